This design comes from an exercise in tuning for small area, a short achievable clock period and few clock cycles per item on the open sky130 flow, not from production work.
In this exercise RTL edits were held to simulation tests only and were not proved equivalent to the original.
Order is by start time. A run may have started before the one above it ended, and the first run may already hold edits.
The series may have gaps, and a smaller design here may also do less where the tests do not look.

**flow/run.sh**
```bash
#!/bin/bash
# synth_recipe.tcl (not shown) runs the flow's synth.tcl, then flattens the netlist and writes it again
# the make line also repeats each setting of config.mk as NAME=value (left out here)
make -C /OpenROAD-flow-scripts/flow DESIGN_CONFIG=/design/flow/config.mk WORK_HOME=/design/flow/orfs CLKGATE_MAP_FILE= SYNTH_SCRIPT=/design/flow/synth_recipe.tcl finish
```
**flow/config.mk**
```make
export PLATFORM = sky130hd
export DESIGN_NAME = luniasm_core
export DESIGN_NICKNAME = luniasm_core
export VERILOG_FILES = /design/flow/design.v
export SDC_FILE = /design/flow/constraint.sdc
export NUM_CORES = 4
export LEC_CHECK = 0
export CAP_MARGIN = 20
export CORE_MARGIN = 2
export CORE_UTILIZATION = 40
export SLEW_MARGIN = 20
```
**flow/constraint.sdc**
```tcl
create_clock -name core_clock -period 10.0 [get_ports {clk}]
set_input_delay 2.0000 -clock core_clock [delete_from_list [all_inputs] [get_ports {clk}]]
set_output_delay 2.0000 -clock core_clock [all_outputs]
set_load 0.01 [all_outputs]
```
**flow/design.v**
```verilog
module luniasm_core (
    input  wire        clk,
    input  wire        rst,
    input  wire        tick_valid,
    input  wire        load_valid,
    input  wire [15:0] code_size,
    output wire        ready,
    output reg         done,
    output reg  [2:0]  status,
    output wire [31:0] ip,
    output wire [8:0]  sp,
    output wire [15:0] prog_addr,
    input  wire [7:0]  prog_rdata,
    output reg  [7:0]  stk_addr,
    output reg         stk_we,
    output reg  [31:0] stk_wdata,
    input  wire [31:0] stk_rdata,
    output reg  [15:0] dmem_addr,
    output reg         dmem_we,
    output reg  [31:0] dmem_wdata,
    input  wire [31:0] dmem_rdata
);
    localparam [2:0] ST_OK        = 3'd0,
                     ST_OVERFLOW  = 3'd1,
                     ST_UNDERFLOW = 3'd2,
                     ST_ARITH     = 3'd3,
                     ST_FETCH     = 3'd4;
    localparam [3:0] S_IDLE  = 4'd0,
                     S_DEC   = 4'd1,
                     S_IMM   = 4'd2,
                     S_POP   = 4'd3,
                     S_POPW  = 4'd4,
                     S_EXEC  = 4'd5,
                     S_STKW  = 4'd6,
                     S_MEMW  = 4'd7,
                     S_DIV   = 4'd8,
                     S_DIVF  = 4'd9,
                     S_PUSH  = 4'd10;
    localparam [7:0] OP_PUSH32 = 8'h00, OP_POP   = 8'h01, OP_LOAD  = 8'h02,
                     OP_STORE  = 8'h03, OP_PUSH8 = 8'h04, OP_PUSH16 = 8'h05,
                     OP_CLONE  = 8'h06, OP_LOADS = 8'h07, OP_STORS = 8'h08,
                     OP_SWAP   = 8'h09,
                     OP_JMP    = 8'h10, OP_JZ    = 8'h11, OP_JNZ   = 8'h12,
                     OP_JG     = 8'h13, OP_JGE   = 8'h14, OP_JE    = 8'h15,
                     OP_JNE    = 8'h16,
                     OP_AND    = 8'h20, OP_OR    = 8'h21, OP_XOR   = 8'h22,
                     OP_NOT    = 8'h23, OP_INC   = 8'h24, OP_DEC   = 8'h25,
                     OP_ADD    = 8'h26, OP_SUB   = 8'h27, OP_SHL   = 8'h28,
                     OP_SHR    = 8'h29, OP_MUL   = 8'h2A, OP_DIV   = 8'h2B,
                     OP_MOD    = 8'h2C, OP_NEG   = 8'h2D, OP_ABS   = 8'h2E;
    reg [31:0] ip_q;
    reg [8:0]  sp_q;
    reg [15:0] csize_q;
    reg [3:0]  state;
    reg [7:0]  op_q;
    reg [15:0] fptr;        
    reg [31:0] imm_q;
    reg [1:0]  immcnt;
    reg [1:0]  npop;        
    reg [1:0]  popidx;      
    reg [31:0] p0, p1, p2;  
    reg [31:0] pv, pv2;     
    reg        npush2;      
    reg [31:0] div_d;       
    reg [31:0] div_r;       
    reg [31:0] div_q;       
    reg [5:0]  div_cnt;
    assign ready = (state == S_IDLE);
    assign ip    = ip_q;
    assign sp    = sp_q;
    wire restart = (ip_q >= {16'd0, csize_q});
    wire [31:0] ip_start = restart ? 32'd0 : ip_q;
    assign prog_addr = (state == S_IDLE) ? ip_start[15:0] : fptr;
    function [2:0] imm_width;
        input [7:0] o;
        begin
            case (o)
                OP_PUSH32: imm_width = 3'd4;
                OP_PUSH8:  imm_width = 3'd1;
                OP_PUSH16: imm_width = 3'd2;
                default:   imm_width = 3'd0;
            endcase
        end
    endfunction
    function [1:0] pop_count;
        input [7:0] o;
        begin
            case (o)
                OP_POP, OP_LOAD, OP_LOADS, OP_JMP,
                OP_NOT, OP_INC, OP_DEC, OP_NEG, OP_ABS:         pop_count = 2'd1;
                OP_STORE, OP_STORS, OP_SWAP, OP_JZ, OP_JNZ,
                OP_AND, OP_OR, OP_XOR, OP_ADD, OP_SUB,
                OP_SHL, OP_SHR, OP_MUL, OP_DIV, OP_MOD:         pop_count = 2'd2;
                OP_JG, OP_JGE, OP_JE, OP_JNE:                   pop_count = 2'd3;
                default:                                        pop_count = 2'd0;
            endcase
        end
    endfunction
    wire [7:0]  dec_op   = prog_rdata;
    wire [2:0]  dec_w    = imm_width(dec_op);
    wire [32:0] dec_next = {1'b0, ip_q} + 33'd1 + {30'd0, dec_w};
    wire [31:0] opb = p0;
    wire [31:0] opa = p1;
    reg [31:0] alu_y;
    always @* begin
        case (op_q)
            OP_AND: alu_y = opa & opb;
            OP_OR:  alu_y = opa | opb;
            OP_XOR: alu_y = opa ^ opb;
            OP_NOT: alu_y = ~p0;
            OP_INC: alu_y = p0 + 32'd1;
            OP_DEC: alu_y = p0 - 32'd1;
            OP_ADD: alu_y = opa + opb;
            OP_SUB: alu_y = opa - opb;
            OP_SHL: alu_y = opa << opb[4:0];
            OP_SHR: alu_y = $signed(opa) >>> opb[4:0];
            OP_MUL: alu_y = opa * opb;
            OP_NEG: alu_y = 32'd0 - p0;
            OP_ABS: alu_y = p0[31] ? (32'd0 - p0) : p0;
            default: alu_y = 32'd0;
        endcase
    end
    reg jump_taken;
    always @* begin
        case (op_q)
            OP_JMP: jump_taken = 1'b1;
            OP_JZ:  jump_taken = (p1 == 32'd0);
            OP_JNZ: jump_taken = (p1 != 32'd0);
            OP_JG:  jump_taken = ($signed(p2) >  $signed(p1));
            OP_JGE: jump_taken = ($signed(p2) >= $signed(p1));
            OP_JE:  jump_taken = (p2 == p1);
            OP_JNE: jump_taken = (p2 != p1);
            default: jump_taken = 1'b0;
        endcase
    end
    wire signed [33:0] sidx = $signed({25'd0, sp_q}) + $signed({{2{p0[31]}}, p0});
    wire sidx_neg  = sidx < 0;
    wire sidx_high = sidx > 34'sd255;
    wire [32:0] div_shift = {div_r[31:0], div_q[31]};
    wire        div_ge    = (div_shift >= {1'b0, div_d});
    wire [31:0] abs_a     = p1[31] ? (32'd0 - p1) : p1;
    wire [31:0] abs_b     = p0[31] ? (32'd0 - p0) : p0;
    always @* begin
        stk_addr   = sp_q[7:0];
        stk_we     = 1'b0;
        stk_wdata  = pv;
        dmem_addr  = p0[15:0];
        dmem_we    = 1'b0;
        dmem_wdata = p1;
        case (state)
            S_EXEC: begin
                case (op_q)
                    OP_LOADS: stk_addr = sidx[7:0];
                    OP_STORS: begin
                        stk_addr  = sidx[7:0];
                        stk_wdata = p1;
                        stk_we    = !sidx_neg && !sidx_high;
                    end
                    OP_STORE: dmem_we = 1'b1;
                    default: ;
                endcase
            end
            S_PUSH: begin
                stk_addr = sp_q[7:0] - 8'd1;
                stk_we   = (sp_q != 9'd0);
            end
            default: ;
        endcase
    end
    always @(posedge clk) begin
        done    <= 1'b0;
        if (rst) begin
            state   <= S_IDLE;
            ip_q    <= 32'd0;
            sp_q    <= 9'd256;
            csize_q <= 16'd0;
            status  <= ST_OK;
            op_q    <= 8'd0;
            fptr    <= 16'd0;
            npop    <= 2'd0;
            popidx  <= 2'd0;
            immcnt  <= 2'd0;
            npush2  <= 1'b0;
            div_cnt <= 6'd0;
        end else begin
            case (state)
                S_IDLE: begin
                    if (load_valid) begin
                        csize_q <= code_size;
                        ip_q    <= 32'd0;
                        sp_q    <= 9'd256;
                    end else if (tick_valid) begin
                        ip_q <= ip_start;
                        if (restart)
                            sp_q <= 9'd256;
                        if (csize_q == 16'd0) begin
                            status <= ST_FETCH;
                            done   <= 1'b1;
                        end else begin
                            fptr  <= ip_start[15:0] + 16'd1;
                            state <= S_DEC;
                        end
                    end
                end
                S_DEC: begin
                    op_q   <= dec_op;
                    imm_q  <= 32'd0;
                    immcnt <= 2'd0;
                    npop   <= pop_count(dec_op);
                    popidx <= 2'd0;
                    fptr   <= fptr + 16'd1;
                    ip_q   <= dec_next[31:0];
                    if (dec_next > {17'd0, csize_q}) begin
                        status <= ST_FETCH;
                        done   <= 1'b1;
                        state  <= S_IDLE;
                    end else if (dec_w != 3'd0) begin
                        state <= S_IMM;
                    end else begin
                        state <= S_POP;
                    end
                end
                S_IMM: begin
                    case (immcnt)
                        2'd0: imm_q[7:0]   <= prog_rdata;
                        2'd1: imm_q[15:8]  <= prog_rdata;
                        2'd2: imm_q[23:16] <= prog_rdata;
                        2'd3: imm_q[31:24] <= prog_rdata;
                    endcase
                    fptr   <= fptr + 16'd1;
                    immcnt <= immcnt + 2'd1;
                    if ({1'b0, immcnt} == imm_width(op_q) - 3'd1)
                        state <= S_POP;
                end
                S_POP: begin
                    if (npop == 2'd0) begin
                        state <= S_EXEC;
                    end else if (sp_q == 9'd256) begin
                        status <= ST_UNDERFLOW;
                        done   <= 1'b1;
                        state  <= S_IDLE;
                    end else begin
                        sp_q  <= sp_q + 9'd1;
                        state <= S_POPW;
                    end
                end
                S_POPW: begin
                    case (popidx)
                        2'd0:    p0 <= stk_rdata;
                        2'd1:    p1 <= stk_rdata;
                        default: p2 <= stk_rdata;
                    endcase
                    popidx <= popidx + 2'd1;
                    npop   <= npop - 2'd1;
                    state  <= S_POP;
                end
                S_EXEC: begin
                    npush2 <= 1'b0;
                    state  <= S_IDLE;
                    status <= ST_OK;
                    case (op_q)
                        OP_PUSH32, OP_PUSH8, OP_PUSH16: begin
                            pv    <= imm_q;
                            state <= S_PUSH;
                        end
                        OP_LOAD: begin
                            state <= S_MEMW;
                        end
                        OP_STORE: begin
                            done <= 1'b1;
                        end
                        OP_CLONE: begin
                            if (sp_q == 9'd256) begin
                                status <= ST_UNDERFLOW;
                                done   <= 1'b1;
                            end else begin
                                state <= S_STKW;
                            end
                        end
                        OP_LOADS: begin
                            if (sidx_neg) begin
                                status <= ST_OVERFLOW;
                                done   <= 1'b1;
                            end else if (sidx_high) begin
                                status <= ST_UNDERFLOW;
                                done   <= 1'b1;
                            end else begin
                                state <= S_STKW;
                            end
                        end
                        OP_STORS: begin
                            if (sidx_neg) begin
                                status <= ST_OVERFLOW;
                            end else if (sidx_high) begin
                                status <= ST_UNDERFLOW;
                            end
                            done <= 1'b1;
                        end
                        OP_SWAP: begin
                            pv     <= p0;
                            pv2    <= p1;
                            npush2 <= 1'b1;
                            state  <= S_PUSH;
                        end
                        OP_JMP, OP_JZ, OP_JNZ, OP_JG, OP_JGE, OP_JE, OP_JNE: begin
                            if (jump_taken)
                                ip_q <= p0;
                            done <= 1'b1;
                        end
                        OP_DIV, OP_MOD: begin
                            if (p0 == 32'd0) begin
                                status <= ST_ARITH;
                                done   <= 1'b1;
                            end else begin
                                div_d   <= abs_b;
                                div_q   <= abs_a;
                                div_r   <= 32'd0;
                                div_cnt <= 6'd0;
                                state   <= S_DIV;
                            end
                        end
                        OP_AND, OP_OR, OP_XOR, OP_NOT, OP_INC, OP_DEC, OP_ADD,
                        OP_SUB, OP_SHL, OP_SHR, OP_MUL, OP_NEG, OP_ABS: begin
                            pv    <= alu_y;
                            state <= S_PUSH;
                        end
                        default: begin
                            done <= 1'b1;
                        end
                    endcase
                end
                S_STKW: begin
                    pv    <= stk_rdata;
                    state <= S_PUSH;
                end
                S_MEMW: begin
                    pv    <= dmem_rdata;
                    state <= S_PUSH;
                end
                S_DIV: begin
                    if (div_ge) begin
                        div_r <= div_shift[31:0] - div_d;
                        div_q <= {div_q[30:0], 1'b1};
                    end else begin
                        div_r <= div_shift[31:0];
                        div_q <= {div_q[30:0], 1'b0};
                    end
                    div_cnt <= div_cnt + 6'd1;
                    if (div_cnt == 6'd31)
                        state <= S_DIVF;
                end
                S_DIVF: begin
                    if (op_q == OP_DIV)
                        pv <= (p1[31] ^ p0[31]) ? (32'd0 - div_q) : div_q;
                    else
                        pv <= p1[31] ? (32'd0 - div_r) : div_r;
                    state <= S_PUSH;
                end
                S_PUSH: begin
                    if (sp_q == 9'd0) begin
                        status <= ST_OVERFLOW;
                        done   <= 1'b1;
                        state  <= S_IDLE;
                    end else begin
                        sp_q <= sp_q - 9'd1;
                        if (npush2) begin
                            pv     <= pv2;
                            npush2 <= 1'b0;
                        end else begin
                            status <= ST_OK;
                            done   <= 1'b1;
                            state  <= S_IDLE;
                        end
                    end
                end
                default: state <= S_IDLE;
            endcase
        end
    end
endmodule
```
==> results of run 1 <==
==> sequential cells by signal, summed over array words and instances (netlist names) <==
name and count:
div_d 32, div_q 32, div_r 32, imm_q 32, ip_q 32, p0 32
p1 32, p2 32, pv2 32, pv 32, csize_q 16, fptr 16
sp_q 9, op_q 8, div_cnt 6, state 4, status 3, immcnt 2
npop 2, popidx 2, done 1, npush2 1
==> stage by stage <==
step,std cells,setup WS (ns),hold slack [ns]
4_1_cts,7866,1.47,0.475
3_3_place_gp,7768,1.41,0.459
3_5_place_dp,7770,1.38,0.468
2_1_floorplan,6017,1.31,0.441
5_1_grt,7872,0.902,0.499
6_report,7894,1.29,0.470
==> worst max-delay path by stage <==
stage	from	endpoint	slack [ns]	cells after the start
3_3_place_gp	prog_rdata[3]	state[1]	1.41	23
5_1_grt	p1[12]	pv[23]	0.90	27
3_5_place_dp	prog_rdata[3]	state[1]	1.38	23
4_1_cts	p1[14]	pv[27]	1.47	28
2_1_floorplan	p0[2]	pv[31]	1.31	32
6_report	p1[0]	pv[22]	1.29	24
==> final cells by class <==
cell class                 count  area [um2]  share of cell area
timing repair buffer         502        4430              0.0771
inverter                     610        2290              0.0399
sequential                   390       10700               0.186
antenna                       25        62.6             0.00109
clock inverter                31         428             0.00744
tap                         1650        2060              0.0359
multi-input combinational   4621       36100               0.628
clock buffer                  65        1430              0.0249
==> worst min-delay path: stages (launching register included) <==
cell and delay [ns]:
dfxtp_1 0.32, nand2_1 0.05, a21oi_1 0.05
==> cell families after synthesis <==
group / Yosys count / share of synthesized area
flip-flops: 390 / 0.212
adder cells (fa/ha/maj): 799 / 0.260
buffers and inverters: 1006 / 0.0766
multiplexers: 162 / 0.0470
XOR/XNOR: 358 / 0.0622
AND/OR/NAND/NOR: 2005 / 0.175
AO/OA/AOI/OAI: 1297 / 0.167
==> layout by cell type, fill, tap and decap left out, types with 25 or more instances in the layout <==
cell,instances
or2_2,27
a21o_1,74
fa_1,414
o22ai_1,37
diode_2,25
o211ai_1,64
nor2b_1,34
nor3_1,77
nor2_1,636
inv_1,580
nor4_1,41
clkbuf_16,51
nand3_1,101
a211oi_1,44
o21a_1,33
or3_1,48
a221oi_1,35
and3_1,38
nand4_1,54
o31ai_1,38
a222oi_1,35
ha_1,385
a31oi_1,40
edfxtp_1,288
nand2b_1,42
and2_1,26
xnor2_1,252
xor2_1,102
o21ai_0,346
dfxtp_1,101
clkdlybuf4s50_1,242
nand2_1,794
a21oi_1,296
buf_4,253
mux4_2,59
mux2i_1,94
==> layer usage <==
layer / routed length (um) / up-vias
li1: - / 21141
met1: 107000 / 25434
met2: 117000 / 4019
met3: 44600 / 1013
met4: 24700 / 32
met5: 550 / -
==> flow_summary.ini, run 1 <==
[worst_setup_path]
path_delay_family = adder cells
cpPeakStageDelay_ns = 0.68
r2r_setup_slack_ns = 1.29
critPathKind = reg2reg
crit_fanout = 16
cp_cell_sequence = inv_1 -> buf_4 -> nor2_1 -> fa_1 -> fa_1 -> inv_1 -> fa_1 -> inv_1 -> ha_1 -> fa_1 -> fa_1 -> fa_1 -> inv_1 -> fa_1 -> inv_1 -> ha_1 -> nor2_1 -> mux2i_1 -> o21ai_0 -> a2111oi_0 -> buf_4 -> o311ai_0 -> a21oi_1 -> a32oi_1
cp.arrival_ns = 9.09
cpMostUsedCell = fa_1
endpoint_kind = flop
critPathLaunchType = flop
rr_startpoint = p1[0]
reg2regPathDepth = 24
critPathBufInv = 7
crit_slowest_cell = edfxtp_1
required_ns = 10.38
rr_endpoint = pv[22]

[synth]
synth_edf_count = 288
syn_inst = 6017
yosys.area.top_type_share = 0.171
synthesis.area_mm2 = 0.0504
synth_async_sr_flop_share = 0
synth_nets = 6908
yosysTopAreaCell = edfxtp_1
synth-seq-cells = 390
synth.most_common_cell = nand2_1
yosysWarnings = 1
synthFlopType = edfxtp_1
synth_common_cells = nand2_1, nor2_1, inv_1
synthTopCellsByArea = edfxtp_1, fa_1, ha_1
synth.avg_cell_area_um2 = 8.38
ys_seq_area_frac = 0.212
synth_cell_types = 86

[cts]
hold_buffers = 0
h-tree-depth = 2
cts-root-buf = clkbuf_16
post_cts_buffers = 0
cts_inserted_buffers = 51
cts.sinks = 390
clock_latency_ns = 0.70
cts_resized = 0
cts_tree = built
clkTransAtPathRegs_ns = 0.06
clock_path_buffers = 3

[floorplanning]
chipHeight_um = 359
dieArea_mm2 = 0.129
initial_core_util = 0.402
core_area_mm2 = 0.125
std_cell_rows = 130
die_x_um = 359
io_pins = 244

[sta]
rsz0062_at_grt = false
maxSlewViolCount = 0
max_freq_mhz = 115
finalHoldViolCount = 0
fin_crit_ns = 8.71
fin_worst_skew_ns = 0.0402
slew_headroom = 0.112
setup_viol = 0
tns_ns = 0
fin_crit_sh = 0.871
tightest_slew_ns = 1.33

[grt]
grt_max_degree = 78
use_met2 = 0.613
grt_usage = 0.444
grt_use_met3 = 0.218
antenna_found_initial = 45
grt_pass1_vias = 48779
top_usage_layer = met2
grt_first_pass_wirelength_mm = 399
grtUsageMet1 = 0.536
grt_overflow = 0

[routing]
drt-wirelength-per-cell_um = 37.3
antenna_left = 0
drc = 0
route.vias.total = 51639
drt_iter0_drc = 8624
drt_wl_total_mm = 294
via_per_inst = 6.54
dr.pass1.iters = 10

[worst_hold_path]
whs_path_depth = 2
hp-start = csize_q[10]
min_path_type = reg2reg
hold_end = csize_q[10]

[finish]
drive_gt1_frac = 0.0826
final_cell_area_mm2 = 0.0575
n_fill_cell = 12352
fin_nets = 7067
final_util = 0.458
syn_to_final_growth_pct = 13.9

[flow_run]
max-cap-violations = 0

[place]
gp_congestion = 1.19
place_area_mm2 = 0.0555
dp.final_hpwl_mm = 224
io_buffers = 243

[status]
status = complete, no violations
Testbench counts, summed over its fixed seeds: cycles 164,933, ticks 23,680.
Power of run 1 is not shown: the default activity estimate is doubtful for this run.
==> run 2: changes to the inputs <==
==> flow/design.v (replaced) <==
module luniasm_core (
    input  wire        clk,
    input  wire        rst,
    input  wire        tick_valid,
    input  wire        load_valid,
    input  wire [15:0] code_size,
    output wire        ready,
    output reg         done,
    output reg  [2:0]  status,
    output wire [31:0] ip,
    output wire [8:0]  sp,
    output wire [15:0] prog_addr,
    input  wire [7:0]  prog_rdata,
    output reg  [7:0]  stk_addr,
    output reg         stk_we,
    output reg  [31:0] stk_wdata,
    input  wire [31:0] stk_rdata,
    output wire [15:0] dmem_addr,
    output wire        dmem_we,
    output wire [31:0] dmem_wdata,
    input  wire [31:0] dmem_rdata
);
    localparam [2:0] ST_OK        = 3'd0,
                     ST_OVERFLOW  = 3'd1,
                     ST_UNDERFLOW = 3'd2,
                     ST_ARITH     = 3'd3,
                     ST_FETCH     = 3'd4;
    localparam [4:0] S_A    = 5'd0,    
                     S_W    = 5'd1,    
                     S_IMM  = 5'd2,    
                     S_LD   = 5'd7,    
                     S_LDS  = 5'd4,    
                     S_LDS2 = 5'd5,    
                     S_J3   = 5'd6,    
                     S_SUB  = 5'd8,
                     S_SH   = 5'd9,
                     S_MUL  = 5'd10,
                     S_DS1  = 5'd11,   
                     S_DS2  = 5'd12,
                     S_DIV  = 5'd14,
                     S_DNEG = 5'd15,
                     S_ST   = 5'd3,    
                     S_SW   = 5'd17,   
                     S_UN   = 5'd18;   
    reg [31:0] ip_q;
    reg [8:0]  sp_q;
    reg [15:0] csize;
    reg        rs;         
    reg        cz;         
    reg        cs1;        
    reg [15:0] fp;         
    reg        fv;         
    reg [31:0] T0, T1;
    reg        v0, v1;
    reg        pw0, pw1, pws;   
    reg        rdv, rdx, lkill;
    reg [7:0]  rda;
    reg [4:0]  state;
    reg [7:0]  opr;
    reg [7:0]  opb;        
    reg        opq;        
    reg [1:0]  icnt;
    reg        dp, t4f, ovf;
    reg        lneg, lhi;             
    reg [31:0] ACC;
    reg        sa, sb;
    reg [4:0]  cnt;
    reg        ina;                  
    reg        dwe;                  
    reg        xs_acc, xs_r2, xs_k;  
    reg        xk1, xkm1;            
    reg        asub_r;               
    assign ip         = ip_q;
    assign sp         = sp_q;
    assign prog_addr  = fp;
    assign dmem_addr  = T0[15:0];
    assign dmem_we    = dwe;
    assign dmem_wdata = T1;
    assign ready      = ina && fv;
    wire        in_a  = ina;
    wire [8:0]  sp_c  = (in_a && rs) ? 9'd256 : sp_q;
    wire [16:0] ipe   = (in_a && rs) ? 17'd0 : ip_q[16:0];
    wire [16:0] ipe1  = ipe + 17'd1;
    wire        fz    = (fp == 16'd0);
    wire        nrs   = opq ? (fp == 16'd1 || cs1) : fz;
    wire        fwrap = ({1'b0, fp} + 17'd1 == {1'b0, csize});
    wire [15:0] fnext = fwrap ? 16'd0 : fp + 16'd1;
    wire [7:0]  op    = in_a ? (opq ? opb : prog_rdata) : opr;
    wire u1 = (sp_c == 9'd256);
    wire u2 = (sp_c >= 9'd255);
    wire u3 = (sp_c >= 9'd254);
    wire [16:0] rem  = {1'b0, csize} - ipe;    
    wire t4_1 = (rem < 17'd2);
    wire t4_2 = (rem < 17'd3);
    wire t4_4 = (rem < 17'd5);
    wire pt4  = (op == 8'h04) ? t4_1 : (op == 8'h05) ? t4_2 : t4_4;
    wire        tgt_ge = (T0[31:16] != 16'd0) || (T0[15:0] >= csize);
    wire [15:0] tgt_fp = tgt_ge ? 16'd0 : T0[15:0];
    wire        ofits = (T0[31:10] == 22'd0) || (T0[31:10] == {22{1'b1}});
    wire [11:0] lsum  = {3'd0, sp_c} + 12'd1 + {T0[10], T0[10:0]};
    wire [11:0] ssum  = {3'd0, sp_c} + 12'd2 + {T0[10], T0[10:0]};
    wire        l_neg = ofits ? lsum[11] : T0[31];
    wire        l_hi  = ofits ? (!lsum[11] && lsum[10:8] != 3'd0) : !T0[31];
    wire        s_neg = ofits ? ssum[11] : T0[31];
    wire        s_hi  = ofits ? (!ssum[11] && ssum[10:8] != 3'd0) : !T0[31];
    wire        asub = asub_r;
    wire [31:0] R2   = {ACC[30:0], T1[31]};
    wire [31:0] ax   = xs_acc ? ACC :
                       xs_r2  ? R2 :
                       xs_k   ? {{31{xkm1}}, xk1 | xkm1} : T1;
    wire [31:0] abs0 = T0[31] ? asum[31:0] : T0;
    wire [32:0] asum = {1'b0, ax} + {1'b0, T0 ^ {32{asub}}} + {32'd0, asub};
    wire        ge   = asum[32];           
    wire        sar   = opr[0] & T1[31];    
    wire [31:0] shl1  = {T1[30:0], xs_r2 & ge};
    wire [31:0] shl4  = {T1[27:0], 4'd0};
    wire [31:0] shl16 = {T1[15:0], 16'd0};
    wire [31:0] shr1  = {sar, T1[31:1]};
    wire [31:0] shr4  = {{4{sar}}, T1[31:4]};
    wire [31:0] shr16 = {{16{sar}}, T1[31:16]};
    wire        acc0  = (ACC == 32'd0);
    reg [31:0] alu1;
    always @* begin
        case (op[3:0])
            4'h0:    alu1 = T1 & T0;
            4'h1:    alu1 = T1 | T0;
            4'h2:    alu1 = T1 ^ T0;
            4'h3:    alu1 = ~T0;
            default: alu1 = asum[31:0];
        endcase
    end
    wire [31:0] dq = {T1[30:0], ge};
    wire [31:0] dr = ge ? asum[31:0] : R2;
    wire t1z = (T1 == 32'd0);
    wire [32:0] jd   = {T1[31], T1} - {stk_rdata[31], stk_rdata};
    wire        jeq  = (stk_rdata == T1);
    reg  j3take;
    always @* begin
        case (opr[1:0])
            2'd3:    j3take = jd[32];             
            2'd0:    j3take = jd[32] | jeq;       
            2'd1:    j3take = jeq;                
            default: j3take = !jeq;               
        endcase
    end
    reg       rd_issue, rd_ex;
    wire      land  = rdv && !rdx && !lkill;
    wire      lhit0 = land && (rda == sp_q[7:0]);
    wire      lhit1 = land && (rda == sp_q[7:0] + 8'd1);
    wire      v0e   = v0 || lhit0;
    wire      v1e   = v1 || lhit1;
    wire      le0   = land && ({1'b0, rda} == sp_c);
    wire      le1   = land && ({1'b0, rda} == sp_c + 9'd1);
    wire      le2   = land && ({1'b0, rda} == sp_c + 9'd2);
    wire      wr_ok = !in_a || tick_valid || load_valid;
    always @* begin
        stk_we    = 1'b0;
        stk_addr  = sp_q[7:0] + 8'd2;
        stk_wdata = T1;
        rd_issue  = 1'b0;
        rd_ex     = 1'b0;
        if (pw0 || pw1 || pws) begin
            stk_we = 1'b1;
            if (pw0) begin
                stk_addr  = sp_q[7:0];
                stk_wdata = T0;
            end else if (pw1) begin
                stk_addr  = sp_q[7:0] + 8'd1;
            end else begin
                stk_addr  = sp_q[7:0] + T0[7:0];
            end
        end else if (state == S_LDS) begin
            rd_issue  = 1'b1;
            rd_ex     = 1'b1;
            stk_addr  = sp_q[7:0] + 8'd1 + T0[7:0];
        end else if (!(in_a && rs)) begin
            if (!v0e && !sp_q[8]) begin
                rd_issue = 1'b1;
                stk_addr = sp_q[7:0];
            end else if (!v1e && sp_q < 9'd255) begin
                rd_issue = 1'b1;
                stk_addr = sp_q[7:0] + 8'd1;
            end else if (sp_q < 9'd254) begin
                rd_issue = 1'b1;
            end
        end
    end
    reg [31:0] nT0, nT1;
    reg        nv0, nv1;
    reg [8:0]  nsp;
    reg [2:0]  dsp;       
    localparam [2:0] D_KEEP = 3'd0, D_0 = 3'd1, D_P1 = 3'd2, D_P2 = 3'd3,
                     D_P3 = 3'd4, D_M1 = 3'd5, D_RST = 3'd6;
    reg        to0, to1;
    reg        fin, nosup, jmp, hold, wt;
    reg [2:0]  nst;
    reg [4:0]  nstate;
    always @(posedge clk) begin
        if (rst) begin
            state  <= S_A;
            ina    <= 1'b1;
            dwe    <= 1'b0;
            xs_acc <= 1'b0;
            xs_r2  <= 1'b0;
            xs_k   <= 1'b0;
            xk1    <= 1'b0;
            xkm1   <= 1'b0;
            asub_r <= 1'b0;
            ip_q   <= 32'd0;
            sp_q   <= 9'd256;
            csize  <= 16'd0;
            rs     <= 1'b1;
            cz     <= 1'b1;
            cs1    <= 1'b0;
            fp     <= 16'd0;
            fv     <= 1'b0;
            opq    <= 1'b0;
            pw0    <= 1'b0;
            pw1    <= 1'b0;
            pws    <= 1'b0;
            rdv    <= 1'b0;
            rdx    <= 1'b0;
            lkill  <= 1'b0;
            done   <= 1'b0;
            status <= ST_OK;
            v0     <= 1'b0;
            v1     <= 1'b0;
        end else begin
            nT0 = T0; nT1 = T1; nv0 = v0; nv1 = v1; dsp = D_KEEP;
            fin = 1'b0; nosup = 1'b0; jmp = 1'b0; hold = 1'b0; wt = 1'b0;
            nst = ST_OK;
            nstate = state;
            done  <= 1'b0;
            lkill <= 1'b0;
            rdv   <= rd_issue;
            rdx   <= rd_ex;
            rda   <= stk_addr;
            if (wr_ok) begin
                if (pw0)      pw0 <= 1'b0;
                else if (pw1) pw1 <= 1'b0;
                else if (pws) pws <= 1'b0;
            end
            fp <= fnext;
            fv <= 1'b1;
            if (in_a && !fv) begin
                opq <= 1'b0;
            end else if (in_a && load_valid) begin
                opq   <= 1'b0;
                csize <= code_size;
                cz    <= (code_size == 16'd0);
                cs1   <= (code_size == 16'd1);
                rs    <= (code_size == 16'd0);
                ip_q  <= 32'd0;
                dsp   = D_RST;
                fp    <= 16'd0;
                fv    <= 1'b0;
            end else if (in_a && !tick_valid) begin
                fp  <= ipe[15:0];
                fv  <= 1'b0;
                opq <= 1'b0;
            end else if (in_a && cz) begin
                ip_q   <= 32'd0;
                dsp    = D_RST;
                done   <= 1'b1;
                status <= ST_FETCH;
            end else begin
                if (in_a) begin
                    ip_q <= {15'd0, ipe1};
                    rs   <= nrs;
                    dsp  = D_0;
                    opr  <= op;
                    if (opq) opb <= prog_rdata;
                end else if (state != S_IMM && !opq) begin
                    opb <= prog_rdata;
                    opq <= 1'b1;
                end
                case (state)
                    S_A, S_W: begin
                        case (op)
                            8'h00, 8'h04, 8'h05: begin
                                opq  <= 1'b0;
                                if (opq && !pt4) begin
                                    icnt <= 2'd1;
                                    ip_q <= {15'd0, fz ? {1'b0, csize} : {1'b0, fp}};
                                    rs   <= fz;
                                end else begin
                                    icnt <= 2'd0;
                                end
                                if (opq && !pt4 && op == 8'h04) begin
                                    fin = 1'b1;
                                    if (sp_c == 9'd0) nst = ST_OVERFLOW;
                                    else pw0 <= 1'b1;
                                end else begin
                                    nstate = S_IMM;
                                end
                                t4f <= pt4;
                                ovf <= (sp_c == 9'd0);
                                if (pt4 || sp_c == 9'd0) begin
                                    dp <= 1'b0;
                                end else begin
                                    dp  <= 1'b1;
                                    dsp = D_M1;
                                    nT1 = T0;
                                    nv1 = v0;
                                    nv0 = 1'b1;
                                    if (opq) nT0 = {24'd0, prog_rdata};    
                                end
                            end
                            8'h01: begin   
                                if (u1) begin dsp = D_RST; nst = ST_UNDERFLOW; end
                                else begin dsp = D_P1; nT0 = T1; nv0 = v1; nv1 = 1'b0; end
                                fin = 1'b1;
                            end
                            8'h02: begin   
                                if (u1) begin dsp = D_RST; nst = ST_UNDERFLOW; fin = 1'b1; end
                                else if (!v0) wt = 1'b1;
                                else begin nstate = S_LD; hold = 1'b1; end
                            end
                            8'h03: begin   
                                if (u2) begin dsp = D_RST; nst = ST_UNDERFLOW; fin = 1'b1; end
                                else if (!v0 || !v1) wt = 1'b1;
                                else begin
                                    dsp = D_P2; nv0 = 1'b0; nv1 = 1'b0;
                                    nosup = 1'b1;
                                    nstate = S_ST;
                                    hold = 1'b1;
                                end
                            end
                            8'h06: begin   
                                if (u1) begin nst = ST_UNDERFLOW; fin = 1'b1; end
                                else if (sp_c == 9'd0) begin nst = ST_OVERFLOW; fin = 1'b1; end
                                else if (!v0) wt = 1'b1;
                                else begin
                                    dsp = D_M1; nT1 = T0; nv1 = 1'b1;
                                    pw0 <= 1'b1;
                                    fin = 1'b1;
                                end
                            end
                            8'h07: begin   
                                if (u1) begin dsp = D_RST; nst = ST_UNDERFLOW; fin = 1'b1; end
                                else if (!v0) wt = 1'b1;
                                else begin
                                    lneg <= l_neg;
                                    lhi  <= l_hi;
                                    nstate = S_LDS;
                                    hold = 1'b1;
                                end
                            end
                            8'h08: begin   
                                if (u2) begin dsp = D_RST; nst = ST_UNDERFLOW; fin = 1'b1; end
                                else if (!v0 || !v1) wt = 1'b1;
                                else begin
                                    dsp = D_P2; nv0 = 1'b0; nv1 = 1'b0;
                                    nosup = 1'b1;
                                    if (s_neg) nst = ST_OVERFLOW;
                                    else if (s_hi) nst = ST_UNDERFLOW;
                                    else begin pws <= 1'b1; lkill <= 1'b1; end
                                    fin = 1'b1;
                                end
                            end
                            8'h09: begin   
                                if (u2) begin dsp = D_RST; nst = ST_UNDERFLOW; fin = 1'b1; end
                                else if (!v0 || !v1) wt = 1'b1;
                                else begin
                                    nT0 = T1; nT1 = T0;
                                    pw0 <= 1'b1; pw1 <= 1'b1;
                                    nstate = S_SW;
                                    hold = 1'b1;
                                end
                            end
                            8'h10: begin   
                                if (u1) begin dsp = D_RST; nst = ST_UNDERFLOW; fin = 1'b1; end
                                else if (!v0) wt = 1'b1;
                                else begin
                                    dsp = D_P1; nT0 = T1; nv0 = v1; nv1 = 1'b0;
                                    jmp = 1'b1;
                                    fin = 1'b1;
                                end
                            end
                            8'h11, 8'h12: begin   
                                if (u2) begin dsp = D_RST; nst = ST_UNDERFLOW; fin = 1'b1; end
                                else if (!v0 || !v1) wt = 1'b1;
                                else begin
                                    dsp = D_P2; nv0 = 1'b0; nv1 = 1'b0;
                                    jmp = (t1z ^ ~op[0]);
                                    fin = 1'b1;
                                end
                            end
                            8'h13, 8'h14, 8'h15, 8'h16: begin   
                                if (u3) begin dsp = D_RST; nst = ST_UNDERFLOW; fin = 1'b1; end
                                else if (!v0 || !v1) wt = 1'b1;
                                else begin nstate = S_J3; hold = 1'b1; end
                            end
                            8'h20, 8'h21, 8'h22, 8'h26: begin   
                                if (u2) begin dsp = D_RST; nst = ST_UNDERFLOW; fin = 1'b1; end
                                else if (!v0 || !v1) wt = 1'b1;
                                else begin
                                    nT0 = alu1; dsp = D_P1; nv1 = 1'b0;
                                    pw0 <= 1'b1;
                                    fin = 1'b1;
                                end
                            end
                            8'h27, 8'h28, 8'h29, 8'h2A: begin   
                                if (u2) begin dsp = D_RST; nst = ST_UNDERFLOW; fin = 1'b1; end
                                else if (!v0 || !v1) wt = 1'b1;
                                else begin
                                    nstate = (op == 8'h27) ? S_SUB : (op == 8'h2A) ? S_MUL : S_SH;
                                    ACC <= 32'd0;
                                    cnt <= T0[4:0];
                                    hold = 1'b1;
                                end
                            end
                            8'h2B, 8'h2C: begin   
                                if (u2) begin dsp = D_RST; nst = ST_UNDERFLOW; fin = 1'b1; end
                                else if (!v0 || !v1) wt = 1'b1;
                                else if (T0 == 32'd0) begin
                                    dsp = D_P2; nv0 = 1'b0; nv1 = 1'b0;
                                    nst = ST_ARITH;
                                    fin = 1'b1;
                                end else begin
                                    sa <= T1[31];
                                    sb <= T0[31];
                                    nstate = (T0[31] || T1[31]) ? S_DS1 : S_DIV;
                                    ACC <= 32'd0;
                                    cnt <= 5'd31;
                                    hold = 1'b1;
                                end
                            end
                            8'h23: begin   
                                if (u1) begin dsp = D_RST; nst = ST_UNDERFLOW; fin = 1'b1; end
                                else if (!v0) wt = 1'b1;
                                else begin
                                    nT0 = alu1;
                                    pw0 <= 1'b1;
                                    fin = 1'b1;
                                end
                            end
                            8'h24, 8'h25, 8'h2D, 8'h2E: begin   
                                if (u1) begin dsp = D_RST; nst = ST_UNDERFLOW; fin = 1'b1; end
                                else if (!v0) wt = 1'b1;
                                else begin nstate = S_UN; hold = 1'b1; end
                            end
                            default: fin = 1'b1;   
                        endcase
                        if (wt) begin
                            nstate = S_W;
                            hold = 1'b1;
                        end
                    end
                    S_IMM: begin
                        icnt <= icnt + 2'd1;
                        ip_q <= {15'd0, ipe1};
                        rs   <= fz;
                        if (dp) begin
                            if (icnt == 2'd0) nT0 = {24'd0, prog_rdata};
                            else if (icnt == 2'd1) nT0 = {T0[31:16], prog_rdata, T0[7:0]};
                            else if (icnt == 2'd2) nT0 = {T0[31:24], prog_rdata, T0[15:0]};
                            else nT0 = {prog_rdata, T0[23:0]};
                        end
                        if ((opr == 8'h04) || (opr == 8'h05 && icnt == 2'd1) || (icnt == 2'd3)) begin
                            fin = 1'b1;
                            if (t4f) nst = ST_FETCH;
                            else if (ovf) nst = ST_OVERFLOW;
                            else pw0 <= 1'b1;
                        end
                    end
                    S_ST, S_SW: fin = 1'b1;
                    S_LD: begin
                        nT0 = dmem_rdata;
                        pw0 <= 1'b1;
                        fin = 1'b1;
                    end
                    S_LDS: begin
                        if (lneg || lhi) begin
                            dsp = D_P1; nT0 = T1; nv0 = v1; nv1 = 1'b0;
                            nst = lneg ? ST_OVERFLOW : ST_UNDERFLOW;
                            fin = 1'b1;
                        end else begin
                            if (!pw0 && !pw1 && !pws) nstate = S_LDS2;
                            hold = 1'b1;
                        end
                    end
                    S_LDS2: begin
                        nT0 = stk_rdata;
                        nv0 = 1'b1;
                        pw0 <= 1'b1;
                        fin = 1'b1;
                    end
                    S_J3: begin
                        if (rdv && !lkill && rda == sp_q[7:0] + 8'd2) begin
                            dsp = D_P3; nv0 = 1'b0; nv1 = 1'b0;
                            jmp = j3take;
                            fin = 1'b1;
                        end else begin
                            hold = 1'b1;
                        end
                    end
                    S_SUB: begin
                        nT0 = asum[31:0]; dsp = D_P1; nv1 = 1'b0;
                        pw0 <= 1'b1;
                        fin = 1'b1;
                    end
                    S_SH: begin
                        if (cnt == 5'd0) begin
                            nT0 = T1; dsp = D_P1; nv1 = 1'b0;
                            pw0 <= 1'b1;
                            fin = 1'b1;
                        end else begin
                            if (cnt[4]) begin
                                nT1 = opr[0] ? shr16 : shl16;
                                cnt <= cnt - 5'd16;
                            end else if (cnt[3:2] != 2'd0) begin
                                nT1 = opr[0] ? shr4 : shl4;
                                cnt <= cnt - 5'd4;
                            end else begin
                                nT1 = opr[0] ? shr1 : shl1;
                                cnt <= cnt - 5'd1;
                            end
                            hold = 1'b1;
                        end
                    end
                    S_MUL: begin
                        if (T1[31:1] == 31'd0) begin
                            nT0 = T1[0] ? asum[31:0] : ACC;
                            dsp = D_P1; nv1 = 1'b0;
                            pw0 <= 1'b1;
                            fin = 1'b1;
                        end else begin
                            if (T1[0]) ACC <= asum[31:0];
                            nT0 = {T0[30:0], 1'b0};
                            nT1 = shr1;
                            hold = 1'b1;
                        end
                    end
                    S_DS1, S_DS2: begin
                        nT0 = T1;
                        nT1 = abs0;
                        nstate = (state == S_DS1) ? S_DS2 : S_DIV;
                        hold = 1'b1;
                    end
                    S_DIV: begin
                        if (cnt == 5'd0) begin
                            nT0 = (opr[0]) ? dq : dr;    
                            if (opr[0] ? (sa ^ sb) : sa) begin
                                nstate = S_DNEG;
                                hold = 1'b1;
                            end else begin
                                dsp = D_P1; nv1 = 1'b0;
                                pw0 <= 1'b1;
                                fin = 1'b1;
                            end
                        end else begin
                            if (acc0 && T1[31:16] == 16'd0 && cnt[4]) begin
                                nT1 = shl16;
                                cnt <= cnt - 5'd16;
                            end else if (acc0 && T1[31:28] == 4'd0 && cnt[4:2] != 3'd0) begin
                                nT1 = shl4;
                                cnt <= cnt - 5'd4;
                            end else begin
                                nT1 = dq;
                                ACC <= dr;
                                cnt <= cnt - 5'd1;
                            end
                            hold = 1'b1;
                        end
                    end
                    S_UN: begin
                        nT0 = (opr[3:0] == 4'hE) ? abs0 : asum[31:0];
                        pw0 <= 1'b1;
                        fin = 1'b1;
                    end
                    S_DNEG: begin
                        nT0 = asum[31:0];
                        dsp = D_P1; nv1 = 1'b0;
                        pw0 <= 1'b1;
                        fin = 1'b1;
                    end
                    default: ;
                endcase
                if (fin) begin
                    nstate = S_A;
                    done   <= 1'b1;
                    status <= nst;
                    if (nst == ST_FETCH) begin
                        rs  <= 1'b1;
                        fp  <= 16'd0;
                        fv  <= 1'b0;
                        opq <= 1'b0;
                    end else if (jmp) begin
                        ip_q <= T0;
                        rs   <= tgt_ge;
                        fp   <= tgt_fp;
                        fv   <= 1'b0;
                        opq  <= 1'b0;
                    end
                end else if (hold && (!in_a || opq)) begin
                    fp <= fp;
                end
            end
            state  <= nstate;
            ina    <= (nstate == S_A);
            dwe    <= (nstate == S_ST);
            xs_acc <= (nstate == S_MUL);
            xs_r2  <= (nstate == S_DIV);
            xs_k   <= (nstate == S_UN) || (nstate == S_DS1) || (nstate == S_DS2) ||
                      (nstate == S_DNEG);
            xk1    <= (nstate == S_UN) && (op[3:0] == 4'h4);
            xkm1   <= (nstate == S_UN) && (op[3:0] == 4'h5);
            asub_r <= (nstate == S_SUB) || (nstate == S_DIV) || (nstate == S_DS1) ||
                      (nstate == S_DS2) || (nstate == S_DNEG) ||
                      ((nstate == S_UN) && (op[3:0] == 4'hD || op[3:0] == 4'hE));
            case (dsp)
                D_KEEP:  nsp = sp_q;
                D_0:     nsp = sp_c;
                D_P1:    nsp = sp_c + 9'd1;
                D_P2:    nsp = sp_c + 9'd2;
                D_P3:    nsp = sp_c + 9'd3;
                D_M1:    nsp = sp_c - 9'd1;
                default: nsp = 9'd256;
            endcase
            case (dsp)
                D_KEEP, D_0: begin to0 = le0; to1 = le1; end
                D_P1:        begin to0 = le1; to1 = le2; end
                D_P2:        begin to0 = le2; to1 = 1'b0; end
                D_M1:        begin to0 = 1'b0; to1 = le0; end
                default:     begin to0 = 1'b0; to1 = 1'b0; end
            endcase
            if (!nosup) begin
                if (!nv0 && to0) begin
                    nT0 = stk_rdata; nv0 = 1'b1;
                end
                if (!nv1 && to1) begin
                    nT1 = stk_rdata; nv1 = 1'b1;
                end
            end
            T0   <= nT0;
            T1   <= nT1;
            v0   <= nv0;
            v1   <= nv1;
            sp_q <= nsp;
        end
    end
endmodule
--- a/flow/config.mk
+++ b/flow/config.mk
@@ -10,2 +10,3 @@
 export CORE_UTILIZATION = 40
+export SETUP_SLACK_MARGIN = 5
 export SLEW_MARGIN = 20
==> flow_summary.ini, run 2 <==
[sta]
fin_crit_ns = 5.38
slew_headroom = 0.0341
tightest_slew_ns = 1.43
tns_ns = 0
rsz0062_at_grt = true
fin_crit_sh = 0.538
finalHoldViolCount = 0
max_freq_mhz = 186
setup_viol = 0
fin_worst_skew_ns = 0.0415
postLayoutSetupSlackWorst_ns = 4.62
maxSlewViolCount = 0

[worst_setup_path]
cp.arrival_ns = 5.86
critPathLaunchType = flop
crit_path_end = T0[5]
rr_endpoint = T0[5]
critPathLaunch = T1[0]
required_ns = 10.49
reg2regPathDepth = 19
rr_startpoint = T1[0]
crit_fanout = 20
critPathKind = reg2reg
endpoint_kind = flop
r2r_setup_slack_ns = 4.62

[floorplanning]
chipHeight_um = 294
die_x_um = 294
dieArea_mm2 = 0.0862
core_area_mm2 = 0.0834
initial_core_util = 0.402
std_cell_rows = 106
io_pins = 244

[synth]
synth_async_sr_flop_share = 0
syn_inst = 4761
synth_cell_types = 99
yosysWarnings = 1
yosysTopAreaCell = edfxtp_1
synth_nets = 5073
synth_edf_count = 134
synthesis.area_mm2 = 0.0336
synthFlopType = edfxtp_1
synth.avg_cell_area_um2 = 7.05
synth_common_cells = nand2_1, a21oi_1, o21ai_0
synthTopCellsByArea = edfxtp_1, ha_1, a21oi_1
ys_seq_area_frac = 0.181
synth-seq-cells = 237
synth.most_common_cell = nand2_1
yosys.area.top_type_share = 0.120

[status]
status = complete, no violations

[routing]
route.vias.total = 45147
dr.pass1.iters = 14
drt_wl_total_mm = 223
drc = 0
antenna_left = 0
drt-wirelength-per-cell_um = 36.0
via_per_inst = 7.29
drt_iter0_drc = 8324

[finish]
syn_to_final_growth_pct = 30.5
final_common_cell = nand2_1
drive_gt1_frac = 0.184
final_cell_mix = nand2_1, a21oi_1, o21ai_0, buf_4, nor2_1
fin_nets = 5390

[place]
gp_congestion = 1.09
dp.final_hpwl_mm = 153
io_buffers = 243
pre_cts_slack_ns = 1.98

[grt]
grt_overflow = 0
antenna_found_initial = 10
grt_usage = 0.486
grt_pass1_vias = 40499
grt_max_degree = 85
grt_first_pass_wirelength_mm = 305

[cts]
clock_latency_ns = 0.61
h-tree-depth = 2
cts.sinks = 237
cts_tree = built
cts-root-buf = clkbuf_16
clkTransAtPathRegs_ns = 0.07
clock_path_buffers = 3
cts_inserted_buffers = 35
hold_buffers = 0

[worst_hold_path]
min_path_type = reg2reg

[flow_run]
max-cap-violations = 0
## run 2: cell count changes after synthesis, moves of 169 or more
cell,previous run,this run
a21oi_1,301,513
nor2_1,648,349
nand2_1,794,588
inv_1,584,197
ha_1,385,216
fa_1,414,4
## run 2: what timing repair did
action                                  in CTS  in global routing
resized for setup                          491                221
pin swaps                                  101                 79
setup buffers                              171                 76
gates cloned                                21                  6
endpoints found under the setup margin     225                148
## run 2: area by class of cell
cell class                 count  area, um2
tap                         1080       1350
timing repair buffer         697       6940
fill                        8017      39600
antenna                        6       15.0
inverter                     207        838
sequential                   237       6130
timing repair inverter         2       16.3
clock buffer                  48       1040
multi-input combinational   3898      27300
clock inverter                15        136
## run 2: critical path: stages (launching register included)
cell and delay (ns):
edfxtp_1 0.54, nor2_1 0.26, o31ai_4 0.11, a21boi_0 0.15, buf_4 0.22, mux2_2 0.30, fa_2 0.44, a211oi_4 0.29
o21ai_2 0.12, a211o_1 0.34, a21o_4 0.26, a21oi_4 0.17, buf_12 0.13, buf_12 0.18, mux2i_1 0.12, nor2_1 0.14
a21oi_1 0.06, o221ai_1 0.51, a2bb2oi_1 0.62, mux2_4 0.26
## run 2: worst min path at each step
stage | cells after the start | to | start | slack (ns)
floorplan | 2 | cs1 | cs1 | 0.43
global placement | 2 | ip_q[29] | ip_q[29] | 0.48
detailed placement | 2 | ip_q[23] | ip_q[23] | 0.49
CTS | 2 | ip_q[23] | ip_q[23] | 0.50
global route | 2 | ip_q[25] | ip_q[25] | 0.55
finish | 2 | ip_q[23] | ip_q[23] | 0.50
## run 2: kinds of logic after synthesis
family | after synthesis | share of synthesized area
AO/OA/AOI/OAI | 1798 | 0.348
XOR/XNOR | 192 | 0.0501
adder cells (fa/ha/maj) | 220 | 0.0829
buffers and inverters | 629 | 0.0744
flip-flops | 237 | 0.181
multiplexers | 177 | 0.0539
AND/OR/NAND/NOR | 1508 | 0.209
## run 2: layer usage
metal / track usage / vias up / wire length, um
met5: 0.0754 / - / 1250
met4: 0.228 / 30 / 14500
met3: 0.268 / 956 / 41400
met2: 0.617 / 4062 / 80700
met1: 0.646 / 21608 / 85200
li1: - / 18491 / -
## run 2: per-stage QoR
step / hold WS, ns / area (um2) / instances / util
global placement: 0.480 / 37300 / 5847 / 0.448
global route: 0.550 / 43800 / 6186 / 0.525
CTS: 0.504 / 42100 / 6102 / 0.505
floorplan: 0.431 / 33800 / 4761 / -
finish: 0.498 / 43800 / 6190 / 0.525
detailed placement: 0.488 / 37400 / 5847 / 0.448
Testbench counts for the RTL of run 2, summed over its fixed seeds: cycles 48,348, ticks 23,680.
Power of run 2 is not shown: the default activity estimate is doubtful for this run.
==> run 3: changes to the inputs <==
--- a/flow/design.v
+++ b/flow/design.v
@@ -57,2 +57,5 @@
     reg [7:0]  rda;
+    reg [1:0]  rk;         
+    reg [2:0]  rdd;        
+    reg        rddok;      
     reg [4:0]  state;
@@ -79,2 +82,15 @@
     assign ready      = ina && fv;
+    function [8:0] radd9;
+        input [8:0] a, b;
+        input       ci;
+        integer i;
+        reg c;
+        begin
+            c = ci;
+            for (i = 0; i < 9; i = i + 1) begin
+                radd9[i] = a[i] ^ b[i] ^ c;
+                c = (a[i] & b[i]) | (c & (a[i] ^ b[i]));
+            end
+        end
+    endfunction
     wire        in_a  = ina;
@@ -88,2 +104,6 @@
     wire [7:0]  op    = in_a ? (opq ? opb : prog_rdata) : opr;
+    wire [8:0] spn1 = radd9(sp_q, 9'd0, 1'b1);
+    wire [8:0] spn2 = radd9(sp_q, 9'd1, 1'b1);
+    wire [8:0] spn3 = radd9(sp_q, 9'd2, 1'b1);
+    wire [8:0] spnm = radd9(sp_q, 9'h1FF, 1'b0);
     wire u1 = (sp_c == 9'd256);
@@ -146,14 +166,18 @@
     reg       rd_issue, rd_ex;
+    reg [1:0] rd_k;
     wire      land  = rdv && !rdx && !lkill;
-    wire      lhit0 = land && (rda == sp_q[7:0]);
-    wire      lhit1 = land && (rda == sp_q[7:0] + 8'd1);
-    wire      v0e   = v0 || lhit0;
-    wire      v1e   = v1 || lhit1;
-    wire      le0   = land && ({1'b0, rda} == sp_c);
-    wire      le1   = land && ({1'b0, rda} == sp_c + 9'd1);
-    wire      le2   = land && ({1'b0, rda} == sp_c + 9'd2);
+    wire [2:0] lrel = {1'b0, rk} - rdd;
+    wire      lok   = land && rddok && !(in_a && rs);
+    wire      le0   = lok && (lrel == 3'd0);
+    wire      le1   = lok && (lrel == 3'd1);
+    wire      le2   = lok && (lrel == 3'd2);
+    wire      v0e   = v0;
+    wire      v1e   = v1;
     wire      wr_ok = !in_a || tick_valid || load_valid;
+    wire [7:0] sa1 = sp_q[7:0] + 8'd1;
+    wire [7:0] sa2 = sp_q[7:0] + 8'd2;
+    wire [7:0] saT = sp_q[7:0] + T0[7:0];
+    reg        as0, as1, as2, asT, asL;
     always @* begin
         stk_we    = 1'b0;
-        stk_addr  = sp_q[7:0] + 8'd2;
         stk_wdata = T1;
@@ -161,2 +185,4 @@
         rd_ex     = 1'b0;
+        rd_k      = 2'd2;
+        as0 = 1'b0; as1 = 1'b0; as2 = 1'b0; asT = 1'b0; asL = 1'b0;
         if (pw0 || pw1 || pws) begin
@@ -164,8 +190,8 @@
             if (pw0) begin
-                stk_addr  = sp_q[7:0];
+                as0       = 1'b1;
                 stk_wdata = T0;
             end else if (pw1) begin
-                stk_addr  = sp_q[7:0] + 8'd1;
+                as1       = 1'b1;
             end else begin
-                stk_addr  = sp_q[7:0] + T0[7:0];
+                asT       = 1'b1;
             end
@@ -174,14 +200,19 @@
             rd_ex     = 1'b1;
-            stk_addr  = sp_q[7:0] + 8'd1 + T0[7:0];
-        end else if (!(in_a && rs)) begin
-            if (!v0e && !sp_q[8]) begin
-                rd_issue = 1'b1;
-                stk_addr = sp_q[7:0];
-            end else if (!v1e && sp_q < 9'd255) begin
+            asL       = 1'b1;
+        end else begin
+            if (!(in_a && rs) && !v0e && !sp_q[8]) begin
                 rd_issue = 1'b1;
-                stk_addr = sp_q[7:0] + 8'd1;
-            end else if (sp_q < 9'd254) begin
+                rd_k     = 2'd0;
+                as0      = 1'b1;
+            end else if (!(in_a && rs) && !v1e && sp_q < 9'd255) begin
                 rd_issue = 1'b1;
+                rd_k     = 2'd1;
+                as1      = 1'b1;
+            end else begin
+                rd_issue = !(in_a && rs) && sp_q < 9'd254;
+                as2      = 1'b1;
             end
         end
+        stk_addr = ({8{as0}} & sp_q[7:0]) | ({8{as1}} & sa1) | ({8{as2}} & sa2) |
+                   ({8{asT}} & saT) | ({8{asL}} & lsum[7:0]);
     end
@@ -489,3 +520,3 @@
                     S_J3: begin
-                        if (rdv && !lkill && rda == sp_q[7:0] + 8'd2) begin
+                        if (le2) begin
                             dsp = D_P3; nv0 = 1'b0; nv1 = 1'b0;
@@ -611,11 +642,18 @@
                       ((nstate == S_UN) && (op[3:0] == 4'hD || op[3:0] == 4'hE));
+            rk    <= rd_k;
+            rddok <= (dsp == D_KEEP) || (dsp != D_RST && !(in_a && rs));
             case (dsp)
-                D_KEEP:  nsp = sp_q;
-                D_0:     nsp = sp_c;
-                D_P1:    nsp = sp_c + 9'd1;
-                D_P2:    nsp = sp_c + 9'd2;
-                D_P3:    nsp = sp_c + 9'd3;
-                D_M1:    nsp = sp_c - 9'd1;
-                default: nsp = 9'd256;
+                D_P1:    rdd <= 3'd1;
+                D_P2:    rdd <= 3'd2;
+                D_P3:    rdd <= 3'd3;
+                D_M1:    rdd <= 3'b111;
+                default: rdd <= 3'd0;
             endcase
+            nsp = ({9{dsp == D_KEEP}} & sp_q) |
+                  ({9{dsp == D_0}}    & sp_c) |
+                  ({9{dsp == D_P1}}   & spn1) |
+                  ({9{dsp == D_P2}}   & spn2) |
+                  ({9{dsp == D_P3}}   & spn3) |
+                  ({9{dsp == D_M1}}   & ((in_a && rs) ? 9'd255 : spnm)) |
+                  ({9{dsp == D_RST}}  & 9'd256);
             case (dsp)
==> flow_summary.ini, run 3 <==
[worst_hold_path]
whs_path_depth = 2
min_path_type = reg2reg
hp-start = status[1]
hold_end = status[1]

[grt]
grt_usage = 0.505
grt_max_degree = 75
grt_pass1_vias = 40532
antenna_found_initial = 23
grt_first_pass_wirelength_mm = 311
grt_overflow = 0

[cts]
cts-root-buf = clkbuf_16
hold_buffers = 0
clkTransAtPathRegs_ns = 0.06
clock_path_buffers = 3
h-tree-depth = 2
cts.sinks = 235
cts_tree = built
cts_inserted_buffers = 36
clock_latency_ns = 0.63

[synth]
synth_async_sr_flop_share = 0
ys_seq_area_frac = 0.181
synth_edf_count = 132
synth.avg_cell_area_um2 = 7.09
yosys.area.top_type_share = 0.119
syn_inst = 4690
synth-seq-cells = 235
yosysTopAreaCell = edfxtp_1
synth.most_common_cell = nand2_1
synthTopCellsByArea = edfxtp_1, ha_1, a21oi_1
synthesis.area_mm2 = 0.0332
yosysWarnings = 1
synth_nets = 5017
synth_cell_types = 94
synth_common_cells = nand2_1, a21oi_1, o21ai_0
synthFlopType = edfxtp_1

[sta]
rsz0062_at_grt = true
fin_worst_skew_ns = 0.0583
slew_headroom = 0.144
fin_crit_sh = 0.580
maxSlewViolCount = 0
tightest_slew_ns = 1.28
tns_ns = 0
max_freq_mhz = 172
setup_viol = 0
finalHoldViolCount = 0
fin_crit_ns = 5.80

[floorplanning]
io_pins = 244
dieArea_mm2 = 0.0854
initial_core_util = 0.404
chipHeight_um = 292
std_cell_rows = 105
core_area_mm2 = 0.0822
die_x_um = 292

[flow_run]
max-cap-violations = 0

[worst_setup_path]
endpoint_kind = flop
critPathKind = in2reg
critPathLaunchType = input pin
cpPeakStageDelay_ns = 0.40
crit_fanout = 16
rr_startpoint = T1[20]
cp_cell_sequence = dlygate4sd2_1 -> buf_6 -> mux2i_1 -> a21o_2 -> inv_4 -> buf_8 -> buf_4 -> nor2_1 -> buf_4 -> nor2_1 -> nor3_2 -> or2_2 -> o2111ai_1 -> nand2_1 -> buf_4 -> a21oi_1 -> a221oi_1 -> a21oi_1 -> mux2_4
crit_slowest_cell = buf_4
rr_endpoint = T1[9]
cpMostUsedCell = buf_4
cp.arrival_ns = 6.14
required_ns = 10.34
reg2regPathDepth = 18
r2r_setup_slack_ns = 4.25

[finish]
syn_to_final_growth_pct = 26.5
n_fill_cell = 8162
final_cell_mix = nand2_1, a21oi_1, o21ai_0, buf_4, nor2_1
fin_nets = 5290
drive_gt1_frac = 0.170
final_common_cell = nand2_1

[routing]
antenna_left = 0
dr.pass1.iters = 14
drt-wirelength-per-cell_um = 37.6
drt_iter0_drc = 8178
via_per_inst = 7.40
drc = 0
route.vias.total = 44938
drt_wl_total_mm = 228

[place]
io_buffers = 243
gp_congestion = 1.13
dp.final_hpwl_mm = 158

[status]
status = complete, no violations
-- run 3: cell count changes after synthesis, moves of 26 or more --
cell and delta:
a221o_1 -28, a222oi_1 +27, xor2_1 -35, o21ai_0 -35, a21oi_1 -50, nand2_1 -31
a31oi_1 +26
-- run 3: cell families after synthesis --
logic type,count (synthesis),synth area share
compound gates,1769,0.348
buf+inv,623,0.0737
mux,166,0.0566
flops,235,0.181
xor+xnor,136,0.0358
fa+ha+maj,236,0.0899
simple gates,1525,0.214
-- run 3: routing by layer --
layer  part of all wire  GRT usage  wire length (um)  up-vias
met3               0.16      0.232             36700     1242
met4               0.10      0.371             23700       16
met1               0.35      0.606             80400    21131
met5            0.00062    0.00737               141        -
met2               0.38      0.704             87600     4277
li1                   -          -                 -    18272
-- run 3: worst max path at each step --
stage / startpoint / to / slack (ns) / cells after the start
2_1_floorplan: prog_rdata[0] / T1[10] / 4.36 / 15
3_3_place_gp: prog_rdata[5] / T1[31] / 2.23 / 16
5_1_grt: prog_rdata[1] / T1[9] / 4.16 / 20
6_report: prog_rdata[1] / T1[21] / 4.20 / 19
3_5_place_dp: prog_rdata[4] / T1[31] / 2.14 / 15
4_1_cts: prog_rdata[0] / T1[9] / 4.32 / 17
-- run 3: repair_timing --
item / 4_1_cts / 5_1_grt
endpoints found under the setup margin: 228 / 177
cloned: 16 / 6
gates resized for setup: 402 / 182
pin swaps: 89 / 48
setup buffers: 133 / 55
-- run 3: area by class of cell --
type / count / area [um2] / share of cell area
antenna: 15 / 37.5 / 0.000893
clock buffer: 46 / 991 / 0.0236
clock inverter: 20 / 216 / 0.00515
inverter: 194 / 798 / 0.0190
multi-input combinational: 3836 / 26400 / 0.628
sequential: 235 / 6060 / 0.144
tap: 1070 / 1340 / 0.0318
timing repair buffer: 659 / 6180 / 0.147
timing repair inverter: 1 / 6.26 / 0.000149
-- run 3: metrics by stage --
stage	cell area, um2	instances	worst slack (ns)	utilization	hold WS, ns
floorplan	33400	4690	4.36	-	0.447
global placement	37100	5785	2.23	0.451	0.449
detailed placement	37100	5785	2.14	0.451	0.458
CTS	41000	6000	4.32	0.498	0.467
global route	42000	6063	4.16	0.511	0.487
finish	42100	6076	4.20	0.511	0.464
-- run 3: critical path, delay by kind of cell --
family / cells / cell delay (ns)
buffers and inverters: 7 / 1.49
muxes: 2 / 0.43
AOI/OAI and AO/OA: 5 / 0.95
and+or+nand+nor: 5 / 1.25
Testbench counts for the RTL of run 3, summed over its fixed seeds: cycles 48,406, ticks 23,680.
Power of run 3 is not shown: the default activity estimate is doubtful for this run.
==> run 4: changes to the inputs <==
--- a/flow/config.mk
+++ b/flow/config.mk
@@ -9,3 +9,3 @@
 export CORE_MARGIN = 2
-export CORE_UTILIZATION = 40
+export CORE_UTILIZATION = 35
 export SETUP_SLACK_MARGIN = 5
==> flow_summary.ini, run 4 <==
[sta]
max_freq_mhz = 169
finalHoldViolCount = 0
tightest_slew_ns = 1.40
fin_crit_ns = 5.90
setup_viol = 0
slew_headroom = 0.0602
rsz0062_at_grt = true
timing.hold.ws_ns = 0.459
maxSlewViolCount = 0
tns_ns = 0
fin_worst_skew_ns = 0.0290
fin_crit_sh = 0.590

[cts]
cts.sinks = 235
cts_tree = built
clkTransAtPathRegs_ns = 0.06
hold_buffers = 0
h-tree-depth = 2
cts_inserted_buffers = 34
cts-root-buf = clkbuf_16
clock_latency_ns = 0.60
clock_path_buffers = 3

[place]
io_buffers = 243
dp.final_hpwl_mm = 167
dp_cells = 5990
gp_congestion = 1.11

[finish]
syn_to_final_growth_pct = 29.3
fin_nets = 5320
final_common_cell = nand2_1
final_cell_mix = nand2_1, a21oi_1, o21ai_0, buf_4, nor2_1
final_cells = 6289
drive_gt1_frac = 0.179

[synth]
yosys.area.top_type_share = 0.119
synthFlopType = edfxtp_1
yosysTopAreaCell = edfxtp_1
synthTopCellsByArea = edfxtp_1, ha_1, a21oi_1
synth_common_cells = nand2_1, a21oi_1, o21ai_0
synth.avg_cell_area_um2 = 7.09
synth_edf_count = 132
synthesis.area_mm2 = 0.0332
synth.most_common_cell = nand2_1
synth-seq-cells = 235
ys_seq_area_frac = 0.181
synth_nets = 5017
yosysWarnings = 1
syn_inst = 4690
synth_cell_types = 94
synth_async_sr_flop_share = 0

[routing]
m1WireLength_mm = 87.9
dr.pass1.iters = 13
drt-wirelength-per-cell_um = 38.1
via_per_inst = 7.15
drt_wl_total_mm = 240
drt_iter0_drc = 7862
drc = 0
met3_length_mm = 37.8
antenna_left = 0
route.vias.total = 44937
dr.max_layer_used = met5
wl_met2_mm = 92.8

[grt]
antenna_found_initial = 11
grt_pass1_vias = 41197
grt_first_pass_wirelength_mm = 325
grt_max_degree = 82
grt_overflow = 0
grt_usage = 0.464

[worst_setup_path]
crit_slowest_cell = or4_4
crit_fanout = 7
critPathKind = in2reg
required_ns = 10.33
cp_cell_sequence = clkbuf_2 -> buf_6 -> mux2i_1 -> a21o_2 -> inv_4 -> buf_12 -> xnor2_4 -> buf_4 -> and4b_1 -> a211oi_4 -> nand2b_1 -> nand4_1 -> o2bb2ai_4 -> or4_4 -> or3_4 -> a211oi_4 -> buf_6 -> buf_16 -> mux2_4
cpPeakStageDelay_ns = 0.55
endpoint_kind = flop
cp.arrival_ns = 6.23
critPathLaunchType = input pin

[floorplanning]
io_pins = 244
std_cell_rows = 113
initial_core_util = 0.351
core_area_mm2 = 0.0946
chipHeight_um = 312
dieArea_mm2 = 0.0975
die_x_um = 312

[flow_run]
max-cap-violations = 0

[worst_hold_path]
min_path_type = reg2reg

[status]
status = complete, no violations
-- run 4: cell types whose count changed in the layout (fill, tap and decap cells not counted), moves of 5 or more --
| cell | change |
|---|---|
| clkbuf_2 | +7 |
| dlygate4sd2_1 | -7 |
| clkinv_2 | -5 |
| buf_12 | +11 |
| buf_8 | +5 |
| mux2i_1 | -5 |
| diode_2 | -10 |
| clkdlybuf4s15_1 | -5 |
| buf_6 | +12 |
-- run 4: per-stage QoR --
step | instance area (um2) | worst slack, ns | util
after floorplan | 33400 | 4.36 | -
after global placement | 37500 | 2.04 | 0.396
after detailed placement | 37500 | 1.98 | 0.396
after CTS | 41900 | 4.29 | 0.443
after global routing | 43000 | 4.14 | 0.454
final | 43000 | 4.10 | 0.455
-- run 4: worst max-delay path, delay by kind of cell --
family          cells  cell delay, ns
compound gates      4            1.00
xor+xnor            1            0.13
buf+inv             7            1.01
mux                 2            0.55
simple gates        5            1.50
-- run 4: layer usage --
| layer | GRT usage | vias to the layer above |
|---|---|---|
| met1 | 0.577 | 21352 |
| met5 | 0.0179 | - |
| met4 | 0.306 | 26 |
| met2 | 0.640 | 4124 |
| met3 | 0.205 | 1097 |
| li1 | - | 18338 |
-- run 4: cells by family after synthesis --
group	share of synthesized area
fa+ha+maj	0.0899
mux	0.0566
flops	0.181
buf+inv	0.0737
compound gates	0.348
xor+xnor	0.0358
simple gates	0.214
-- run 4: layout make-up --
cell class,count,area [um2]
fill,9510,51600
clock inverter,18,200
tap,1265,1580
clock buffer,44,952
timing repair buffer,688,6700
multi-input combinational,3837,26700
inverter,194,788
sequential,235,6060
antenna,5,12.5
timing repair inverter,3,20.0
-- run 4: what timing repair did --
item / in CTS / in global routing
resized for setup: 446 / 201
setup endpoints to repair: 229 / 144
pin swaps: 86 / 43
gates cloned: 23 / 6
setup buffers: 150 / 53
-- run 4: worst paths after layout --
path                to     startpoint  depth (start not counted)  slack [ns]
min          status[1]      status[1]                          2        0.46
max             T1[20]  prog_rdata[1]                         19        4.10
min reg2reg  status[1]      status[1]                          2        0.46
max reg2reg     T1[20]         T1[17]                         18        4.15
Power of run 4 is not shown: the default activity estimate is doubtful for this run.
==> run 5: changes to the inputs <==
==> flow/design.v: back to that of run 2 <==
==> flow_summary.ini, run 5 <==
[status]
status = complete, no violations

[sta]
tightest_slew_ns = 1.32
max_freq_mhz = 181
rsz0062_at_grt = true
fin_crit_ns = 5.51
fin_worst_skew_ns = 0.0419
maxSlewViolCount = 0
tns_ns = 0
timing.hold.ws_ns = 0.483
slew_headroom = 0.109
finalHoldViolCount = 0
setup_viol = 0
fin_crit_sh = 0.551

[grt]
grt_overflow = 0
grt_usage = 0.434
antenna_found_initial = 9
grt_max_degree = 90
grt_first_pass_wirelength_mm = 310
grt_pass1_vias = 40784

[cts]
cts_tree = built
clock_path_buffers = 3
clock_latency_ns = 0.63
cts_inserted_buffers = 36
cts.sinks = 237
clkTransAtPathRegs_ns = 0.07
h-tree-depth = 2
cts-root-buf = clkbuf_16

[synth]
synth.avg_cell_area_um2 = 7.05
synthMuxAreaShare = 0.0539
yosysTopAreaCell = edfxtp_1
synthesis.area_mm2 = 0.0336
synthFlopType = edfxtp_1
synthSimpleGateAreaFrac = 0.209
yosys.area.top_type_share = 0.120
synth_async_sr_flop_share = 0
synth_edf_count = 134
yosys.area_share.adder = 0.0829
synth-seq-cells = 237
synth_common_cells = nand2_1, a21oi_1, o21ai_0
yosysWarnings = 1
ys_seq_area_frac = 0.181
synth-compound-area-share = 0.348
synth_comb_area_leader = compound AO/OA/AOI/OAI gates
yosys.area_share.xor_xnor = 0.0501
synthTopCellsByArea = edfxtp_1, ha_1, a21oi_1
synth_nets = 5073
synth.most_common_cell = nand2_1
syn_inst = 4761
synth_cell_types = 99

[finish]
drive_gt1_frac = 0.178
final_cell_mix = nand2_1, a21oi_1, o21ai_0, buf_4, nor2_1
syn_to_final_growth_pct = 29.8
multiInputGateArea_mm2 = 0.0271
final_util = 0.459
ff_latch_area_mm2 = 0.00613
final_cell_area_mm2 = 0.0436
fin_nets = 5389
n_fill_cell = 9631
final_common_cell = nand2_1

[routing]
route.vias.total = 45265
drt-wirelength-per-cell_um = 35.3
drc = 0
via_per_inst = 7.09
drt_iter0_drc = 8154
dr.pass1.iters = 12
antenna_left = 0
drt_wl_total_mm = 226

[worst_setup_path]
crit_slowest_cell = a2111oi_1
cpPeakStageDelay_ns = 0.79
critPathKind = reg2reg
critPathBufInv = 2
cp_cell_sequence = buf_4 -> nor4_1 -> nand3_1 -> or4_1 -> buf_4 -> a22oi_1 -> a211oi_1 -> a2111oi_1 -> o21ai_0 -> o21ai_0 -> a21oi_1 -> mux2_1
path_delay_family = simple AND/OR/NAND/NOR gates
crit_fanout = 39
critPathLaunchType = flop
cp.arrival_ns = 5.88
endpoint_kind = flop
r2r_setup_slack_ns = 4.49
required_ns = 10.37

[floorplanning]
core_area_mm2 = 0.0950
chipHeight_um = 314
std_cell_rows = 113
initial_core_util = 0.353
io_pins = 244
die_x_um = 314
dieArea_mm2 = 0.0984

[flow_run]
max-cap-violations = 0

[place]
place_area_mm2 = 0.0377
dp.final_hpwl_mm = 153
io_buffers = 243
gp_congestion = 1.05

[worst_hold_path]
min_path_type = reg2reg
==> run 5: cell count changes in the layout (fill, tap and decap cells not counted), sizes merged, moves of 18 or more <==
| cell | change |
|---|---|
| a21oi | +48 |
| o21ai | +41 |
| xor2 | +35 |
| nand2 | +31 |
| a221o | +28 |
| a222oi | -27 |
| a31oi | -25 |
| nand3 | -23 |
| a211o | -22 |
| o22ai | -22 |
| xnor2 | +21 |
| a21o | -19 |
| mux2i | +18 |
==> run 5: path summary, 6_finish.rpt <==
| kind | start | to | depth (start not counted) |
|---|---|---|---|
| max reg2reg | T1[31] | T1[21] | 12 |
| min | status[0] | status[0] | 2 |
| max | T1[31] | T1[21] | 12 |
| min reg2reg | status[0] | status[0] | 2 |
==> run 5: area by class of cell <==
class / instances / share of cell area
diodes: 16 / 0.000919
clock buffers: 49 / 0.0227
clock inverters: 15 / 0.00210
inverters: 207 / 0.0196
multi-input cells: 3901 / 0.622
flip-flops and latches: 237 / 0.141
well taps: 1265 / 0.0363
repair buffers: 691 / 0.155
repair inverters: 3 / 0.000574
==> run 5: kinds of logic (layout without fill, tap and decap cells) <==
kind of cell,count (synthesis),after routing
AO/OA/AOI/OAI,1798,1801
AND/OR/NAND/NOR,1508,1511
buffers and inverters,629,965
flip-flops,237,237
adder cells (fa/ha/maj),220,220
XOR/XNOR,192,192
multiplexers,177,177
other,0,16
==> run 5: metal layers <==
metal,vias to the layer above,wire length [um],part of all wire,GRT usage
met3,1018,39600,0.18,0.237
met4,33,15200,0.067,0.214
met2,4182,82600,0.37,0.560
met5,-,1390,0.0062,0.0561
met1,21522,86800,0.38,0.568
li1,18510,-,-,-
==> run 5: tightest hold or removal path: cells and delay by family, from the launching register on <==
kind	cells	cell delay (ns)
AO/OA/AOI/OAI	2	0.13
flip-flops	1	0.30
==> run 5: what timing repair did <==
item,CTS,global route
gates cloned,25,2
setup endpoints to repair,229,133
pin swaps,100,96
resized for setup,467,172
setup buffers,166,65
hold buffers,0,0
==> run 5: through the flow <==
step                setup slack, ns  instances
global route                   4.54       6372
detailed placement             2.04       6045
CTS                            4.77       6300
global placement               2.17       6044
floorplan                      4.49       4761
finish                         4.49       6384
Testbench counts for the RTL of run 5, summed over its fixed seeds: cycles 48,348, ticks 23,680.
Power of run 5 is not shown: the default activity estimate is doubtful for this run.

## port drivers added, routing unchanged
How much do the figures lean on ideal ports? The routed layouts below were timed once more, with nothing changed but the port constraints. Step 1 sets driving cells, clkbuf_16 on the clock port and buf_2 on the other inputs (assumed; they add their load-dependent delay and slew). Step 2 also shifts input and output timing later by t, the mid clock arrival at the registers, as if the neighbouring blocks saw the same clock. Three values: no drivers, after step 1, after step 2; two values: the first two.
run | t, ns | setup WS [ns] | cell pins on the clock port's net
run 1 | 0.768 | 1.293 / 1.293 / 1.149 | 1
run 2 | 0.655 | 4.620 / 4.603 / 4.049 | 1
run 3 | 0.668 | 4.198 / 4.251 / 3.582 | 1
run 4 | 0.671 | 4.097 / 4.150 / 3.478 | 1
run 5 | 0.678 | 4.489 / 4.489 / 4.042 | 1
After both steps setup and hold are still met in every run listed. For run 4, which loses most, drivers alone change the setup slack by +0.053 ns; drivers and shift together by -0.619 ns.
